What follows belongs to an exercise in optimizing a design on an open flow for small area; a production flow would make more cautious choices.
Function was checked by simulation only, so behaviour that the tests miss may differ from the original.
Order is by start time. A run may have started before the one above it ended, and the first run may already hold edits.
Some runs may be left out. An edit can pass the tests and still lose a function that they never use.
Power figures rest on the tool's default switching activity, not on a simulated workload.

`config.mk`:
```
export PLATFORM = sky130hd
export DESIGN_NAME = eeprom3w
export DESIGN_NICKNAME = eeprom3w
export VERILOG_FILES = /design/flow/design.v
export SDC_FILE = /design/flow/constraint.sdc
export NUM_CORES = 4
export LEC_CHECK = 0
export CAP_MARGIN = 20
export CORE_MARGIN = 2
export CORE_UTILIZATION = 40
export SLEW_MARGIN = 20
```
`constraint.sdc`:
```
create_clock -name core_clock -period 10.0 [get_ports {clk}]
set_input_delay 2.0000 -clock core_clock [delete_from_list [all_inputs] [get_ports {clk}]]
set_output_delay 2.0000 -clock core_clock [all_outputs]
set_load 0.01 [all_outputs]
```
`design.v`:
```
module e3w_frame #(
    parameter POLL_MAX = 10000
) (
    input             clk,
    input             rst,
    input             go,
    input             poll,        
    input      [7:0]  opcode,
    input      [1:0]  payload,     
    input      [15:0] wword,
    output reg        done,        
    output     [15:0] rword,       
    output            timed_out,   
    output reg        ev_valid,
    output reg [1:0]  ev_kind,
    output reg [15:0] ev_wdata,
    input             ev_ready,
    input      [15:0] ev_rdata
);
    localparam PL_NONE = 2'd0, PL_NOP4 = 2'd1, PL_WR16 = 2'd2, PL_RD16 = 2'd3;
    localparam EV_W = 2'd0, EV_D = 2'd1, EV_R = 2'd2;
    localparam E_IDLE  = 4'd0,
               E_SEL0  = 4'd1,   
               E_SEL1  = 4'd2,   
               E_SELD  = 4'd3,   
               E_CBLO  = 4'd4,   
               E_CBD0  = 4'd5,   
               E_CBHI  = 4'd6,   
               E_CBD1  = 4'd7,   
               E_CBR   = 4'd8,   
               E_PDLY  = 4'd9,   
               E_DESEL = 4'd10;  
    localparam PH_START = 3'd0, PH_OPC = 3'd1, PH_PAY = 3'd2,
               PH_PLO = 3'd3, PH_PHI = 3'd4;
    localparam PW = $clog2(POLL_MAX + 1);
    reg [3:0]    state;
    reg [2:0]    phase;
    reg [1:0]    pl;
    reg [7:0]    osr;
    reg [15:0]   dsr;
    reg [4:0]    bitcnt;
    reg [PW-1:0] pcnt_lo;
    reg [PW-1:0] pcnt_hi;
    reg          t_lo, t_hi;
    assign rword     = dsr;
    assign timed_out = t_lo | t_hi;
    reg dbit;
    always @* begin
        case (phase)
            PH_START: dbit = 1'b1;
            PH_OPC:   dbit = osr[7];
            PH_PAY:   dbit = (pl == PL_WR16) ? dsr[15] : 1'b0;
            default:  dbit = 1'b0;
        endcase
    end
    always @* begin
        ev_valid = 1'b1;
        ev_kind  = EV_W;
        ev_wdata = 16'h0000;
        case (state)
            E_SEL0, E_DESEL: begin ev_kind = EV_W; ev_wdata = 16'h0000; end
            E_SEL1:          begin ev_kind = EV_W; ev_wdata = 16'h0004; end
            E_CBLO:          begin ev_kind = EV_W; ev_wdata = {13'd0, 1'b1, 1'b0, dbit}; end
            E_CBHI:          begin ev_kind = EV_W; ev_wdata = {13'd0, 1'b1, 1'b1, dbit}; end
            E_SELD, E_CBD0, E_CBD1, E_PDLY: ev_kind = EV_D;
            E_CBR:           ev_kind = EV_R;
            default:         ev_valid = 1'b0;
        endcase
    end
    wire fire = ev_valid && ev_ready;
    wire b    = ev_rdata[0];
    always @(posedge clk) begin
        done <= 1'b0;
        if (rst) begin
            state <= E_IDLE;
        end else begin
            case (state)
                E_IDLE: if (go) begin
                    pl    <= payload;
                    osr   <= opcode;
                    dsr   <= wword;
                    phase <= poll ? PH_PLO : PH_START;
                    if (poll) begin
                        pcnt_lo <= POLL_MAX;
                        pcnt_hi <= POLL_MAX;
                        t_lo    <= 1'b0;
                        t_hi    <= 1'b0;
                    end
                    state <= E_SEL0;
                end
                E_SEL0: if (fire) state <= E_SEL1;
                E_SEL1: if (fire) state <= E_SELD;
                E_SELD: if (fire) state <= E_CBLO;
                E_CBLO: if (fire) state <= E_CBD0;
                E_CBD0: if (fire) state <= E_CBHI;
                E_CBHI: if (fire) state <= E_CBD1;
                E_CBD1: if (fire) state <= E_CBR;
                E_CBR: if (fire) begin
                    case (phase)
                        PH_START: begin
                            phase  <= PH_OPC;
                            bitcnt <= 5'd8;
                            state  <= E_CBLO;
                        end
                        PH_OPC: begin
                            osr    <= osr << 1;
                            bitcnt <= bitcnt - 5'd1;
                            if (bitcnt == 5'd1) begin
                                if (pl == PL_NONE) begin
                                    state <= E_DESEL;
                                end else begin
                                    phase  <= PH_PAY;
                                    bitcnt <= (pl == PL_NOP4) ? 5'd4 : 5'd16;
                                    if (pl == PL_RD16) dsr <= 16'h0000;
                                    state  <= E_CBLO;
                                end
                            end else begin
                                state <= E_CBLO;
                            end
                        end
                        PH_PAY: begin
                            if (pl == PL_RD16)      dsr <= {dsr[14:0], b};
                            else if (pl == PL_WR16) dsr <= dsr << 1;
                            bitcnt <= bitcnt - 5'd1;
                            state  <= (bitcnt == 5'd1) ? E_DESEL : E_CBLO;
                        end
                        PH_PLO: begin
                            if (!b) begin
                                phase <= PH_PHI;
                                state <= E_CBLO;
                            end else begin
                                state <= E_PDLY;
                            end
                        end
                        default: begin  
                            if (b) begin
                                state <= E_IDLE;
                                done  <= 1'b1;
                            end else begin
                                state <= E_PDLY;
                            end
                        end
                    endcase
                end
                E_PDLY: if (fire) begin
                    if (phase == PH_PLO) begin
                        pcnt_lo <= pcnt_lo - 1'b1;
                        if (pcnt_lo == 1) begin
                            t_lo  <= 1'b1;
                            phase <= PH_PHI;
                        end
                        state <= E_CBLO;
                    end else begin
                        pcnt_hi <= pcnt_hi - 1'b1;
                        if (pcnt_hi == 1) begin
                            t_hi  <= 1'b1;
                            state <= E_IDLE;
                            done  <= 1'b1;
                        end else begin
                            state <= E_CBLO;
                        end
                    end
                end
                E_DESEL: if (fire) begin
                    state <= E_IDLE;
                    done  <= 1'b1;
                end
                default: state <= E_IDLE;
            endcase
        end
    end
endmodule
module e3w_classify (
    input      [15:0] magic,
    input      [15:0] modid,
    input      [15:0] layout,
    input      [15:0] variant,
    output reg [1:0]  modtype,
    output reg [31:0] devid,
    output reg [31:0] devrev,
    output reg [47:0] devname,      
    output reg [2:0]  devname_len
);
    localparam MT_NONE = 2'd0, MT_MEN = 2'd1, MT_THIRD = 2'd2;
    localparam [15:0] MAGIC_MEN = 16'h5346;
    wire       all_eq = (magic == modid) && (modid == layout) && (layout == variant);
    wire       sflag  = (modid[15:8] == 8'h53);
    wire       nflag  = (modid[15:8] == 8'h7D);
    wire [7:0] nval   = modid[7:0];
    wire [7:0] d2 = nval / 8'd100;
    wire [7:0] d1 = (nval / 8'd10) % 8'd10;
    wire [7:0] d0 = nval % 8'd10;
    reg [7:0] name [0:5];
    reg [2:0] len;
    integer k;
    always @* begin
        for (k = 0; k < 6; k = k + 1) name[k] = 8'h00;
        len = 3'd0;
        name[len] = "M";
        len = len + 3'd1;
        if (sflag) begin
            name[len] = "S";
            len = len + 3'd1;
        end
        if (nval >= 8'd100) begin
            name[len] = 8'h30 + d2;
            len = len + 3'd1;
        end
        if (nval >= 8'd10) begin
            name[len] = 8'h30 + d1;
            len = len + 3'd1;
        end
        name[len] = 8'h30 + d0;
        len = len + 3'd1;
        if (nflag) begin
            name[len] = "N";
            len = len + 3'd1;
        end
        if (all_eq) begin
            modtype     = MT_NONE;
            devid       = 32'hFFFF_FFFF;
            devrev      = 32'hFFFF_FFFF;
            devname     = 48'd0;
            devname_len = 3'd0;
        end else if (magic == MAGIC_MEN) begin
            modtype     = MT_MEN;
            devid       = {magic, modid};
            devrev      = {layout, variant};
            devname     = {name[5], name[4], name[3], name[2], name[1], name[0]};
            devname_len = len;
        end else begin
            modtype     = MT_THIRD;
            devid       = {magic, modid};
            devrev      = {layout, variant};
            devname     = 48'd0;
            devname_len = 3'd0;
        end
    end
endmodule
module eeprom3w (
    input             clk,
    input             rst,
    input             start,
    input      [2:0]  cmd,
    input      [3:0]  idx,
    input      [15:0] wdata,
    input             wbuf_we,
    input      [3:0]  wbuf_addr,
    input      [15:0] wbuf_wdata,
    input      [3:0]  rbuf_addr,
    output reg        busy,
    output reg [2:0]  status,
    output reg [15:0] rdata,
    output     [15:0] rbuf_rdata,
    output reg [1:0]  modtype,
    output reg [31:0] devid,
    output reg [31:0] devrev,
    output reg [47:0] devname,
    output reg [2:0]  devname_len,
    output            ev_valid,
    output     [1:0]  ev_kind,
    output     [15:0] ev_wdata,
    input             ev_ready,
    input      [15:0] ev_rdata
);
    localparam C_READ = 3'd0, C_ERASE = 3'd1, C_WRITE = 3'd2, C_ETW = 3'd3,
               C_READALL = 3'd4, C_WRITEALL = 3'd5, C_DECODE = 3'd6;
    localparam R_OK = 3'd0, R_TIMEOUT = 3'd1, R_VERIFY = 3'd2,
               R_ERASEFAIL = 3'd3, R_FAILED = 3'd4;
    localparam [7:0] OPC_READ = 8'h80, OPC_WRITE = 8'h40, OPC_ERASE = 8'hC0,
                     OPC_WEN = 8'h30, OPC_WDS = 8'h00;
    localparam PL_NONE = 2'd0, PL_NOP4 = 2'd1, PL_WR16 = 2'd2, PL_RD16 = 2'd3;
    localparam S_RD     = 4'd0,
               S_E_WEN  = 4'd1,
               S_E_ER   = 4'd2,
               S_E_POLL = 4'd3,
               S_E_WDS  = 4'd4,
               S_W_WEN  = 4'd5,
               S_W_WR   = 4'd6,
               S_W_POLL = 4'd7,
               S_W_WDS  = 4'd8,
               S_W_VRD  = 4'd9,
               S_CLASS  = 4'd10;
    reg [15:0] wbuf [0:15];
    reg [15:0] rbuf [0:15];
    reg [2:0]  c_cmd;
    reg [3:0]  cur_idx;
    reg [15:0] cur_word;
    reg [4:0]  cellcnt;
    reg [1:0]  dcnt;
    reg [3:0]  step;
    reg        f_go;
    reg [15:0] idw0, idw1, idw2, idw8;
    assign rbuf_rdata = rbuf[rbuf_addr];
    reg       f_poll;
    reg [7:0] f_opcode;
    reg [1:0] f_payload;
    always @* begin
        f_poll    = 1'b0;
        f_opcode  = OPC_WDS;
        f_payload = PL_NONE;
        case (step)
            S_RD, S_W_VRD: begin f_opcode = OPC_READ | {4'd0, cur_idx}; f_payload = PL_RD16; end
            S_E_WEN:       begin f_opcode = OPC_WEN; f_payload = PL_NOP4; end
            S_E_ER:        f_opcode = OPC_ERASE | {4'd0, cur_idx};
            S_W_WEN:       f_opcode = OPC_WEN;
            S_W_WR:        begin f_opcode = OPC_WRITE | {4'd0, cur_idx}; f_payload = PL_WR16; end
            S_E_POLL, S_W_POLL: f_poll = 1'b1;
            default:       f_opcode = OPC_WDS;
        endcase
    end
    wire        f_done;
    wire [15:0] f_rword;
    wire        f_tout;
    e3w_frame u_frame (
        .clk       (clk),
        .rst       (rst),
        .go        (f_go),
        .poll      (f_poll),
        .opcode    (f_opcode),
        .payload   (f_payload),
        .wword     (cur_word),
        .done      (f_done),
        .rword     (f_rword),
        .timed_out (f_tout),
        .ev_valid  (ev_valid),
        .ev_kind   (ev_kind),
        .ev_wdata  (ev_wdata),
        .ev_ready  (ev_ready),
        .ev_rdata  (ev_rdata)
    );
    wire [1:0]  k_modtype;
    wire [31:0] k_devid, k_devrev;
    wire [47:0] k_devname;
    wire [2:0]  k_len;
    e3w_classify u_class (
        .magic       (idw0),
        .modid       (idw1),
        .layout      (idw2),
        .variant     (idw8),
        .modtype     (k_modtype),
        .devid       (k_devid),
        .devrev      (k_devrev),
        .devname     (k_devname),
        .devname_len (k_len)
    );
    reg erase_t;    
    reg write_t;    
    function [3:0] id_cell(input [1:0] n);
        case (n)
            2'd0: id_cell = 4'd0;
            2'd1: id_cell = 4'd1;
            2'd2: id_cell = 4'd2;
            default: id_cell = 4'd8;
        endcase
    endfunction
    task end_cmd(input [2:0] code);
        begin
            status <= code;
            busy   <= 1'b0;
        end
    endtask
    always @(posedge clk) begin
        f_go <= 1'b0;
        if (rst) begin
            busy <= 1'b0;
            f_go <= 1'b0;
        end else if (!busy) begin
            if (wbuf_we)
                wbuf[wbuf_addr] <= wbuf_wdata;
            if (start && cmd != 3'd7) begin
                busy     <= 1'b1;
                c_cmd    <= cmd;
                cellcnt  <= 5'd0;
                dcnt     <= 2'd0;
                f_go     <= 1'b1;
                case (cmd)
                    C_READ: begin
                        cur_idx <= idx;
                        step    <= S_RD;
                    end
                    C_ERASE, C_ETW: begin
                        cur_idx  <= idx;
                        cur_word <= wdata;
                        step     <= S_E_WEN;
                    end
                    C_WRITE: begin
                        cur_idx  <= idx;
                        cur_word <= wdata;
                        step     <= S_W_WEN;
                    end
                    C_READALL: begin
                        cur_idx <= 4'd0;
                        step    <= S_RD;
                    end
                    C_WRITEALL: begin
                        cur_idx  <= 4'd0;
                        cur_word <= wbuf[0];
                        step     <= S_E_WEN;
                    end
                    default: begin  
                        cur_idx <= id_cell(2'd0);
                        step    <= S_RD;
                    end
                endcase
            end
        end else if (step == S_CLASS) begin
            modtype     <= k_modtype;
            devid       <= k_devid;
            devrev      <= k_devrev;
            devname     <= k_devname;
            devname_len <= k_len;
            end_cmd(R_OK);
        end else if (f_done) begin
            case (step)
                S_RD: begin
                    if (c_cmd == C_READ) begin
                        rdata <= f_rword;
                        end_cmd(R_OK);
                    end else if (c_cmd == C_READALL) begin
                        rbuf[cellcnt[3:0]] <= f_rword;
                        if (cellcnt == 5'd15) begin
                            end_cmd(R_OK);
                        end else begin
                            cellcnt <= cellcnt + 5'd1;
                            cur_idx <= cellcnt[3:0] + 4'd1;
                            f_go    <= 1'b1;
                        end
                    end else begin  
                        case (dcnt)
                            2'd0: idw0 <= f_rword;
                            2'd1: idw1 <= f_rword;
                            2'd2: idw2 <= f_rword;
                            default: idw8 <= f_rword;
                        endcase
                        if (dcnt == 2'd3) begin
                            step <= S_CLASS;
                        end else begin
                            dcnt    <= dcnt + 2'd1;
                            cur_idx <= id_cell(dcnt + 2'd1);
                            f_go    <= 1'b1;
                        end
                    end
                end
                S_E_WEN:  begin step <= S_E_ER;   f_go <= 1'b1; end
                S_E_ER:   begin step <= S_E_POLL; f_go <= 1'b1; end
                S_E_POLL: begin erase_t <= f_tout; step <= S_E_WDS; f_go <= 1'b1; end
                S_E_WDS: begin
                    if (c_cmd == C_ERASE) begin
                        end_cmd(erase_t ? R_TIMEOUT : R_OK);
                    end else if (erase_t) begin
                        end_cmd(c_cmd == C_ETW ? R_ERASEFAIL : R_FAILED);
                    end else begin
                        step <= S_W_WEN;
                        f_go <= 1'b1;
                    end
                end
                S_W_WEN:  begin step <= S_W_WR;   f_go <= 1'b1; end
                S_W_WR:   begin step <= S_W_POLL; f_go <= 1'b1; end
                S_W_POLL: begin write_t <= f_tout; step <= S_W_WDS; f_go <= 1'b1; end
                S_W_WDS: begin
                    if (write_t) begin
                        end_cmd(c_cmd == C_WRITEALL ? R_FAILED : R_TIMEOUT);
                    end else begin
                        step <= S_W_VRD;
                        f_go <= 1'b1;
                    end
                end
                S_W_VRD: begin
                    if (c_cmd != C_WRITEALL) begin
                        end_cmd(f_rword != cur_word ? R_VERIFY : R_OK);
                    end else if (f_rword != cur_word) begin
                        end_cmd(R_FAILED);
                    end else if (cellcnt == 5'd15) begin
                        end_cmd(R_OK);
                    end else begin
                        cellcnt  <= cellcnt + 5'd1;
                        cur_idx  <= cellcnt[3:0] + 4'd1;
                        cur_word <= wbuf[cellcnt[3:0] + 4'd1];
                        step     <= S_E_WEN;
                        f_go     <= 1'b1;
                    end
                end
                default: ;
            endcase
        end
    end
endmodule
```
`run.sh`:
```
#!/bin/bash
# synth_recipe.tcl (not shown) runs the flow's synth.tcl, then flattens the netlist and writes it again
# the make line also repeats each setting of config.mk as NAME=value (left out here)
make -C /OpenROAD-flow-scripts/flow DESIGN_CONFIG=/design/flow/config.mk WORK_HOME=/design/flow/orfs CLKGATE_MAP_FILE= SYNTH_SCRIPT=/design/flow/synth_recipe.tcl finish
```
==> impl_metrics.toml, run 1 <==
[sta]
tightest_slew_ns = 1.12
fmax_mhz = 148
relSlewSlack = 0.256
setup_tns_ns = 0
rsz0062_at_grt = "no"
finalHoldViolCount = 0
fin_worst_skew_ns = 0.0346
setup_viol = 0
period_needed_ns = 6.77
maxSlewViolCount = 0
period_share = 0.677

[drt]
viasPerCell = 5.50
drc_errors = 0
dr.first_iter.drc_count = 2102
wirelength_mm = 83.6
vias = 19900
drt_pass1_iterations = 6
ant_nets = 0
routedWlPerCell_um = 23.1

[pwr]
p_per_area_mw_per_mm2 = 185
p_leak_nw = 13.5
p_seq_frac = 0.531
netSwitchingFraction = 0.231
clockPowerShare = 0.396
peakVddDrop_mv = 0.137
switchingPower_mw = 1.77
p_int_mw = 5.88
combPwrFrac = 0.073

[clocking]
cts_resized = 0
cts_tree = "built"
cts_buffer_depth = 3
htreeDepth = 3
cts_sinks = 819
cts_buffers = 86
path_clk_slew_ns = 0.06
cts_setup_buffers = 0
cts-root-buf = "clkbuf_16"
hold_buffers = 0
clkLatencyLatePin_ns = 0.64

[critical_path]
startpoint = "rbuf_addr[0]"
r2r-start = "idw1[5]"
cp_data_arrival_time_ns = 4.77
crit_fanout = 41
reg2reg_depth = 14
rr_endpoint = "devname[14]"
crit_path_end_kind = "output pin"
rrSetupSlack_ns = 5.34
setup.worst_path.end = "rbuf_rdata[12]"
start_kind = "input pin"
crit_type = "input pin to output pin"
critPathRequiredTime_ns = 8.00

[worst_hold_path]
min_path_type = "flop to flop"
worstHoldStart = "u_frame.t_lo"

[synthesis]
synthArstFlopShare = 0
yosys_register_bits = 819
yosys.area.top_type_share = 0.695
synth-edff-count = 812
synth_cell_types = 96
ys_seq_area_frac = 0.699
synth_area_per_cell_um2 = 16.2
synth_area_mm2 = 0.0351
yosysTopAreaCell = "edfxtp_1"
ys.flop_type = "edfxtp_1"
syn_inst = 2163
synthTopCellsByArea = "edfxtp_1 69%, mux4_2 10%, nand2_1 1.7%"
yosys_warnings = 4

[place]
dpl.hpwl_mm = 52.9
portBuffers = 211
placed_area_mm2 = 0.0386
gp_congestion = 0.864

[die]
rows = 108
dieWidth_um = 300
die_area_mm2 = 0.0901
initial_core_util = 0.404
core_mm2 = 0.0869
die-height_um = 300
num_io_pins = 240

[status]
status = "complete, no violations"

[global_route]
grt_pass1_vias = 19700
grt_pass1_wl_mm = 125
gr-total-overflow = 0
grt_usage = 0.185
antenna_found_initial = 6
grt_max_degree = 96

[finish]
layout-drive-gt1-share = 0.151
finalNetCount = 2508
fin_area_mm2 = 0.0413
syn_to_final_growth_pct = 17.6

[job]
maxCapViolCount = 0
## per-layer routing
| layer | part of all wire | track usage | vias up | wire, µm |
|---|---|---|---|---|
| li1 | - | - | 8946 | - |
| met5 | 0.00049 | 0 | - | 41 |
| met3 | 0.065 | 0.0371 | 140 | 5420 |
| met4 | 0.025 | 0.0529 | 6 | 2070 |
| met2 | 0.49 | 0.300 | 754 | 40600 |
| met1 | 0.42 | 0.253 | 10100 | 35400 |
## area by class of cell
| class | instances | area (µm²) |
|---|---|---|
| repair buffers | 252 | 2420 |
| inverters | 39 | 148 |
| clock buffers | 104 | 2240 |
| well taps | 1155 | 1450 |
| diodes | 3 | 7.51 |
| flip-flops and latches | 819 | 24500 |
| multi-input cells | 1201 | 10100 |
| clock inverters | 52 | 434 |
| fillers | 7374 | 45600 |
## worst min path at each step
| stage | slack, ns | cells past startpoint | end |
|---|---|---|---|
| final | 0.52 | 1 | write_t |
| after global routing | 0.55 | 1 | write_t |
| after CTS | 0.52 | 1 | erase_t |
| after detailed placement | 0.51 | 1 | erase_t |
| after global placement | 0.50 | 1 | erase_t |
| after floorplan | 0.48 | 2 | u_frame.osr[6] |
## cell usage after synthesis (6+ instances only)
library cell	n
xor2_1	11
nand4b_1	7
edfxtp_1	812
a31oi_1	15
nor3_1	44
inv_1	34
buf_2	6
a221oi_1	7
nor2_1	123
buf_4	18
a21oi_1	81
a22o_1	7
o22ai_1	9
xnor2_1	49
nor4_1	12
and2_1	25
nand2b_1	79
buf_1	17
mux4_2	160
o21ai_0	63
nor2b_1	21
a22oi_1	9
nand4_1	17
ha_1	40
or4_1	6
mux2i_1	23
dfxtp_1	7
clkbuf_1	73
nand2_1	162
and3_1	27
or3_1	13
nand3_1	62
## power by group through the flow
| stage | Sequential, mW | Combinational (mW) | Clock, mW |
|---|---|---|---|
| 6_report | 4.06 | 0.560 | 3.03 |
| 3_3_place_gp | 4.12 | 0.554 | 0 |
| 5_1_grt | 4.08 | 0.612 | 3.23 |
| 3_5_place_dp | 4.14 | 0.565 | 0 |
| 4_1_cts | 4.06 | 0.567 | 3.10 |
| 2_1_floorplan | 4.06 | 0.371 | 0 |
## registers in the layout, summed over array words and instances (netlist names), 16 cells and up
signal	count
rbuf	256
wbuf	256
devname	48
devid	32
devrev	32
cur_word	16
idw0	16
idw1	16
idw2	16
idw8	16
rdata	16
u_frame.dsr	16
## cells in the final DEF, fill, tap and decap left out, types with 17 or more instances in the layout
| cell | count |
|---|---|
| nor3_1 | 39 |
| nand2_1 | 162 |
| inv_1 | 34 |
| nor2_1 | 122 |
| xnor2_1 | 47 |
| ha_1 | 39 |
| mux2i_1 | 23 |
| nand3_1 | 62 |
| a21oi_1 | 81 |
| o21ai_0 | 63 |
| buf_4 | 40 |
| and3_1 | 25 |
| nor2b_1 | 21 |
| clkdlybuf4s50_1 | 209 |
| edfxtp_1 | 812 |
| clkbuf_1 | 17 |
| clkbuf_16 | 87 |
| nand2b_1 | 79 |
| and2_1 | 23 |
| nand4_1 | 17 |
| mux4_2 | 160 |
| clkinv_1 | 25 |
## cell families after synthesis
group,synth area share
compound gates,0.0504
xor+xnor,0.0154
fa+ha+maj,0.0148
buf+inv,0.0192
flops,0.699
mux,0.110
other cells,0.000214
simple gates,0.0911
## worst max-delay path, cell delays in order
cell and delay [ns]:
buf_4 0.60, buf_4 0.56, mux4_2 0.57, mux4_2 0.50
clkdlybuf4s50_1 0.51
## per-stage QoR
step / power (mW) / setup slack [ns] / hold slack, ns / cells / utilization
detailed placement: 4.70 / 3.09 / 0.507 / 3465 / 0.444
finish: 7.66 / 3.23 / 0.516 / 3625 / 0.475
global route: 7.92 / 2.97 / 0.551 / 3625 / 0.475
floorplan: 4.43 / 2.49 / 0.484 / 2175 / -
CTS: 7.73 / 3.10 / 0.521 / 3621 / 0.475
global placement: 4.68 / 3.10 / 0.503 / 3465 / 0.444
==> run 2: changes to the inputs <==
==> design.v (replaced) <==
module e3w_frame;
endmodule
module e3w_classify (
    input      [15:0] magic,
    input      [15:0] modid,
    input             all_eq,
    output     [1:0]  modtype,
    output     [47:0] devname,      
    output     [2:0]  devname_len
);
    wire       men   = (magic == 16'h5346);
    wire       sflag = (modid[15:8] == 8'h53);
    wire       nflag = (modid[15:8] == 8'h7D);
    wire [7:0] nval  = modid[7:0];
    assign modtype = all_eq ? 2'd0 : men ? 2'd1 : 2'd2;
    function [3:0] add3(input [3:0] x);
        case (x)
            4'd5: add3 = 4'd8;
            4'd6: add3 = 4'd9;
            4'd7: add3 = 4'd10;
            4'd8: add3 = 4'd11;
            4'd9: add3 = 4'd12;
            default: add3 = x;
        endcase
    endfunction
    wire [3:0] a1 = add3({1'b0, nval[7:5]});
    wire [3:0] a2 = add3({a1[2:0], nval[4]});
    wire [3:0] a3 = add3({a2[2:0], nval[3]});
    wire [3:0] a4 = add3({a3[2:0], nval[2]});
    wire [3:0] a5 = add3({a4[2:0], nval[1]});
    wire [3:0] b1 = add3({1'b0, a1[3], a2[3], a3[3]});
    wire [3:0] b2 = add3({b1[2:0], a4[3]});
    wire [3:0] d0 = {a5[2:0], nval[0]};
    wire [3:0] d1 = {b2[2:0], a5[3]};
    wire [3:0] d2 = {2'b00, b1[3], b2[3]};
    wire three = (nval >= 8'd100);
    wire two   = !three && (nval >= 8'd10);
    wire one   = !three && !two;
    localparam [7:0] CH_M = "M", CH_S = "S", CH_N = "N";
    wire [7:0] c_h = {4'h3, d2};
    wire [7:0] c_t = {4'h3, d1};
    wire [7:0] c_o = {4'h3, d0};
    wire [7:0] c_n = nflag ? CH_N : 8'h00;
    wire [7:0] dg1 = three ? c_h : two ? c_t : c_o;    
    wire [7:0] dg2 = three ? c_t : two ? c_o : c_n;    
    wire [7:0] dg3 = three ? c_o : two ? c_n : 8'h00;
    wire [7:0] dg4 = three ? c_n : 8'h00;
    wire [7:0] n1 = sflag ? CH_S : dg1;
    wire [7:0] n2 = sflag ? dg1  : dg2;
    wire [7:0] n3 = sflag ? dg2  : dg3;
    wire [7:0] n4 = sflag ? dg3  : dg4;
    assign devname = men ? {8'h00, n4, n3, n2, n1, CH_M} : 48'd0;
    wire       sn = sflag | nflag;
    reg  [2:0] len;
    always @* begin
        case ({three, two, sn})
            3'b100:  len = 3'd4;
            3'b101:  len = 3'd5;
            3'b010:  len = 3'd3;
            3'b011:  len = 3'd4;
            3'b001:  len = 3'd3;
            default: len = 3'd2;
        endcase
    end
    assign devname_len = men ? len : 3'd0;
endmodule
module eeprom3w (
    input             clk,
    input             rst,
    input             start,
    input      [2:0]  cmd,
    input      [3:0]  idx,
    input      [15:0] wdata,
    input             wbuf_we,
    input      [3:0]  wbuf_addr,
    input      [15:0] wbuf_wdata,
    input      [3:0]  rbuf_addr,
    output reg        busy,
    output reg [2:0]  status,
    output reg [15:0] rdata,
    output     [15:0] rbuf_rdata,
    output     [1:0]  modtype,
    output     [31:0] devid,
    output     [31:0] devrev,
    output     [47:0] devname,
    output     [2:0]  devname_len,
    output reg        ev_valid,
    output reg [1:0]  ev_kind,
    output reg [15:0] ev_wdata,
    input             ev_ready,
    input      [15:0] ev_rdata
);
    localparam C_READ = 3'd0, C_ERASE = 3'd1, C_WRITE = 3'd2, C_ETW = 3'd3,
               C_READALL = 3'd4, C_WRITEALL = 3'd5, C_DECODE = 3'd6;
    localparam R_OK = 3'd0, R_TIMEOUT = 3'd1, R_VERIFY = 3'd2,
               R_ERASEFAIL = 3'd3, R_FAILED = 3'd4;
    localparam F_RD   = 3'd0,   
               F_EWEN = 3'd1,   
               F_ER   = 3'd2,   
               F_WWEN = 3'd3,   
               F_WR   = 3'd4,   
               F_POLL = 3'd5,   
               F_WDS  = 3'd6;   
    localparam E_IDLE  = 4'd0,
               E_SEL0  = 4'd1,   
               E_SEL1  = 4'd2,   
               E_SELD  = 4'd3,   
               E_CBLO  = 4'd4,   
               E_CBD0  = 4'd5,   
               E_CBHI  = 4'd6,   
               E_CBD1  = 4'd7,   
               E_CBR   = 4'd8,   
               E_PDLY  = 4'd9,   
               E_DESEL = 4'd10,  
               E_FILL  = 4'd11;  
    localparam [13:0] POLL_LAST = 14'd10006;  
    reg [255:0] wbuf;
    reg [255:0] rbuf;
    reg [63:0]  idw;         
    reg [2:0]  c_cmd;
    reg [3:0]  cur_idx;
    reg [15:0] cur_word;
    reg [2:0]  frame;
    reg        ewr;          
    reg [3:0]  st;
    reg [13:0] cnt;          
    reg        phi;          
    reg        tout;
    reg        mism;
    reg        alleq;
    assign devid  = idw[63:32];
    assign devrev = idw[31:0];
    e3w_classify u_class (
        .magic       (idw[63:48]),
        .modid       (idw[47:32]),
        .all_eq      (alleq),
        .modtype     (modtype),
        .devname     (devname),
        .devname_len (devname_len)
    );
    integer i;
    reg [15:0] rsel;
    always @* begin
        rsel = 16'd0;
        for (i = 0; i < 16; i = i + 1)
            if (rbuf_addr == i) rsel = rbuf[16*i +: 16];
    end
    assign rbuf_rdata = rsel;
    wire [3:0] bpos = ~cnt[3:0];
    wire wb_bit = wbuf[{cur_idx, bpos}];
    wire cw_bit = cur_word[bpos];
    wire w_bit  = (c_cmd == C_WRITEALL) ? wb_bit : cw_bit;
    reg [7:0] opcode;
    always @* begin
        case (frame)
            F_RD:           opcode = {4'h8, cur_idx};
            F_ER:           opcode = {4'hC, cur_idx};
            F_WR:           opcode = {4'h4, cur_idx};
            F_EWEN, F_WWEN: opcode = 8'h30;
            default:        opcode = 8'h00;
        endcase
    end
    reg dbit;
    always @* begin
        if (frame == F_POLL)   dbit = 1'b0;
        else if (!cnt[4])      dbit = cnt[3] ? opcode[~cnt[2:0]] : 1'b1;
        else if (frame == F_WR) dbit = w_bit;
        else                   dbit = 1'b0;
    end
    reg lastbit;
    always @* begin
        case (frame)
            F_RD, F_WR: lastbit = (cnt[4:0] == 5'd31);
            F_EWEN:     lastbit = (cnt[4:0] == 5'd19);
            default:    lastbit = (cnt[4:0] == 5'd15);
        endcase
    end
    always @* begin
        ev_valid = busy;
        ev_kind  = 2'd0;
        ev_wdata = 16'h0000;
        case (st)
            E_SEL1:  ev_wdata[2] = 1'b1;
            E_CBLO:  ev_wdata[2:0] = {2'b10, dbit};
            E_CBHI:  ev_wdata[2:0] = {2'b11, dbit};
            E_SELD, E_CBD0, E_CBD1, E_PDLY: ev_kind = 2'd1;
            E_CBR:   ev_kind = 2'd2;
            E_FILL:  ev_valid = 1'b0;
            default: ;
        endcase
    end
    wire fire = ev_valid && ev_ready;
    wire b    = ev_rdata[0];
    wire sample  = fire && (st == E_CBR);
    wire pay_in  = sample && frame == F_RD && cnt[4];
    wire filling = (st == E_DESEL || st == E_FILL) && alleq && frame == F_RD &&
                   c_cmd == C_DECODE && cur_idx == 4'd8 && cnt[6:0] != 7'd96;
    wire fill_last = cnt[6:0] == 7'd95;
    always @(posedge clk) begin
        if (!busy && wbuf_we)
            for (i = 0; i < 16; i = i + 1)
                if (wbuf_addr == i) wbuf[16*i +: 16] <= wbuf_wdata;
        if (pay_in && c_cmd == C_READ)
            rdata <= {rdata[14:0], b};
        if (pay_in && c_cmd == C_READALL)
            for (i = 0; i < 16; i = i + 1)
                if (cur_idx == i) rbuf[16*i +: 16] <= {rbuf[16*i +: 15], b};
        if ((pay_in && c_cmd == C_DECODE) || filling)
            idw <= {idw[62:0], b | filling};
        if (busy && !rst && pay_in && c_cmd == C_DECODE) begin
            if (cur_idx == 4'd0) alleq <= 1'b1;
            else if (b != idw[15]) alleq <= 1'b0;
        end
    end
    task finish(input [2:0] code);
        begin
            status <= code;
            busy   <= 1'b0;
            st     <= E_IDLE;
        end
    endtask
    task next_frame(input [2:0] f);
        begin
            frame <= f;
            st    <= E_SEL0;
            cnt   <= 14'd7;
            phi   <= 1'b0;
        end
    endtask
    task frame_end;
        begin
            case (frame)
                F_RD: begin
                    if (c_cmd == C_READ) finish(R_OK);
                    else if (c_cmd == C_READALL) begin
                        if (cur_idx == 4'd15) finish(R_OK);
                        else begin cur_idx <= cur_idx + 4'd1; next_frame(F_RD); end
                    end else if (c_cmd == C_DECODE) begin
                        if (cur_idx == 4'd8) begin
                            if (alleq) st <= E_FILL;
                            else finish(R_OK);
                        end else begin
                            cur_idx <= (cur_idx == 4'd2) ? 4'd8 : cur_idx + 4'd1;
                            next_frame(F_RD);
                        end
                    end else begin  
                        if (c_cmd != C_WRITEALL) finish(mism ? R_VERIFY : R_OK);
                        else if (mism) finish(R_FAILED);
                        else if (cur_idx == 4'd15) finish(R_OK);
                        else begin
                            cur_idx <= cur_idx + 4'd1;
                            ewr     <= 1'b0;
                            next_frame(F_EWEN);
                        end
                    end
                end
                F_EWEN: next_frame(F_ER);
                F_ER:   next_frame(F_POLL);
                F_WWEN: next_frame(F_WR);
                F_WR:   next_frame(F_POLL);
                F_POLL: next_frame(F_WDS);
                default: begin  
                    if (!ewr) begin
                        if (c_cmd == C_ERASE) finish(tout ? R_TIMEOUT : R_OK);
                        else if (tout) finish(c_cmd == C_ETW ? R_ERASEFAIL : R_FAILED);
                        else begin ewr <= 1'b1; next_frame(F_WWEN); end
                    end else begin
                        if (tout) finish(c_cmd == C_WRITEALL ? R_FAILED : R_TIMEOUT);
                        else next_frame(F_RD);
                    end
                end
            endcase
        end
    endtask
    always @(posedge clk) begin
        if (rst) begin
            busy <= 1'b0;
            st   <= E_IDLE;
        end else if (!busy) begin
            if (start && cmd != 3'd7) begin
                busy     <= 1'b1;
                c_cmd    <= cmd;
                cur_word <= wdata;
                tout     <= 1'b0;
                mism     <= 1'b0;
                ewr      <= (cmd == C_WRITE);
                cur_idx  <= cmd[2] ? 4'd0 : idx;
                case (cmd)
                    C_ERASE, C_ETW, C_WRITEALL: next_frame(F_EWEN);
                    C_WRITE:                    next_frame(F_WWEN);
                    default:                    next_frame(F_RD);
                endcase
            end
        end else begin
            case (st)
                E_SEL0: if (fire) st <= E_SEL1;
                E_SEL1: if (fire) st <= E_SELD;
                E_SELD: if (fire) st <= E_CBLO;
                E_CBLO: if (fire) st <= E_CBD0;
                E_CBD0: if (fire) st <= E_CBHI;
                E_CBHI: if (fire) st <= E_CBD1;
                E_CBD1: if (fire) st <= E_CBR;
                E_CBR: if (fire) begin
                    if (frame == F_POLL) begin
                        if (!phi) begin
                            if (!b) begin
                                phi <= 1'b1;
                                cnt <= 14'd7;
                                st  <= E_CBLO;
                            end else st <= E_PDLY;
                        end else begin
                            if (b) frame_end;
                            else st <= E_PDLY;
                        end
                    end else begin
                        if (cnt[4] && frame == F_RD && (c_cmd == C_WRITE || c_cmd == C_ETW ||
                             c_cmd == C_WRITEALL) && b != w_bit)
                            mism <= 1'b1;
                        cnt <= cnt + 14'd1;
                        st  <= lastbit ? E_DESEL : E_CBLO;
                    end
                end
                E_PDLY: if (fire) begin
                    cnt <= cnt + 14'd1;
                    st  <= E_CBLO;
                    if (cnt == POLL_LAST) begin
                        tout <= 1'b1;
                        if (!phi) begin
                            phi <= 1'b1;
                            cnt <= 14'd7;
                        end else frame_end;
                    end
                end
                E_DESEL: begin
                    if (filling) cnt <= cnt + 14'd1;
                    if (fire) frame_end;
                end
                E_FILL: begin
                    cnt <= cnt + 14'd1;
                    if (fill_last || !filling) finish(R_OK);
                end
                default: st <= E_IDLE;
            endcase
        end
    end
endmodule
==> run 2 against run 1 <==
Still clean on timing, DRC and antenna; synthesized cell count is 14% lower; clock power is 18% lower; die area is 20% lower; non-clock buffer count is 17 lower; clock skew is 0.011 ns lower; clock-buffer cell count is 19 lower; critical path type unchanged.
==> impl_metrics.toml, run 2 <==
[critical_path]
crit_path_end_kind = "output pin"
critPathRequiredTime_ns = 8.00
start_kind = "input pin"
crit_type = "input pin to output pin"
cp_data_arrival_time_ns = 5.51
crit_fanout = 37
cpMaxStageDelayCell = "nand2b_1"
max_stage_delay_ns = 0.64
cp_cell_sequence = "clkdlybuf4s50_1 > buf_4 > nand2b_1 > o22a_1 > o22a_1 > o22ai_1 > o21a_1 > o221ai_1 > o21ai_0 > a22o_1 > clkdlybuf4s50_1"

[place]
gp_congestion = 0.889
dpl.hpwl_mm = 43.5
placed_cells = 2911
portBuffers = 195

[sta]
tightest_slew_ns = 1.11
rsz0062_at_grt = "no"
period_share = 0.751
setup_viol = 0
period_needed_ns = 7.51
whs_ns = 0.437
fmax_mhz = 133
finalHoldViolCount = 0
relSlewSlack = 0.258
setup_tns_ns = 0
maxSlewViolCount = 0
fin_worst_skew_ns = 0.0232

[synthesis]
yosys.area.top_type_share = 0.687
synth_area_per_cell_um2 = 15.0
synth_area_mm2 = 0.0280
synthArstFlopShare = 0
synth-edff-count = 640
ys_top_cells_by_count = "640 x edfxtp_1, 150 x nor2_1, 104 x nand2_1"
yosys_warnings = 2
yosys_register_bits = 645
synth.most_common_cell = "edfxtp_1"
yosysTopAreaCell = "edfxtp_1"
synth_cell_types = 84
ys.flop_type = "edfxtp_1"
ys_seq_area_frac = 0.690
syn_inst = 1865
synthTopCellsByArea = "edfxtp_1 69%, mux4_2 6.0%, mux2i_1 2.0%"

[drt]
vias = 17300
ant_nets = 0
dr.first_iter.drc_count = 2063
viasPerCell = 5.70
drt_pass1_iterations = 5
routedWlPerCell_um = 22.7
wirelength_mm = 69.0
drc_errors = 0

[clocking]
clkLatencyLatePin_ns = 0.61
cts_sinks = 645
cts_resized = 0
cts_setup_buffers = 0
path_clk_slew_ns = 0.06
hold_buffers = 0
htreeDepth = 3
cts-root-buf = "clkbuf_16"
cts_buffer_depth = 3
cts_tree = "built"
cts_buffers = 71

[die]
die-height_um = 269
rows = 96
die_area_mm2 = 0.0721
num_io_pins = 240
initial_core_util = 0.406
core_mm2 = 0.0689
dieWidth_um = 269

[finish]
finalNetCount = 2129
layout_commonest_cell = "edfxtp_1"
antenna_cells = 0
final_cell_mix = "640 x edfxtp_1, 193 x clkdlybuf4s50_1, 142 x nor2_1, 104 x nand2_1, 87 x o21ai_0"
fin_util = 0.478
syn_to_final_growth_pct = 17.8
stdcell_count = 3035
layout-drive-gt1-share = 0.124

[pwr]
p_leak_nw = 10.7
peakVddDrop_mv = 0.169
power.total_mw = 5.80
p_per_area_mw_per_mm2 = 176

[worst_hold_path]
min_path_type = "flop to flop"

[job]
maxCapViolCount = 0

[global_route]
gr-total-overflow = 0
grt_pass1_wl_mm = 104
grt_max_degree = 81
grt_pass1_vias = 16600
grt_usage = 0.189
antenna_found_initial = 1

[status]
status = "complete, no violations"
[run 2: cell families (layout without fill, tap and decap cells)]
group / after synthesis / in the layout / synth area share
multiplexers: 145 / 145 / 0.0893
buffers and inverters: 175 / 386 / 0.0325
AO/OA/AOI/OAI: 404 / 404 / 0.0966
XOR/XNOR: 11 / 11 / 0.00344
AND/OR/NAND/NOR: 476 / 476 / 0.0843
other: 1 / 29 / 0.000134
flip-flops: 645 / 645 / 0.690
adder cells (fa/ha/maj): 8 / 8 / 0.00358
[run 2: critical path: cells and delay by family]
| kind | cells | cell delay, ns |
|---|---|---|
| AOI/OAI and AO/OA | 7 | 1.41 |
| buffers and inverters | 3 | 1.44 |
| and+or+nand+nor | 1 | 0.64 |
[run 2: through the flow]
stage	worst slack (ns)	area, µm²
after floorplan	3.97	28100
after global placement	2.12	30800
after detailed placement	2.51	30800
after CTS	2.51	32900
after global routing	2.17	33000
final	2.49	33000
[run 2: worst paths after layout]
| path | startpoint | end | slack (ns) | depth (start not counted) |
|---|---|---|---|---|
| max | rbuf_addr[2] | rbuf_rdata[3] | 2.49 | 11 |
| min | rbuf[235] | rbuf[236] | 0.44 | 0 |
| min reg2reg | rbuf[235] | rbuf[236] | 0.44 | 0 |
| max reg2reg | cnt[1] | mism | 5.96 | 9 |
[run 2: routing by layer]
layer  share of wire  global-route usage
met2            0.44               0.281
met1            0.46               0.286
met4           0.020              0.0459
met3           0.073              0.0355
met5         0.00022                   0
[run 2: final cells by class]
cell class              count  area (µm²)
fillers                  6000       36000
well taps                 931        1160
multi-input cells        1073        8000
clock inverters            39         318
clock buffers              85        1830
flip-flops and latches    645       19300
inverters                  27         101
repair buffers            235        2240
[run 2: where the power goes]
group / leakage [nW] / total (mW) / internal (mW) / switching [mW]
logic: 3.86 / 0.338 / 0.130 / 0.208
registers: 5.76 / 2.99 / 2.98 / 0.0184
clock network: 1.05 / 2.47 / 1.41 / 1.06
total: 10.7 / 5.80 / 4.52 / 1.28
==> run 3: changes to the inputs <==
--- a/design.v
+++ b/design.v
@@ -116,5 +116,8 @@
     localparam [13:0] POLL_LAST = 14'd10006;  
     reg [255:0] wbuf;
-    reg [255:0] rbuf;
+    reg [255:0] rbuf;        
+    reg [3:0]   rph;         
+    reg         pend;        
+    reg         pbit;
     reg [63:0]  idw;         
     reg [2:0]  c_cmd;
@@ -141,14 +144,23 @@
     integer i;
     reg [15:0] rsel;
+    wire [3:0]  rslot = rbuf_addr - rph;
+    wire [15:0] rdec = 16'd1 << rslot;
     always @* begin
         rsel = 16'd0;
         for (i = 0; i < 16; i = i + 1)
-            if (rbuf_addr == i) rsel = rbuf[16*i +: 16];
+            rsel = rsel | ({16{rdec[i]}} & rbuf[16*i +: 16]);
     end
     assign rbuf_rdata = rsel;
     wire [3:0] bpos = ~cnt[3:0];
-    wire wb_bit = wbuf[{cur_idx, bpos}];
-    wire cw_bit = cur_word[bpos];
-    wire w_bit  = (c_cmd == C_WRITEALL) ? wb_bit : cw_bit;
+    wire        wall = (c_cmd == C_WRITEALL);
+    wire [15:0] wdec = wall ? (16'd1 << cur_idx) : 16'd0;
+    wire [15:0] bdec = 16'd1 << bpos;
+    reg  [15:0] wsel;
+    always @* begin
+        wsel = wall ? 16'd0 : cur_word;
+        for (i = 0; i < 16; i = i + 1)
+            wsel = wsel | ({16{wdec[i]}} & wbuf[16*i +: 16]);
+    end
+    wire w_bit = |(wsel & bdec);
     reg [7:0] opcode;
     always @* begin
@@ -177,5 +189,5 @@
     end
     always @* begin
-        ev_valid = busy;
+        ev_valid = busy && !pend;
         ev_kind  = 2'd0;
         ev_wdata = 16'h0000;
@@ -196,4 +208,5 @@
     wire filling = (st == E_DESEL || st == E_FILL) && alleq && frame == F_RD &&
                    c_cmd == C_DECODE && cur_idx == 4'd8 && cnt[6:0] != 7'd96;
+    wire ins = pend && (rph == cur_idx);
     wire fill_last = cnt[6:0] == 7'd95;
     always @(posedge clk) begin
@@ -203,7 +216,7 @@
         if (pay_in && c_cmd == C_READ)
             rdata <= {rdata[14:0], b};
+        rbuf <= {ins ? {rbuf[14:0], pbit} : rbuf[15:0], rbuf[255:16]};
         if (pay_in && c_cmd == C_READALL)
-            for (i = 0; i < 16; i = i + 1)
-                if (cur_idx == i) rbuf[16*i +: 16] <= {rbuf[16*i +: 15], b};
+            pbit <= b;
         if ((pay_in && c_cmd == C_DECODE) || filling)
             idw <= {idw[62:0], b | filling};
@@ -275,4 +288,12 @@
     always @(posedge clk) begin
         if (rst) begin
+            rph <= 4'd0;
+            pend <= 1'b0;
+        end else begin
+            rph <= rph + 4'd1;
+            if (pay_in && c_cmd == C_READALL) pend <= 1'b1;
+            else if (ins) pend <= 1'b0;
+        end
+        if (rst) begin
             busy <= 1'b0;
             st   <= E_IDLE;
--- a/config.mk
+++ b/config.mk
@@ -8,4 +8,5 @@
 export CAP_MARGIN = 20
 export CORE_MARGIN = 2
-export CORE_UTILIZATION = 40
+export CORE_UTILIZATION = 60
+export PLACE_DENSITY = 0.7
 export SLEW_MARGIN = 20
==> run 3 against run 2 <==
Register-to-register slack got worse by 0.29 ns; power decreased by 5.8%; critical path depth shrank 1; fmax down 4.1%; synthesized cell count is 0.86% lower; wire length decreased by 5.7%; die area shrank 41%; critical endpoint is now rbuf_rdata[0]; final cell count shrank 14%; global-route usage grew 12 points; design area decreased by 12%; combinational power shrank 23%; clock-buffer cell count grew 9.
==> impl_metrics.toml, run 3 <==
[status]
status = "complete, no violations"

[pwr]
clockPowerShare = 0.425
netSwitchingFraction = 0.223
p_int_mw = 4.24
switchingPower_mw = 1.22
peakVddDrop_mv = 0.163
combPwrFrac = 0.048
p_leak_nw = 10.1
p_per_area_mw_per_mm2 = 189
p_seq_frac = 0.528

[finish]
layout_commonest_cell = "edfxtp_1"
finalNetCount = 2125
final_cell_mix = "385 x edfxtp_1, 266 x dfxtp_1, 195 x clkdlybuf4s50_1, 130 x a22oi_1, 127 x nand2_1"
fin_util = 0.722
layout-drive-gt1-share = 0.0909
syn_to_final_growth_pct = 18.1
fin_area_mm2 = 0.0289

[drt]
m1WireLength_mm = 25.6
drc_errors = 0
wl_met3_mm = 5.58
wirelength_mm = 65.0
ant_nets = 0
dr.first_iter.drc_count = 1717
vias = 16800
drt_pass1_iterations = 6
maxUsedRoutingLayer = "met4"
routedWlPerCell_um = 24.8
met2_length_mm = 31.0
viasPerCell = 6.41

[sta]
relSlewSlack = 0.250
maxSlewViolCount = 0
rsz0062_at_grt = "no"
setup_viol = 0
finalHoldViolCount = 0
setup_tns_ns = 0
fin_worst_skew_ns = 0.0260
tightest_slew_ns = 1.12
period_needed_ns = 7.83
whs_ns = 0.341
fmax_mhz = 128
period_share = 0.783

[place]
portBuffers = 195
gp_congestion = 0.914
placed_area_mm2 = 0.0268
dpl.hpwl_mm = 40.2

[worst_hold_path]
hold_path_depth = 0
whs_endpoint = "rbuf[64]"
worstHoldStart = "rbuf[80]"
min_path_type = "flop to flop"

[global_route]
grt_max_degree = 65
grt_usage = 0.307
grt_pass1_wl_mm = 97.5
gr-total-overflow = 0
grt_pass1_vias = 16100
antenna_found_initial = 1

[synthesis]
syn_inst = 1849
synth_cell_types = 83
synth_area_mm2 = 0.0244
synthTopCellsByArea = "edfxtp_1 47%, dfxtp_1 22%, a22oi_1 4.0%"
yosys_warnings = 2
synthArstFlopShare = 0
yosys.area.top_type_share = 0.473
ys_seq_area_frac = 0.691
synth.most_common_cell = "edfxtp_1"
synth-edff-count = 385
yosys_register_bits = 651
synth_area_per_cell_um2 = 13.2
yosysTopAreaCell = "edfxtp_1"
ys_top_cells_by_count = "385 x edfxtp_1, 266 x dfxtp_1, 130 x a22oi_1"
ys.flop_type = "edfxtp_1"

[clocking]
cts_buffer_depth = 3
cts_buffers = 66
clkLatencyLatePin_ns = 0.59
htreeDepth = 3
cts_setup_buffers = 0
cts-root-buf = "clkbuf_16"
cts_sinks = 651
path_clk_slew_ns = 0.06
cts_tree = "built"
cts_resized = 0
hold_buffers = 0

[die]
die-height_um = 206
rows = 73
dieWidth_um = 206
core_mm2 = 0.0400
initial_core_util = 0.611
die_area_mm2 = 0.0424
num_io_pins = 240

[critical_path]
r2r-start = "cur_idx[0]"
reg2reg_depth = 11
rr_endpoint = "mism"
rrSetupSlack_ns = 5.67
crit_fanout = 16
critPathRequiredTime_ns = 8.00
crit_type = "input pin to output pin"
cp_data_arrival_time_ns = 5.83
crit_path_end_kind = "output pin"
start_kind = "input pin"

[job]
maxCapViolCount = 0
run 3: changes by cell type in the layout (fill, tap and decap cells not counted), sizes merged, moves of 18 or more:
| cell | delta |
|---|---|
| a22o | +26 |
| o21ai | -30 |
| edfxtp | -255 |
| nand2 | +23 |
| nor2 | -39 |
| nand4 | +18 |
| a221oi | +36 |
| mux2i | -42 |
| dfxtp | +261 |
| o22a | -18 |
| a22oi | +110 |
| mux2 | +22 |
| a21oi | -24 |
| mux4 | -80 |
run 3: cells by family after synthesis:
family	share of synthesized area
buf+inv	0.0311
other cells	0.000153
simple gates	0.103
flops	0.691
mux	0.0204
xor+xnor	0.00824
fa+ha+maj	0.00952
compound gates	0.137
run 3: power groups by stage:
stage / sequential, mW / combinational, mW / clock, mW
2_1_floorplan: 2.93 / 0.151 / 0
3_3_place_gp: 2.94 / 0.250 / 0
3_5_place_dp: 2.94 / 0.255 / 0
4_1_cts: 2.88 / 0.256 / 2.34
5_1_grt: 2.88 / 0.277 / 2.45
6_report: 2.88 / 0.261 / 2.32
run 3: worst max path at each step:
stage                       startpoint       endpoint  slack (ns)  cells past startpoint
final                     rbuf_addr[0]  rbuf_rdata[0]        2.17                     10
after detailed placement  rbuf_addr[0]  rbuf_rdata[1]        2.19                     10
after floorplan               ev_ready         idw[0]        2.51                      3
after global placement    rbuf_addr[0]  rbuf_rdata[1]        2.25                     10
after global routing      rbuf_addr[0]  rbuf_rdata[4]        2.00                     10
after CTS                 rbuf_addr[0]  rbuf_rdata[1]        2.17                     10
run 3: worst max-delay path, stage by stage:
cell and delay, ns:
clkdlybuf4s50_1 0.47, inv_1 0.06, ha_1 0.22, fa_1 0.80, nand2b_1 0.26, nor2_2 0.91
a22o_1 0.25, a221oi_1 0.05, nand4_1 0.24, clkdlybuf4s50_1 0.57
run 3: stage by stage:
stage               std cells  setup WS, ns  power, mW
finish                   2617          2.17       5.46
global placement         2496          2.25       3.19
global route             2617          2.00       5.61
detailed placement       2496          2.19       3.19
floorplan                1877          2.51       3.08
CTS                      2616          2.17       5.48
run 3: layer usage:
| metal | vias up | GRT usage |
|---|---|---|
| met5 | - | 0 |
| met4 | 0 | 0.142 |
| met3 | 177 | 0.0481 |
| met2 | 918 | 0.496 |
| met1 | 8227 | 0.412 |
| li1 | 7463 | - |
run 3: cell type report:
cell class | count | area (µm²)
Timing Repair Buffer | 224 | 2170
Antenna cell | 1 | 2.50
Tap cell | 525 | 657
Fill cell | 2730 | 11100
Multi-Input combinational cell | 1066 | 7020
Inverter | 30 | 113
Clock buffer | 94 | 1820
Clock inverter | 26 | 201
Sequential cell | 651 | 16900
==> run 4: changes to the inputs <==
==> flow/run.sh (new file) <==
#!/bin/bash
# Layout flow: the standard flow (standard.sh) with two changes:
#  - port buffers are sky130_fd_sc_hd__buf_1 (every input and output port
#    still gets its own buffer);
#  - clock tree synthesis uses clkbuf_8 sinks in small clusters and no
#    dummy loads.
# Every tool's output goes to standard.log in the work folder.
set -euo pipefail
export BUFFER_PORTS_ARGS="-buffer_cell sky130_fd_sc_hd__buf_1"
export CTS_ARGS="-sink_clustering_enable -repair_clock_nets -dont_use_dummy_load -buf_list sky130_fd_sc_hd__clkbuf_8 -sink_clustering_size 12 -sink_clustering_max_diameter 60"
bash standard.sh > standard.log 2>&1
==> standard.sh (new file) <==
#!/bin/bash
# synth_recipe.tcl (not shown) runs the flow's synth.tcl, then flattens the netlist and writes it again
# the make line also repeats each setting of config.mk as NAME=value (left out here)
make -C /OpenROAD-flow-scripts/flow DESIGN_CONFIG=/design/flow/config.mk WORK_HOME=/design/flow/orfs CLKGATE_MAP_FILE= SYNTH_SCRIPT=/design/flow/synth_recipe.tcl "${@:-finish}"
removed: run.sh
==> run 4 against run 3 <==
Still clean on timing, DRC and antenna; fmax up 11%; global-route usage down 0.48 points; clock-buffer cell count down 28; synthesized area unchanged; via count down 1.0%.
==> impl_metrics.toml, run 4 <==
[synthesis]
ys.flop_type = "edfxtp_1"
synth_area_mm2 = 0.0244
synth-edff-count = 385
ys_seq_area_frac = 0.691
synth_area_per_cell_um2 = 13.2
ys_top_cells_by_count = "385 x edfxtp_1, 266 x dfxtp_1, 130 x a22oi_1"
yosys.area.top_type_share = 0.473
synthArstFlopShare = 0
synth_cell_types = 83
synthTopCellsByArea = "edfxtp_1 47%, dfxtp_1 22%, a22oi_1 4.0%"
yosys_warnings = 2
syn_inst = 1849
yosysTopAreaCell = "edfxtp_1"
synth.most_common_cell = "edfxtp_1"
yosys_register_bits = 651

[drt]
viasPerCell = 6.46
drt_pass1_iterations = 7
ant_nets = 0
dr.first_iter.drc_count = 1788
wirelength_mm = 63.7
vias = 16600
routedWlPerCell_um = 24.8
drc_errors = 0

[die]
initial_core_util = 0.611
rows = 73
die_area_mm2 = 0.0424
core_mm2 = 0.0400
num_io_pins = 240
dieWidth_um = 206
die-height_um = 206

[sta]
tightest_slew_ns = 1.11
relSlewSlack = 0.260
fmax_mhz = 142
setup_viol = 0
finalHoldViolCount = 0
setup_tns_ns = 0
period_share = 0.704
layout_setup_ws_ns = 2.96
period_needed_ns = 7.04
fin_worst_skew_ns = 0.0587
rsz0062_at_grt = "no"
maxSlewViolCount = 0

[critical_path]
start_kind = "flop"
cpMaxStageDelayCell = "edfxtp_1"
rr_endpoint = "mism"
cpLargestDelayFamily = "compound AO/OA/AOI/OAI gates"
rrSetupSlack_ns = 5.60
crit_path_end_kind = "output pin"
crit_type = "flop to output pin"
critPathBufInv = 2
worst-path-stages = 12
cp_cell_sequence = "inv_1 > ha_1 > and3b_1 > and2_1 > a221oi_1 > and3_1 > nand4_1 > a2111oi_0 > o211ai_1 > a21oi_1 > o31ai_1 > buf_1"
critPathRequiredTime_ns = 8.00
max_stage_delay_ns = 0.61
crit_fanout = 15
reg2reg_depth = 11
startpoint = "cur_idx[0]"
r2r-start = "cur_idx[0]"
setup.worst_path.end = "ev_wdata[0]"
cp_data_arrival_time_ns = 5.04

[status]
status = "complete, no violations"

[global_route]
grt_usage = 0.303
grt_pass1_vias = 16100
grt_max_degree = 65
gr-total-overflow = 0
grt_pass1_wl_mm = 95.6
antenna_found_initial = 0

[finish]
fin_area_mm2 = 0.0266
finalNetCount = 2134
fin_util = 0.664
antenna_cells = 0
final_cell_mix = "385 x edfxtp_1, 266 x dfxtp_1, 195 x buf_1, 130 x a22oi_1, 127 x nand2_1"
nFillCells = 2999
stdcell_count = 2571
syn_to_final_growth_pct = 8.73
layout_commonest_cell = "edfxtp_1"
layout-drive-gt1-share = 0.0811

[job]
maxCapViolCount = 0

[clocking]
cts_buffer_depth = 3
cts-root-buf = "clkbuf_8"
hold_buffers = 0
htreeDepth = 3
cts_tree = "built"
clkLatencyLatePin_ns = 0.62
cts_setup_buffers = 0
path_clk_slew_ns = 0.08
cts_buffers = 66
cts_sinks = 651
cts_resized = 0

[place]
gp_congestion = 0.912
dpl.hpwl_mm = 40.2
placed_area_mm2 = 0.0257
portBuffers = 195
placed_cells = 2505
place_ws_ns = 3.05

[pwr]
p_leak_nw = 9.09
peakVddDrop_mv = 0.158
p_per_area_mw_per_mm2 = 171

[worst_hold_path]
min_path_type = "flop to flop"
-- run 4: cell counts after synthesis --
No cell type changed its count.
-- run 4: cell families (layout without fill, tap and decap cells) --
family,after synthesis,in the layout,share of synthesized area
adder cells (fa/ha/maj),18,18,0.00952
multiplexers,45,45,0.0204
AND/OR/NAND/NOR,493,493,0.103
buffers and inverters,160,329,0.0311
XOR/XNOR,23,23,0.00824
flip-flops,651,651,0.691
other,1,29,0.000153
AO/OA/AOI/OAI,458,458,0.137
-- run 4: area by class of cell --
class / instances / area (µm²) / area share
timing repair buffer: 233 / 1020 / 0.0383
clock buffer: 66 / 908 / 0.0342
tap: 525 / 657 / 0.0247
sequential: 651 / 16900 / 0.635
multi-input combinational: 1066 / 6990 / 0.263
inverter: 30 / 113 / 0.00424
-- run 4: worst min-delay path by stage --
stage                     cells after the start   endpoint  slack [ns]  startpoint
after floorplan                               0  rbuf[108]        0.33   rbuf[124]
after global placement                        0  rbuf[223]        0.33   rbuf[239]
after detailed placement                      0   rbuf[17]        0.34    rbuf[33]
after CTS                                     0   rbuf[18]        0.33    rbuf[34]
after global routing                          0   rbuf[18]        0.33    rbuf[34]
final                                         0   rbuf[87]        0.33   rbuf[103]
-- run 4: power by group --
group | leakage, nW | switching [mW] | total (mW) | internal, mW
clock | 0.475 | 0.823 | 1.41 | 0.590
sequential | 5.63 | 0.0239 | 2.88 | 2.85
combinational | 2.99 | 0.183 | 0.247 | 0.0643
total | 9.09 | 1.03 | 4.54 | 3.51
-- run 4: metal layers --
layer,share of wire,global-route usage,vias to the layer above
met5,0,0,-
met3,0.082,0.0513,178
li1,-,-,7407
met1,0.40,0.399,8171
met2,0.48,0.491,856
met4,0.043,0.145,0
-- run 4: per-stage QoR --
stage | total power, mW | hold WS (ns)
after floorplan | 3.08 | 0.331
after global placement | 3.17 | 0.333
after detailed placement | 3.18 | 0.337
after CTS | 4.56 | 0.329
after global routing | 4.67 | 0.334
final | 4.54 | 0.334
==> run 5: changes to the inputs <==
--- a/design.v
+++ b/design.v
@@ -116,6 +116,7 @@
     localparam [13:0] POLL_LAST = 14'd10006;  
     reg [255:0] wbuf;
-    reg [255:0] rbuf;        
+    reg [255:0] rbuf;
     reg [3:0]   rph;         
+    reg         rinit;       
     reg         pend;        
     reg         pbit;
@@ -129,6 +130,5 @@
     reg [13:0] cnt;          
     reg        phi;          
-    reg        tout;
-    reg        mism;
+    reg        fl;           
     reg        alleq;
     assign devid  = idw[63:32];
@@ -153,14 +153,6 @@
     assign rbuf_rdata = rsel;
     wire [3:0] bpos = ~cnt[3:0];
-    wire        wall = (c_cmd == C_WRITEALL);
-    wire [15:0] wdec = wall ? (16'd1 << cur_idx) : 16'd0;
     wire [15:0] bdec = 16'd1 << bpos;
-    reg  [15:0] wsel;
-    always @* begin
-        wsel = wall ? 16'd0 : cur_word;
-        for (i = 0; i < 16; i = i + 1)
-            wsel = wsel | ({16{wdec[i]}} & wbuf[16*i +: 16]);
-    end
-    wire w_bit = |(wsel & bdec);
+    wire w_bit = |(cur_word & bdec);
     reg [7:0] opcode;
     always @* begin
@@ -208,10 +200,11 @@
     wire filling = (st == E_DESEL || st == E_FILL) && alleq && frame == F_RD &&
                    c_cmd == C_DECODE && cur_idx == 4'd8 && cnt[6:0] != 7'd96;
+    wire [3:0] wslot = wbuf_addr - rph - 4'd1;
     wire ins = pend && (rph == cur_idx);
     wire fill_last = cnt[6:0] == 7'd95;
     always @(posedge clk) begin
-        if (!busy && wbuf_we)
-            for (i = 0; i < 16; i = i + 1)
-                if (wbuf_addr == i) wbuf[16*i +: 16] <= wbuf_wdata;
+        for (i = 0; i < 16; i = i + 1)
+            wbuf[16*i +: 16] <= (!busy && wbuf_we && wslot == i) ? wbuf_wdata
+                                                                  : wbuf[16*((i+1)%16) +: 16];
         if (pay_in && c_cmd == C_READ)
             rdata <= {rdata[14:0], b};
@@ -258,6 +251,6 @@
                         end
                     end else begin  
-                        if (c_cmd != C_WRITEALL) finish(mism ? R_VERIFY : R_OK);
-                        else if (mism) finish(R_FAILED);
+                        if (c_cmd != C_WRITEALL) finish(fl ? R_VERIFY : R_OK);
+                        else if (fl) finish(R_FAILED);
                         else if (cur_idx == 4'd15) finish(R_OK);
                         else begin
@@ -275,9 +268,9 @@
                 default: begin  
                     if (!ewr) begin
-                        if (c_cmd == C_ERASE) finish(tout ? R_TIMEOUT : R_OK);
-                        else if (tout) finish(c_cmd == C_ETW ? R_ERASEFAIL : R_FAILED);
+                        if (c_cmd == C_ERASE) finish(fl ? R_TIMEOUT : R_OK);
+                        else if (fl) finish(c_cmd == C_ETW ? R_ERASEFAIL : R_FAILED);
                         else begin ewr <= 1'b1; next_frame(F_WWEN); end
                     end else begin
-                        if (tout) finish(c_cmd == C_WRITEALL ? R_FAILED : R_TIMEOUT);
+                        if (fl) finish(c_cmd == C_WRITEALL ? R_FAILED : R_TIMEOUT);
                         else next_frame(F_RD);
                     end
@@ -287,9 +280,10 @@
     endtask
     always @(posedge clk) begin
+        if (!rst || rinit) rph <= rph + 4'd1;
+        else               rph <= 4'd0;
+        if (rst) rinit <= 1'b1;
         if (rst) begin
-            rph <= 4'd0;
             pend <= 1'b0;
         end else begin
-            rph <= rph + 4'd1;
             if (pay_in && c_cmd == C_READALL) pend <= 1'b1;
             else if (ins) pend <= 1'b0;
@@ -303,6 +297,5 @@
                 c_cmd    <= cmd;
                 cur_word <= wdata;
-                tout     <= 1'b0;
-                mism     <= 1'b0;
+                fl       <= 1'b0;
                 ewr      <= (cmd == C_WRITE);
                 cur_idx  <= cmd[2] ? 4'd0 : idx;
@@ -314,4 +307,6 @@
             end
         end else begin
+            if (c_cmd == C_WRITEALL && !ewr && rph == cur_idx)
+                cur_word <= wbuf[15:0];
             case (st)
                 E_SEL0: if (fire) st <= E_SEL1;
@@ -337,5 +332,5 @@
                         if (cnt[4] && frame == F_RD && (c_cmd == C_WRITE || c_cmd == C_ETW ||
                              c_cmd == C_WRITEALL) && b != w_bit)
-                            mism <= 1'b1;
+                            fl <= 1'b1;
                         cnt <= cnt + 14'd1;
                         st  <= lastbit ? E_DESEL : E_CBLO;
@@ -346,5 +341,5 @@
                     st  <= E_CBLO;
                     if (cnt == POLL_LAST) begin
-                        tout <= 1'b1;
+                        fl <= 1'b1;
                         if (!phi) begin
                             phi <= 1'b1;
==> run 5 against run 4 <==
Still clean; power grew 7.4%; register-to-register slack improved by 0.86 ns; design area shrank 1.5%; worst setup slack worse by 0.48 ns; sequential share of layout area decreased by 9.0 points; clock-buffer cell count decreased by 6; synthesized area about the same; clock skew is 0.010 ns higher; worst hold slack got worse by 0.043 ns; global-route usage decreased by 4.4 points; largest cell class unchanged; largest power group unchanged.
==> impl_metrics.toml, run 5 <==
[pwr]
clockPowerShare = 0.275
p_int_mw = 3.76
power.total_mw = 4.87
peakVddDrop_mv = 0.151
p_leak_nw = 9.73
p_per_area_mw_per_mm2 = 186
combPwrFrac = 0.096
p_seq_frac = 0.629
switchingPower_mw = 1.11
netSwitchingFraction = 0.228

[finish]
final_cell_mix = "521 x dfxtp_1, 301 x mux2_2, 195 x buf_1, 142 x nand2_1, 128 x edfxtp_1"
stdcell_count = 2736
finalNetCount = 2300
syn_to_final_growth_pct = 7.20
nFillCells = 3162
antenna_cells = 0
layout-drive-gt1-share = 0.197
fin_area_mm2 = 0.0262
layout_commonest_cell = "dfxtp_1"

[critical_path]
setup.worst_path.end = "rbuf_rdata[13]"
reg2reg_depth = 7
rrSetupSlack_ns = 6.46
cp_data_arrival_time_ns = 5.51
cp_cell_sequence = "buf_1 > inv_1 > ha_2 > fa_4 > buf_4 > mux2_2 > a32o_1 > a2111oi_0 > a21oi_1 > a211o_1 > buf_1"
max_stage_delay_ns = 1.19
crit_fanout = 49
worst-path-stages = 11
cp_common_cell = "buf_1"
start_kind = "input pin"
rr_endpoint = "status[2]"
cpLargestDelayFamily = "adder cells"
critPathBufInv = 4
startpoint = "rbuf_addr[0]"
crit_path_end_kind = "output pin"
critPathRequiredTime_ns = 8.00
crit_type = "input pin to output pin"
cpMaxStageDelayCell = "fa_4"
r2r-start = "busy"

[worst_hold_path]
min_path_type = "flop to flop"

[synthesis]
ys.flop_type = "dfxtp_1"
synthTopCellsByArea = "dfxtp_1 43%, edfxtp_1 16%, mux2_2 14%"
synth_area_per_cell_um2 = 11.8
synth_area_mm2 = 0.0244
ys_top_cells_by_count = "522 x dfxtp_1, 301 x mux2_2, 143 x nand2_1"
synth.most_common_cell = "dfxtp_1"
ys_seq_area_frac = 0.585
yosysTopAreaCell = "dfxtp_1"
synthArstFlopShare = 0
synth-edff-count = 128
yosys_register_bits = 650
synth_cell_types = 91
syn_inst = 2063
yosys_warnings = 2
yosys.area.top_type_share = 0.428

[sta]
period_share = 0.751
fin_worst_skew_ns = 0.0688
maxSlewViolCount = 0
setup_tns_ns = 0
period_needed_ns = 7.51
tightest_slew_ns = 0.992
whs_ns = 0.291
finalHoldViolCount = 0
setup_viol = 0
fmax_mhz = 133
rsz0062_at_grt = "no"
relSlewSlack = 0.337

[drt]
wl_met3_mm = 2.97
ant_nets = 0
vias = 16200
dr.first_iter.drc_count = 1078
m1WireLength_mm = 25.1
wirelength_mm = 55.9
routedWlPerCell_um = 20.4
met2_length_mm = 26.2
drc_errors = 0
drt_pass1_iterations = 5
viasPerCell = 5.91
maxUsedRoutingLayer = "met4"

[clocking]
htreeDepth = 2
cts_buffers = 60
cts_setup_buffers = 0
clkLatencyLatePin_ns = 0.67
cts_tree = "built"
path_clk_slew_ns = 0.08
hold_buffers = 0
cts_resized = 0
cts-root-buf = "clkbuf_8"
cts_buffer_depth = 3
cts_sinks = 650

[die]
die_area_mm2 = 0.0423
rows = 73
num_io_pins = 240
core_mm2 = 0.0399
initial_core_util = 0.612
dieWidth_um = 206
die-height_um = 206

[global_route]
grt_usage = 0.259
grt_pass1_wl_mm = 86.2
grt_max_degree = 65
grt_pass1_vias = 15500
gr-total-overflow = 0
antenna_found_initial = 1

[place]
placed_area_mm2 = 0.0254
gp_congestion = 0.914
portBuffers = 195
placed_cells = 2676
dpl.hpwl_mm = 37.1

[job]
maxCapViolCount = 0

[status]
status = "complete, no violations"
[run 5: cell types whose count changed after synthesis, moves of 29 or more]
cell	delta
mux2_2	+272
a21oi_1	+30
a22o_1	-34
buf_2	+29
a22oi_1	-110
edfxtp_1	-257
dfxtp_1	+256
[run 5: worst min-delay path by stage]
| stage | start | endpoint | slack [ns] | cells past startpoint |
|---|---|---|---|---|
| 6_report | rbuf[130] | rbuf[114] | 0.29 | 0 |
| 5_1_grt | rbuf[130] | rbuf[114] | 0.30 | 0 |
| 4_1_cts | rbuf[130] | rbuf[114] | 0.30 | 0 |
| 3_5_place_dp | rbuf[25] | rbuf[9] | 0.33 | 0 |
| 3_3_place_gp | rbuf[65] | rbuf[49] | 0.32 | 0 |
| 2_1_floorplan | rbuf[127] | rbuf[111] | 0.32 | 0 |
[run 5: kinds of logic after synthesis]
logic type,synth area share
flip-flops,0.585
multiplexers,0.158
AND/OR/NAND/NOR,0.0974
buffers and inverters,0.0387
XOR/XNOR,0.0100
AO/OA/AOI/OAI,0.100
other,0.000154
adder cells (fa/ha/maj),0.0103
[run 5: power by group through the flow]
| stage | Combinational (mW) | Clock, mW | Sequential, mW |
|---|---|---|---|
| 3_5_place_dp | 0.463 | 0 | 3.12 |
| 2_1_floorplan | 0.383 | 0 | 3.07 |
| 6_report | 0.466 | 1.34 | 3.07 |
| 4_1_cts | 0.468 | 1.38 | 3.07 |
| 5_1_grt | 0.509 | 1.46 | 3.09 |
| 3_3_place_gp | 0.451 | 0 | 3.11 |
[run 5: metal layers]
layer,GRT usage,vias to the layer above
met4,0.0926,0
met3,0.0383,103
li1,-,7655
met2,0.425,497
met5,0,-
met1,0.351,7915
[run 5: final cells by class]
class	instances	area, µm²	share of cell area
multi-input combinational	1242	9350	0.357
inverter	40	150	0.00573
clock buffer	60	826	0.0315
tap	525	657	0.0251
sequential	650	14300	0.546
timing repair buffer	219	912	0.0348
[run 5: metrics by stage]
step / utilization / worst slack [ns]
global route: 0.656 / 2.31
CTS: 0.656 / 2.51
finish: 0.656 / 2.49
global placement: 0.635 / 2.51
detailed placement: 0.635 / 2.52
floorplan: - / 3.63
==> run 6: changes to the inputs <==
--- a/design.v
+++ b/design.v
@@ -205,6 +205,6 @@
     always @(posedge clk) begin
         for (i = 0; i < 16; i = i + 1)
-            wbuf[16*i +: 16] <= (!busy && wbuf_we && wslot == i) ? wbuf_wdata
-                                                                  : wbuf[16*((i+1)%16) +: 16];
+            wbuf[16*i +: 16] <= (!busy && wbuf_we && wslot == i) ? wbuf_wdata ^ {16{i[0]}}
+                                                                  : ~wbuf[16*((i+1)%16) +: 16];
         if (pay_in && c_cmd == C_READ)
             rdata <= {rdata[14:0], b};
--- a/flow/run.sh
+++ b/flow/run.sh
@@ -8,4 +8,4 @@
 set -euo pipefail
 export BUFFER_PORTS_ARGS="-buffer_cell sky130_fd_sc_hd__buf_1"
-export CTS_ARGS="-sink_clustering_enable -repair_clock_nets -dont_use_dummy_load -buf_list sky130_fd_sc_hd__clkbuf_8 -sink_clustering_size 12 -sink_clustering_max_diameter 60"
+export CTS_ARGS="-sink_clustering_enable -repair_clock_nets -dont_use_dummy_load -buf_list sky130_fd_sc_hd__clkbuf_8 -sink_clustering_size 14 -sink_clustering_max_diameter 60"
 bash standard.sh > standard.log 2>&1
--- a/config.mk
+++ b/config.mk
@@ -8,5 +8,5 @@
 export CAP_MARGIN = 20
 export CORE_MARGIN = 2
-export CORE_UTILIZATION = 60
-export PLACE_DENSITY = 0.7
+export CORE_UTILIZATION = 75
+export PLACE_DENSITY = 0.85
 export SLEW_MARGIN = 20
==> run 6 against run 5 <==
Final cell count decreased by 2.2%; sequential share of layout area increased by 2.0 points; synthesized area decreased by 2.3%; register-to-register slack got worse by 0.26 ns; largest power group unchanged; critical endpoint is now rbuf_rdata[8]; non-clock buffer count decreased by 3; highest routed layer unchanged; core utilization increased by 15 points.
==> impl_metrics.toml, run 6 <==
[status]
status = "complete, no violations"

[finish]
syn_to_final_growth_pct = 5.85
finalNetCount = 2361
final_cell_mix = "521 x dfxtp_1, 215 x nor2_1, 195 x buf_1, 190 x a21oi_1, 155 x mux2i_1"
layout_commonest_cell = "dfxtp_1"
layout-drive-gt1-share = 0.0788

[synthesis]
synth_cell_types = 103
synthArstFlopShare = 0
synth-xor-area-share = 0.0105
yosys.area_share.simple = 0.114
synth_compound_area_frac = 0.129
ys.flop_type = "dfxtp_1"
yosys_register_bits = 650
yosysTopAreaCell = "dfxtp_1"
ys_top_cells_by_count = "522 x dfxtp_1, 216 x nor2_1, 190 x a21oi_1"
synth-edff-count = 128
ys_seq_area_frac = 0.599
synth_area_per_cell_um2 = 11.1
syn_inst = 2153
synth_comb_area_leader = "compound AO/OA/AOI/OAI gates"
yosys_warnings = 2
yosys.area.top_type_share = 0.438
synthTopCellsByArea = "dfxtp_1 44%, edfxtp_1 16%, mux2i_1 6.5%"
synth_mux_area_frac = 0.0928
synth_fa_ha_area_frac = 0.0106
synth_area_mm2 = 0.0239
synth.most_common_cell = "dfxtp_1"

[sta]
tightest_slew_ns = 1.15
setup_tns_ns = 0
fin_worst_skew_ns = 0.0619
period_needed_ns = 7.60
maxSlewViolCount = 0
fmax_mhz = 132
setup_viol = 0
rsz0062_at_grt = "no"
whs_ns = 0.320
period_share = 0.760
relSlewSlack = 0.230
finalHoldViolCount = 0

[place]
portBuffers = 195
gp_congestion = 0.957
dpl.hpwl_mm = 36.2

[drt]
routedWlPerCell_um = 20.6
wirelength_mm = 55.2
drt_pass1_iterations = 6
drc_errors = 0
vias = 16800
viasPerCell = 6.26
ant_nets = 0
dr.first_iter.drc_count = 1637

[die]
rows = 65
dieWidth_um = 182
core_mm2 = 0.0315
num_io_pins = 240
initial_core_util = 0.758
die_area_mm2 = 0.0333
die-height_um = 182

[pwr]
p_int_mw = 3.63
clockPowerShare = 0.265
combPwrFrac = 0.079
netSwitchingFraction = 0.234
p_per_area_mw_per_mm2 = 188
switchingPower_mw = 1.11
peakVddDrop_mv = 0.168
p_leak_nw = 9.68
p_seq_frac = 0.656

[critical_path]
cp_common_cell = "buf_1"
start_kind = "input pin"
cp_data_arrival_time_ns = 5.60
crit_fanout = 18
critPathRequiredTime_ns = 8.00
cpLargestDelayFamily = "simple AND/OR/NAND/NOR gates"
crit_path_end_kind = "output pin"
critPathBufInv = 4
cpMaxStageDelayCell = "nor2_1"
max_stage_delay_ns = 0.92
cp_cell_sequence = "buf_1 > inv_1 > ha_1 > fa_2 > buf_4 > or2_2 > nor2_1 > a22oi_1 > a21oi_1 > a211oi_1 > o211ai_1 > buf_1"
crit_type = "input pin to output pin"

[global_route]
grt_usage = 0.326
gr-total-overflow = 0
grt_max_degree = 65
grt_pass1_vias = 16200
grt_pass1_wl_mm = 86.3
antenna_found_initial = 2

[clocking]
clkLatencyLatePin_ns = 0.65
cts_tree = "built"
path_clk_slew_ns = 0.09
cts_buffer_depth = 3
cts_buffers = 54
cts-root-buf = "clkbuf_8"
hold_buffers = 0
cts_resized = 0
cts_sinks = 650
cts_setup_buffers = 0
htreeDepth = 2

[worst_hold_path]
min_path_type = "flop to flop"

[job]
maxCapViolCount = 0
run 6: changes by cell type after synthesis, sizes merged, moves of 6 or more:
| cell | previous run | this run |
|---|---|---|
| mux2 | 301 | 47 |
| mux2i | 26 | 155 |
| nor2 | 99 | 221 |
| a21oi | 91 | 193 |
| clkbuf | 71 | 84 |
| nand3 | 53 | 41 |
| a22oi | 21 | 30 |
| buf | 88 | 95 |
| or3 | 9 | 3 |
| xnor2 | 19 | 13 |
run 6: final timing paths:
kind | start | end | slack, ns | depth (start not counted)
setup reg to reg | busy | idw[33] | 6.20 | 7
hold / removal | rbuf[103] | rbuf[87] | 0.32 | 0
hold reg to reg | rbuf[103] | rbuf[87] | 0.32 | 0
setup / recovery | rbuf_addr[0] | rbuf_rdata[8] | 2.40 | 12
run 6: power by group through the flow:
| stage | logic, mW | registers [mW] | clock network, mW |
|---|---|---|---|
| final | 0.376 | 3.11 | 1.25 |
| after global routing | 0.418 | 3.13 | 1.36 |
| after CTS | 0.376 | 3.11 | 1.27 |
| after detailed placement | 0.370 | 3.16 | 0 |
| after global placement | 0.356 | 3.16 | 0 |
| after floorplan | 0.297 | 3.11 | 0 |
run 6: routing by layer:
metal,up-vias,part of all wire,global-route usage
li1,7814,-,-
met1,8126,0.41,0.430
met2,699,0.49,0.549
met3,123,0.068,0.0471
met4,0,0.033,0.125
met5,-,0,0
run 6: logic make-up after synthesis:
kind of cell / after synthesis
xor gates and xnor gates: 26
muxes: 208
adders and majority gates: 19
DFF: 650
and+or+nand+nor: 558
other: 1
buffers and inverters: 216
AOI/OAI and AO/OA: 475
run 6: worst register-to-register path, stage by stage, from the launching register on:
cell and delay, ns:
dfxtp_2 0.31, buf_4 0.44, clkinv_1 0.55, nor3_2 0.37, and2_1 0.46, nand4_1 0.40, o21ai_4 0.24, buf_4 0.66
run 6: cell type report:
class,instances,area [µm²]
diodes,2,5.00
clock buffers,54,743
fillers,2002,6200
inverters,37,139
multi-input cells,1315,8690
flip-flops and latches,650,14300
well taps,402,503
repair buffers,216,897
run 6: stage by stage:
step	power [mW]	util	std cells	setup slack (ns)	instance area (µm²)
floorplan	3.41	-	2181	2.45	24000
global placement	3.51	0.778	2619	2.56	24500
detailed placement	3.53	0.779	2620	2.52	24500
CTS	4.75	0.802	2674	2.50	25300
global route	4.91	0.803	2676	2.31	25300
finish	4.74	0.803	2676	2.40	25300
==> run 7: changes to the inputs <==
--- a/design.v
+++ b/design.v
@@ -76,5 +76,5 @@
     input      [15:0] wbuf_wdata,
     input      [3:0]  rbuf_addr,
-    output reg        busy,
+    output            busy,
     output reg [2:0]  status,
     output reg [15:0] rdata,
@@ -114,5 +114,11 @@
                E_DESEL = 4'd10,  
                E_FILL  = 4'd11;  
-    localparam [13:0] POLL_LAST = 14'd10006;  
+    localparam [13:0] CNT0      = {9'd1, 5'd7};
+    localparam [13:0] POLL_LAST = {9'd471, 5'd22};   
+    localparam [13:0] FILL_LAST = {9'd4, 5'd31};     
+    localparam [13:0] FILL_END  = {9'd8, 5'd0};      
+    function [13:0] cnt_inc(input [13:0] c);
+        cnt_inc = {(&c[4:0]) ? {c[12:5], c[13] ^ c[9]} : c[13:5], c[4:0] + 5'd1};
+    endfunction
     reg [255:0] wbuf;
     reg [255:0] rbuf;
@@ -128,4 +134,5 @@
     reg        ewr;          
     reg [3:0]  st;
+    assign busy = (st != E_IDLE);
     reg [13:0] cnt;          
     reg        phi;          
@@ -199,8 +206,8 @@
     wire pay_in  = sample && frame == F_RD && cnt[4];
     wire filling = (st == E_DESEL || st == E_FILL) && alleq && frame == F_RD &&
-                   c_cmd == C_DECODE && cur_idx == 4'd8 && cnt[6:0] != 7'd96;
+                   c_cmd == C_DECODE && cur_idx == 4'd8 && cnt != FILL_END;
     wire [3:0] wslot = wbuf_addr - rph - 4'd1;
     wire ins = pend && (rph == cur_idx);
-    wire fill_last = cnt[6:0] == 7'd95;
+    wire fill_last = cnt == FILL_LAST;
     always @(posedge clk) begin
         for (i = 0; i < 16; i = i + 1)
@@ -222,5 +229,4 @@
         begin
             status <= code;
-            busy   <= 1'b0;
             st     <= E_IDLE;
         end
@@ -230,5 +236,5 @@
             frame <= f;
             st    <= E_SEL0;
-            cnt   <= 14'd7;
+            cnt   <= CNT0;
             phi   <= 1'b0;
         end
@@ -290,9 +296,7 @@
         end
         if (rst) begin
-            busy <= 1'b0;
             st   <= E_IDLE;
         end else if (!busy) begin
             if (start && cmd != 3'd7) begin
-                busy     <= 1'b1;
                 c_cmd    <= cmd;
                 cur_word <= wdata;
@@ -322,5 +326,5 @@
                             if (!b) begin
                                 phi <= 1'b1;
-                                cnt <= 14'd7;
+                                cnt <= CNT0;
                                 st  <= E_CBLO;
                             end else st <= E_PDLY;
@@ -333,10 +337,10 @@
                              c_cmd == C_WRITEALL) && b != w_bit)
                             fl <= 1'b1;
-                        cnt <= cnt + 14'd1;
+                        cnt <= cnt_inc(cnt);
                         st  <= lastbit ? E_DESEL : E_CBLO;
                     end
                 end
                 E_PDLY: if (fire) begin
-                    cnt <= cnt + 14'd1;
+                    cnt <= cnt_inc(cnt);
                     st  <= E_CBLO;
                     if (cnt == POLL_LAST) begin
@@ -344,14 +348,14 @@
                         if (!phi) begin
                             phi <= 1'b1;
-                            cnt <= 14'd7;
+                            cnt <= CNT0;
                         end else frame_end;
                     end
                 end
                 E_DESEL: begin
-                    if (filling) cnt <= cnt + 14'd1;
+                    if (filling) cnt <= cnt_inc(cnt);
                     if (fire) frame_end;
                 end
                 E_FILL: begin
-                    cnt <= cnt + 14'd1;
+                    cnt <= cnt_inc(cnt);
                     if (fill_last || !filling) finish(R_OK);
                 end
==> flow/run.sh (replaced) <==
#!/bin/bash
# Layout flow: the standard flow (standard.sh) with two changes:
#  - port buffers are sky130_fd_sc_hd__buf_1 (every input and output port
#    still gets its own buffer);
#  - clock tree synthesis uses clkbuf_4 sinks in small clusters and no
#    dummy loads.
# Every tool's output goes to standard.log in the work folder.
set -euo pipefail
export BUFFER_PORTS_ARGS="-buffer_cell sky130_fd_sc_hd__buf_1"
export CTS_ARGS="-sink_clustering_enable -repair_clock_nets -dont_use_dummy_load -buf_list sky130_fd_sc_hd__clkbuf_4 -sink_clustering_size 8 -sink_clustering_max_diameter 40"
bash standard.sh > standard.log 2>&1
==> run 7 against run 6 <==
Critical endpoint is now rbuf_rdata[9]; worst hold slack worse by 0.054 ns; register-to-register slack gained 0.12 ns; sequential share of layout area up 1.2 points; worst setup slack better by 0.10 ns; highest routed layer unchanged; die area fell by 2.4%; clock power barely moved.
==> impl_metrics.toml, run 7 <==
[status]
status = "complete, no violations"

[critical_path]
reg2reg_depth = 6
crit_fanout = 17
cpLargestDelayFamily = "XOR/XNOR gates"
critPathBufInv = 4
rrSetupSlack_ns = 6.32
cp_cell_sequence = "buf_1 > inv_1 > ha_1 > fa_1 > xor2_2 > buf_4 > nor2_1 > a221oi_1 > a21oi_1 > a31o_2 > or4_1 > buf_1"
r2r-start = "st[3]"
start_kind = "input pin"
crit_path_end_kind = "output pin"
worst-path-stages = 12
cp_data_arrival_time_ns = 5.50
cpMaxStageDelayCell = "xor2_2"
crit_type = "input pin to output pin"
rr_endpoint = "cnt[2]"
max_stage_delay_ns = 0.76
critPathRequiredTime_ns = 8.00
cp_common_cell = "buf_1"

[synthesis]
ys_seq_area_frac = 0.613
yosys.area.top_type_share = 0.448
yosysTopAreaCell = "dfxtp_1"
synth-edff-count = 128
yosys_register_bits = 649
yosys_warnings = 2
synth_area_per_cell_um2 = 10.9
synth_cell_types = 94
synthArstFlopShare = 0
synthTopCellsByArea = "dfxtp_1 45%, edfxtp_1 16%, mux2i_1 6.2%"
synth.most_common_cell = "dfxtp_1"
synth_area_mm2 = 0.0233
ys_top_cells_by_count = "521 x dfxtp_1, 221 x nor2_1, 206 x a21oi_1"
ys.flop_type = "dfxtp_1"
syn_inst = 2138

[pwr]
p_per_area_mw_per_mm2 = 227
switchingPower_mw = 1.60
p_int_mw = 4.02
combPwrFrac = 0.162
p_leak_nw = 9.14
peakVddDrop_mv = 0.212
power.total_mw = 5.62
clockPowerShare = 0.218
netSwitchingFraction = 0.284
p_seq_frac = 0.620

[drt]
drc_errors = 0
drt_pass1_iterations = 6
dr.first_iter.drc_count = 1773
wirelength_mm = 54.5
viasPerCell = 6.24
ant_nets = 0
vias = 16800
routedWlPerCell_um = 20.2

[clocking]
cts_buffer_depth = 3
clkLatencyLatePin_ns = 0.78
cts_tree = "built"
path_clk_slew_ns = 0.09
cts_setup_buffers = 0
cts_sinks = 649
hold_buffers = 0
cts_resized = 0
cts-root-buf = "clkbuf_4"
htreeDepth = 3
cts_buffers = 93

[die]
core_mm2 = 0.0306
die_area_mm2 = 0.0325
initial_core_util = 0.762
rows = 64
num_io_pins = 240
die-height_um = 180
dieWidth_um = 180

[sta]
setup_viol = 0
period_share = 0.750
tightest_slew_ns = 1.12
period_needed_ns = 7.50
rsz0062_at_grt = "no"
finalHoldViolCount = 0
whs_ns = 0.266
relSlewSlack = 0.253
fmax_mhz = 133
fin_worst_skew_ns = 0.0972
setup_tns_ns = 0
maxSlewViolCount = 0

[finish]
stdcell_count = 2698
syn_to_final_growth_pct = 6.03
layout-drive-gt1-share = 0.0796
nFillCells = 1906
layout_commonest_cell = "dfxtp_1"
finalNetCount = 2389
final_cell_mix = "521 x dfxtp_1, 220 x nor2_1, 206 x a21oi_1, 195 x buf_1, 176 x nand2_1"

[worst_hold_path]
min_path_type = "flop to flop"
whs_endpoint = "rbuf[222]"
worstHoldStart = "rbuf[238]"
hold_path_depth = 0

[global_route]
gr-total-overflow = 0
grt_max_degree = 65
grt_pass1_wl_mm = 86.4
grt_pass1_vias = 16600
antenna_found_initial = 3
grt_usage = 0.330

[place]
portBuffers = 195
gp_congestion = 0.921
dpl.hpwl_mm = 35.7
placed_cells = 2602

[job]
maxCapViolCount = 0
## run 7: cell count changes after synthesis, sizes merged, moves of 9 or more
cell | previous run | this run
o211ai | 18 | 9
a21oi | 193 | 207
mux2 | 47 | 18
o21ai | 72 | 47
mux2i | 155 | 144
a22o | 4 | 18
nor2 | 221 | 230
nand2 | 141 | 181
nor2b | 19 | 9
## run 7: area by class of cell
| cell class | instances | area, µm² | area share |
|---|---|---|---|
| Tap cell | 396 | 495 | 0.0201 |
| Antenna cell | 3 | 7.51 | 0.000304 |
| Inverter | 33 | 124 | 0.00501 |
| Clock buffer | 93 | 698 | 0.0283 |
| Sequential cell | 649 | 14300 | 0.578 |
| Timing Repair Buffer | 225 | 977 | 0.0396 |
| Multi-Input combinational cell | 1299 | 8130 | 0.329 |
## run 7: worst max-delay path by stage
| stage | from | endpoint | slack (ns) |
|---|---|---|---|
| after detailed placement | rbuf_addr[0] | rbuf_rdata[9] | 2.56 |
| after global routing | rbuf_addr[0] | rbuf_rdata[9] | 2.37 |
| final | rbuf_addr[0] | rbuf_rdata[9] | 2.50 |
| after CTS | rbuf_addr[0] | rbuf_rdata[9] | 2.56 |
| after floorplan | ev_ready | idw[0] | 2.57 |
| after global placement | rbuf_addr[0] | rbuf_rdata[9] | 2.65 |
## run 7: logic make-up after synthesis
group	share of synthesized area
DFF	0.613
and+or+nand+nor	0.121
AOI/OAI and AO/OA	0.126
buffers and inverters	0.0458
muxes	0.0735
xor gates and xnor gates	0.0101
adders and majority gates	0.0114
other	0.000161
## run 7: power groups by stage
stage / sequential (mW) / combinational, mW / clock, mW
after floorplan: 3.39 / 0.752 / 0
after global placement: 3.52 / 0.852 / 0
after detailed placement: 3.52 / 0.895 / 0
after CTS: 3.47 / 0.902 / 1.24
after global routing: 3.52 / 1.02 / 1.34
final: 3.48 / 0.911 / 1.22
## run 7: per-layer routing
| layer | share of wire | global-route usage |
|---|---|---|
| met5 | 0 | 0 |
| met2 | 0.48 | 0.535 |
| met1 | 0.42 | 0.444 |
| met3 | 0.080 | 0.0608 |
| met4 | 0.028 | 0.131 |
## run 7: metrics by stage
stage	utilization	area, µm²	setup WS, ns
after global placement	0.783	24000	2.65
after CTS	0.807	24700	2.56
after global routing	0.808	24700	2.37
final	0.808	24700	2.50
after detailed placement	0.784	24000	2.56
after floorplan	-	23400	2.57
==> run 8: changes to the inputs <==
--- a/config.mk
+++ b/config.mk
@@ -6,4 +6,5 @@
 export NUM_CORES = 4
 export LEC_CHECK = 0
+export ABC_AREA = 1
 export CAP_MARGIN = 20
 export CORE_MARGIN = 2
==> run 8 against run 7 <==
Still clean on timing, DRC and antenna; combinational power grew 12%; first-iteration DRC count up 10%; final cell count grew 14%.
==> impl_metrics.toml, run 8 <==
[worst_hold_path]
min_path_type = "flop to flop"
worstHoldStart = "rbuf[241]"

[critical_path]
rrSetupSlack_ns = 6.45
cpMaxStageDelayCell = "inv_1"
crit_fanout = 14
crit_type = "input pin to output pin"
worst-path-stages = 13
rr_endpoint = "cnt[8]"
crit_path_end_kind = "output pin"
cp_data_arrival_time_ns = 5.19
reg2reg_depth = 13
critPathRequiredTime_ns = 8.00
cpLargestDelayFamily = "buffers and inverters"
cp_common_cell = "inv_1"
critPathBufInv = 5
start_kind = "input pin"
startpoint = "rbuf_addr[0]"
cp_cell_sequence = "buf_1 > inv_1 > ha_1 > fa_1 > xor2_1 > inv_1 > nor3_1 > nand2_1 > inv_1 > a22o_1 > a221oi_1 > nand4_1 > buf_1"
r2r-start = "cur_idx[0]"
max_stage_delay_ns = 0.63
setup.worst_path.end = "rbuf_rdata[7]"

[drt]
drt_pass1_iterations = 6
drc_errors = 0
dr.first_iter.drc_count = 1959
ant_nets = 0
viasPerCell = 6.04
vias = 18600
routedWlPerCell_um = 19.0
wirelength_mm = 58.7

[synthesis]
synth.most_common_cell = "dfxtp_1"
synth_area_per_cell_um2 = 9.35
yosys_register_bits = 649
ys.flop_type = "dfxtp_1"
synth_cell_types = 60
synthArstFlopShare = 0
syn_inst = 2483
yosysTopAreaCell = "dfxtp_1"
ys_seq_area_frac = 0.615
synthTopCellsByArea = "dfxtp_1 45%, edfxtp_1 17%, a21oi_1 6.8%"
synth_area_mm2 = 0.0232
yosys_warnings = 2
ys_top_cells_by_count = "521 x dfxtp_1, 323 x nor2_1, 321 x nand2_1"
yosys.area.top_type_share = 0.449
synth-edff-count = 128

[sta]
fmax_mhz = 139
tightest_slew_ns = 0.991
fin_worst_skew_ns = 0.0863
period_needed_ns = 7.19
finalHoldViolCount = 0
rsz0062_at_grt = "no"
period_share = 0.719
setup_viol = 0
whs_ns = 0.298
maxSlewViolCount = 0
setup_tns_ns = 0
relSlewSlack = 0.337

[die]
dieWidth_um = 180
initial_core_util = 0.761
die-height_um = 180
num_io_pins = 240
core_mm2 = 0.0305
rows = 64
die_area_mm2 = 0.0324

[status]
status = "complete, no violations"

[finish]
nFillCells = 1938
syn_to_final_growth_pct = 6.66
layout-drive-gt1-share = 0.0642
final_cell_mix = "521 x dfxtp_1, 322 x nor2_1, 319 x nand2_1, 315 x a21oi_1, 220 x inv_1"
layout_commonest_cell = "dfxtp_1"
finalNetCount = 2768

[place]
dpl.hpwl_mm = 38.0
gp_congestion = 0.973
portBuffers = 195

[pwr]
p_leak_nw = 10.5
netSwitchingFraction = 0.291
clockPowerShare = 0.215
combPwrFrac = 0.175
p_seq_frac = 0.609
peakVddDrop_mv = 0.187
p_int_mw = 4.11
switchingPower_mw = 1.68
p_per_area_mw_per_mm2 = 234

[global_route]
grt_pass1_wl_mm = 91.6
grt_pass1_vias = 18000
grt_max_degree = 65
grt_usage = 0.354
antenna_found_initial = 9
gr-total-overflow = 0

[clocking]
cts_buffer_depth = 3
htreeDepth = 3
cts_buffers = 95
cts_sinks = 649
cts_resized = 0
cts-root-buf = "clkbuf_4"
cts_tree = "built"
path_clk_slew_ns = 0.09
cts_setup_buffers = 0
clkLatencyLatePin_ns = 0.83
hold_buffers = 0

[job]
maxCapViolCount = 0
[run 8: cell count changes in the layout (fill, tap and decap cells not counted), sizes merged, moves of 22 or more]
| cell | previous run | this run |
|---|---|---|
| a21oi | 207 | 318 |
| nand4 | 16 | 38 |
| nor2 | 230 | 332 |
| nand2 | 181 | 338 |
| inv | 32 | 229 |
| mux2i | 144 | 0 |
| nand3 | 43 | 95 |
| o21ai | 47 | 113 |
| a22oi | 32 | 1 |
[run 8: layout make-up]
class,count,area [µm²],share of cell area
clock buffers,95,713,0.0288
repair buffers,217,897,0.0362
diodes,11,27.5,0.00111
flip-flops and latches,649,14300,0.576
multi-input cells,1485,7490,0.302
well taps,396,495,0.0200
inverters,232,872,0.0352
[run 8: logic make-up after synthesis]
kind of cell               synth area share
DFF                                   0.615
and+or+nand+nor                       0.158
adders and majority gates            0.0114
xor gates and xnor gates            0.00781
AOI/OAI and AO/OA                     0.139
other                              0.000161
buffers and inverters                0.0684
[run 8: how the worst min path moves through the flow]
stage	slack, ns	endpoint	depth (start not counted)
CTS	0.31	rbuf[225]	0
global placement	0.33	rbuf[115]	0
global route	0.32	rbuf[48]	0
detailed placement	0.34	rbuf[78]	0
floorplan	0.33	rbuf[66]	0
finish	0.30	rbuf[225]	0
[run 8: through the flow]
step                 util  cells  power (mW)  worst slack, ns  area, µm²
global route        0.812   3083        6.06             2.66      24800
global placement    0.788   2979        4.50             3.03      24000
CTS                 0.811   3074        5.78             2.87      24700
floorplan               -   2511        4.25             3.99      23300
detailed placement  0.788   2979        4.56             2.88      24000
finish              0.812   3085        5.79             2.81      24800
[run 8: power by group through the flow]
stage               combinational (mW)  sequential [mW]  clock (mW)
floorplan                        0.752             3.49           0
global route                      1.13             3.57        1.35
CTS                               1.00             3.52        1.26
finish                            1.02             3.53        1.25
detailed placement               0.988             3.57           0
global placement                 0.945             3.55           0
[run 8: per-layer routing]
metal	vias to the layer above	GRT usage	wire (µm)
met3	196	0.0624	4880
met1	8786	0.454	23100
met4	0	0.176	2550
met2	1013	0.584	28100
met5	-	0	0
li1	8638	-	-
==> run 9: changes to the inputs <==
--- a/design.v
+++ b/design.v
@@ -95,11 +95,13 @@
     localparam R_OK = 3'd0, R_TIMEOUT = 3'd1, R_VERIFY = 3'd2,
                R_ERASEFAIL = 3'd3, R_FAILED = 3'd4;
-    localparam F_RD   = 3'd0,   
-               F_EWEN = 3'd1,   
-               F_ER   = 3'd2,   
-               F_WWEN = 3'd3,   
-               F_WR   = 3'd4,   
-               F_POLL = 3'd5,   
-               F_WDS  = 3'd6;   
+    localparam F_EWEN  = 4'd0,   
+               F_ER    = 4'd1,   
+               F_EPOLL = 4'd2,   
+               F_EWDS  = 4'd3,   
+               F_WWEN  = 4'd4,   
+               F_WR    = 4'd5,   
+               F_WPOLL = 4'd6,   
+               F_WWDS  = 4'd7,   
+               F_RD    = 4'd8;   
     localparam E_IDLE  = 4'd0,
                E_SEL0  = 4'd1,   
@@ -131,6 +133,8 @@
     reg [3:0]  cur_idx;
     reg [15:0] cur_word;
-    reg [2:0]  frame;
-    reg        ewr;          
+    reg [3:0]  frame;
+    wire       f_rd   = frame[3];
+    wire       f_poll = !frame[3] && frame[1:0] == 2'd2;
+    wire       ewr    = frame[2];    
     reg [3:0]  st;
     assign busy = (st != E_IDLE);
@@ -164,15 +168,13 @@
     reg [7:0] opcode;
     always @* begin
-        case (frame)
-            F_RD:           opcode = {4'h8, cur_idx};
-            F_ER:           opcode = {4'hC, cur_idx};
-            F_WR:           opcode = {4'h4, cur_idx};
-            F_EWEN, F_WWEN: opcode = 8'h30;
-            default:        opcode = 8'h00;
-        endcase
+        if (f_rd)                    opcode = {4'h8, cur_idx};
+        else if (frame == F_ER)      opcode = {4'hC, cur_idx};
+        else if (frame == F_WR)      opcode = {4'h4, cur_idx};
+        else if (frame[1:0] == 2'd0) opcode = 8'h30;
+        else                         opcode = 8'h00;
     end
     reg dbit;
     always @* begin
-        if (frame == F_POLL)   dbit = 1'b0;
+        if (f_poll)            dbit = 1'b0;
         else if (!cnt[4])      dbit = cnt[3] ? opcode[~cnt[2:0]] : 1'b1;
         else if (frame == F_WR) dbit = w_bit;
@@ -181,9 +183,7 @@
     reg lastbit;
     always @* begin
-        case (frame)
-            F_RD, F_WR: lastbit = (cnt[4:0] == 5'd31);
-            F_EWEN:     lastbit = (cnt[4:0] == 5'd19);
-            default:    lastbit = (cnt[4:0] == 5'd15);
-        endcase
+        if (f_rd || frame == F_WR) lastbit = (cnt[4:0] == 5'd31);
+        else if (frame == F_EWEN)  lastbit = (cnt[4:0] == 5'd19);
+        else                       lastbit = (cnt[4:0] == 5'd15);
     end
     always @* begin
@@ -204,6 +204,6 @@
     wire b    = ev_rdata[0];
     wire sample  = fire && (st == E_CBR);
-    wire pay_in  = sample && frame == F_RD && cnt[4];
-    wire filling = (st == E_DESEL || st == E_FILL) && alleq && frame == F_RD &&
+    wire pay_in  = sample && f_rd && cnt[4];
+    wire filling = (st == E_DESEL || st == E_FILL) && alleq && f_rd &&
                    c_cmd == C_DECODE && cur_idx == 4'd8 && cnt != FILL_END;
     wire [3:0] wslot = wbuf_addr - rph - 4'd1;
@@ -232,5 +232,5 @@
         end
     endtask
-    task next_frame(input [2:0] f);
+    task next_frame(input [3:0] f);
         begin
             frame <= f;
@@ -242,6 +242,5 @@
     task frame_end;
         begin
-            case (frame)
-                F_RD: begin
+            if (f_rd) begin
                     if (c_cmd == C_READ) finish(R_OK);
                     else if (c_cmd == C_READALL) begin
@@ -262,25 +261,16 @@
                         else begin
                             cur_idx <= cur_idx + 4'd1;
-                            ewr     <= 1'b0;
                             next_frame(F_EWEN);
                         end
                     end
-                end
-                F_EWEN: next_frame(F_ER);
-                F_ER:   next_frame(F_POLL);
-                F_WWEN: next_frame(F_WR);
-                F_WR:   next_frame(F_POLL);
-                F_POLL: next_frame(F_WDS);
-                default: begin  
-                    if (!ewr) begin
-                        if (c_cmd == C_ERASE) finish(fl ? R_TIMEOUT : R_OK);
-                        else if (fl) finish(c_cmd == C_ETW ? R_ERASEFAIL : R_FAILED);
-                        else begin ewr <= 1'b1; next_frame(F_WWEN); end
-                    end else begin
-                        if (fl) finish(c_cmd == C_WRITEALL ? R_FAILED : R_TIMEOUT);
-                        else next_frame(F_RD);
-                    end
-                end
-            endcase
+            end else if (frame == F_EWDS) begin
+                if (c_cmd == C_ERASE) finish(fl ? R_TIMEOUT : R_OK);
+                else if (fl) finish(c_cmd == C_ETW ? R_ERASEFAIL : R_FAILED);
+                else next_frame(F_WWEN);
+            end else if (frame == F_WWDS) begin
+                if (fl) finish(c_cmd == C_WRITEALL ? R_FAILED : R_TIMEOUT);
+                else next_frame(F_RD);
+            end else
+                next_frame(frame + 4'd1);
         end
     endtask
@@ -302,5 +292,4 @@
                 cur_word <= wdata;
                 fl       <= 1'b0;
-                ewr      <= (cmd == C_WRITE);
                 cur_idx  <= cmd[2] ? 4'd0 : idx;
                 case (cmd)
@@ -322,5 +311,5 @@
                 E_CBD1: if (fire) st <= E_CBR;
                 E_CBR: if (fire) begin
-                    if (frame == F_POLL) begin
+                    if (f_poll) begin
                         if (!phi) begin
                             if (!b) begin
@@ -334,5 +323,5 @@
                         end
                     end else begin
-                        if (cnt[4] && frame == F_RD && (c_cmd == C_WRITE || c_cmd == C_ETW ||
+                        if (cnt[4] && f_rd && (c_cmd == C_WRITE || c_cmd == C_ETW ||
                              c_cmd == C_WRITEALL) && b != w_bit)
                             fl <= 1'b1;
==> run 9 against run 8 <==
Worst hold slack got worse by 0.0039 ns; sequential power barely moved; combinational power about the same; final cell count grew 0.58%; core utilization increased by 0.24 points; worst setup slack worse by 0.088 ns; die area up 0.84%; global-route usage is 0.19 points higher; critical endpoint is now rbuf_rdata[12]; largest power group unchanged; highest routed layer unchanged.
==> impl_metrics.toml, run 9 <==
[drt]
viasPerCell = 6.08
vias = 18900
drt_pass1_iterations = 6
drc_errors = 0
routedWlPerCell_um = 19.4
wirelength_mm = 60.1
dr.first_iter.drc_count = 1838
ant_nets = 0

[clocking]
htreeDepth = 3
cts_buffers = 95
path_clk_slew_ns = 0.08
cts_tree = "built"
cts_buffer_depth = 3
cts_setup_buffers = 0
hold_buffers = 0
clkLatencyLatePin_ns = 0.80
cts_resized = 0
cts-root-buf = "clkbuf_4"
cts_sinks = 649

[pwr]
p_per_area_mw_per_mm2 = 232
peakVddDrop_mv = 0.192
p_leak_nw = 10.5
power.total_mw = 5.80

[synthesis]
yosys_warnings = 2
synth_area_per_cell_um2 = 9.32
synth.most_common_cell = "dfxtp_1"
syn_inst = 2514
synth_cell_types = 59
synth_area_mm2 = 0.0234
yosys.area.top_type_share = 0.445
yosys_register_bits = 649
yosysTopAreaCell = "dfxtp_1"
ys_top_cells_by_count = "521 x dfxtp_1, 330 x nand2_1, 326 x a21oi_1, 326 x nor2_1, 217 x inv_1"
ys_seq_area_frac = 0.609
synthTopCellsByArea = "dfxtp_1 45%, edfxtp_1 16%, a21oi_1 7.0%"
synthArstFlopShare = 0
synth-edff-count = 128
ys.flop_type = "dfxtp_1"

[finish]
final_cell_mix = "521 x dfxtp_1, 326 x a21oi_1, 325 x nor2_1, 320 x nand2_1, 217 x inv_1"
syn_to_final_growth_pct = 6.62
layout_commonest_cell = "dfxtp_1"
layout-drive-gt1-share = 0.0663
finalNetCount = 2792

[place]
place_ws_ns = 2.87
gp_congestion = 0.919
portBuffers = 195
dpl.hpwl_mm = 40.0

[critical_path]
crit_fanout = 15
cpLargestDelayFamily = "buffers and inverters"
max_stage_delay_ns = 0.67
critPathBufInv = 4
cp_data_arrival_time_ns = 5.28
cpMaxStageDelayCell = "xor2_1"
crit_path_end_kind = "output pin"
crit_type = "input pin to output pin"
cp_cell_sequence = "buf_1 > ha_1 > nand2_1 > o21ai_0 > xor2_1 > inv_2 > nand2_1 > inv_1 > nand2_1 > nand4_1 > a2111oi_0 > nand3_1 > buf_1"
cp_common_cell = "nand2_1"
start_kind = "input pin"
critPathRequiredTime_ns = 8.00

[die]
num_io_pins = 240
die-height_um = 181
initial_core_util = 0.764
rows = 64
dieWidth_um = 181
die_area_mm2 = 0.0327
core_mm2 = 0.0307

[global_route]
grt_max_degree = 65
grt_usage = 0.356
gr-total-overflow = 0
grt_pass1_wl_mm = 93.0
grt_pass1_vias = 18300
antenna_found_initial = 8

[sta]
relSlewSlack = 0.448
rsz0062_at_grt = "no"
fin_worst_skew_ns = 0.103
layout_setup_ws_ns = 2.72
whs_ns = 0.295
period_needed_ns = 7.28
tightest_slew_ns = 0.828
setup_tns_ns = 0
period_share = 0.728
fmax_mhz = 137
maxSlewViolCount = 0
setup_viol = 0
finalHoldViolCount = 0

[status]
status = "complete, no violations"

[worst_hold_path]
min_path_type = "flop to flop"

[job]
maxCapViolCount = 0
==> run 9: cell count changes after synthesis, moves of 7 or more <==
cell,previous run,this run
a21oi_1,315,326
nand3_1,92,74
o22ai_1,4,26
nand2_1,321,330
o21ai_0,102,122
nand4_1,37,44
nor4_1,13,4
o211ai_1,21,3
nand2_2,16,6
nor3_1,36,29
==> run 9: power by group <==
| group | switching (mW) | internal, mW |
|---|---|---|
| Clock | 0.803 | 0.435 |
| Sequential | 0.235 | 3.29 |
| Combinational | 0.664 | 0.371 |
==> run 9: metal layers <==
| layer | share of wire | wire [µm] | track usage | vias to the layer above |
|---|---|---|---|---|
| met2 | 0.48 | 28800 | 0.582 | 1061 |
| met5 | 0 | 0 | 0 | - |
| met4 | 0.037 | 2250 | 0.176 | 0 |
| li1 | - | - | - | 8737 |
| met1 | 0.39 | 23600 | 0.454 | 8885 |
| met3 | 0.090 | 5410 | 0.0740 | 168 |
==> run 9: worst paths after layout <==
| path | startpoint | end | slack, ns | cells past startpoint |
|---|---|---|---|---|
| min reg2reg | rbuf[145] | rbuf[129] | 0.29 | 0 |
| max | rbuf_addr[2] | rbuf_rdata[12] | 2.72 | 13 |
| min | rbuf[145] | rbuf[129] | 0.29 | 0 |
| max reg2reg | frame[3] | cur_idx[1] | 6.61 | 7 |
==> run 9: cell families after synthesis <==
logic type	synth area share
fa+ha+maj	0.0129
mux	0.000481
simple gates	0.156
xor+xnor	0.00524
flops	0.609
buf+inv	0.0677
other cells	0.000160
compound gates	0.148
==> run 9: final cells by class <==
cell class / instances / area, µm²
clock buffers: 95 / 713
multi-input cells: 1518 / 7700
fillers: 1945 / 5700
inverters: 229 / 860
repair buffers: 208 / 910
diodes: 8 / 20.0
well taps: 396 / 495
flip-flops and latches: 649 / 14300
==> run 9: metrics by stage <==
stage / instances / utilization / area [µm²]
3_5_place_dp: 3000 / 0.790 / 24200
3_3_place_gp: 2996 / 0.786 / 24100
4_1_cts: 3095 / 0.813 / 24900
5_1_grt: 3103 / 0.814 / 25000
2_1_floorplan: 2542 / - / 23500
6_report: 3103 / 0.814 / 25000
==> run 10: changes to the inputs <==
==> design.v: back to that of run 7 <==
--- a/flow/run.sh
+++ b/flow/run.sh
@@ -8,4 +8,4 @@
 set -euo pipefail
 export BUFFER_PORTS_ARGS="-buffer_cell sky130_fd_sc_hd__buf_1"
-export CTS_ARGS="-sink_clustering_enable -repair_clock_nets -dont_use_dummy_load -buf_list sky130_fd_sc_hd__clkbuf_4 -sink_clustering_size 8 -sink_clustering_max_diameter 40"
+export CTS_ARGS="-sink_clustering_enable -repair_clock_nets -dont_use_dummy_load -buf_list sky130_fd_sc_hd__clkbuf_4 -sink_clustering_size 10 -sink_clustering_max_diameter 45"
 bash standard.sh > standard.log 2>&1
--- a/config.mk
+++ b/config.mk
@@ -6,5 +6,4 @@
 export NUM_CORES = 4
 export LEC_CHECK = 0
-export ABC_AREA = 1
 export CAP_MARGIN = 20
 export CORE_MARGIN = 2
==> run 10 against run 9 <==
Final cell count fell by 14%; critical path type unchanged; wire length fell by 10%; core utilization fell by 1.1 points; design area fell by 1.6%; largest cell class unchanged.
==> impl_metrics.toml, run 10 <==
[status]
status = "complete, no violations"

[synthesis]
syn_inst = 2138
synth-edff-count = 128
synth_area_mm2 = 0.0233
synth_cell_types = 94
synthArstFlopShare = 0
ys_top_cells_by_count = "521 x dfxtp_1, 221 x nor2_1, 206 x a21oi_1"
yosys.area.top_type_share = 0.448
yosys_register_bits = 649
ys_seq_area_frac = 0.613
yosys_warnings = 2
synth_area_per_cell_um2 = 10.9
ys.flop_type = "dfxtp_1"
synthTopCellsByArea = "dfxtp_1 45%, edfxtp_1 16%, mux2i_1 6.2%"
synth.most_common_cell = "dfxtp_1"
yosysTopAreaCell = "dfxtp_1"

[die]
num_io_pins = 240
rows = 64
dieWidth_um = 180
initial_core_util = 0.762
core_mm2 = 0.0306
die_area_mm2 = 0.0325
die-height_um = 180

[place]
gp_congestion = 0.921
dpl.hpwl_mm = 35.7
portBuffers = 195

[pwr]
clockPowerShare = 0.203
p_int_mw = 3.94
netSwitchingFraction = 0.284
switchingPower_mw = 1.57
p_per_area_mw_per_mm2 = 224
peakVddDrop_mv = 0.260
combPwrFrac = 0.165
p_seq_frac = 0.632
p_leak_nw = 9.06

[sta]
relSlewSlack = 0.296
fin_worst_skew_ns = 0.123
finalHoldViolCount = 0
setup_tns_ns = 0
period_share = 0.748
period_needed_ns = 7.48
tightest_slew_ns = 1.05
whs_ns = 0.274
fmax_mhz = 134
maxSlewViolCount = 0
setup_viol = 0
rsz0062_at_grt = "no"

[finish]
finalNetCount = 2372
syn_to_final_growth_pct = 5.47
final_cell_mix = "521 x dfxtp_1, 220 x nor2_1, 206 x a21oi_1, 195 x buf_1, 176 x nand2_1"
nFillCells = 1933
layout_commonest_cell = "dfxtp_1"
layout-drive-gt1-share = 0.0727

[clocking]
path_clk_slew_ns = 0.11
cts_sinks = 649
cts_setup_buffers = 0
cts_buffer_depth = 3
cts_resized = 0
cts-root-buf = "clkbuf_4"
cts_tree = "built"
cts_buffers = 76
htreeDepth = 3
clkLatencyLatePin_ns = 0.74
hold_buffers = 0

[global_route]
grt_usage = 0.325
gr-total-overflow = 0
grt_pass1_wl_mm = 85.3
grt_max_degree = 65
grt_pass1_vias = 16400
antenna_found_initial = 2

[critical_path]
critPathRequiredTime_ns = 8.00
max_stage_delay_ns = 0.76
cp_common_cell = "buf_1"
crit_type = "input pin to output pin"
critPathBufInv = 4
rrSetupSlack_ns = 6.35
r2r-start = "st[3]"
cp_cell_sequence = "buf_1 > inv_1 > ha_1 > fa_1 > xor2_2 > buf_4 > nor2_1 > a221oi_1 > a21oi_1 > a31o_2 > or4_1 > buf_1"
rr_endpoint = "cnt[2]"
cpLargestDelayFamily = "XOR/XNOR gates"
crit_path_end_kind = "output pin"
reg2reg_depth = 6
crit_fanout = 17
start_kind = "input pin"
cpMaxStageDelayCell = "xor2_2"
cp_data_arrival_time_ns = 5.48

[worst_hold_path]
whs_endpoint = "rbuf[210]"
hold_path_depth = 0
min_path_type = "flop to flop"
worstHoldStart = "rbuf[226]"

[drt]
viasPerCell = 6.25
drt_pass1_iterations = 8
dr.first_iter.drc_count = 1832
routedWlPerCell_um = 20.1
drc_errors = 0
ant_nets = 0
wirelength_mm = 53.9
vias = 16700

[job]
maxCapViolCount = 0
run 10: changes by cell type after synthesis, moves of 17 or more:
cell / delta
a21oi_1: -120
nand4_1: -28
inv_1: -186
clkbuf_1: +21
nor2_1: -105
o21ai_0: -78
nand2_1: -149
a22oi_1: +32
mux2_2: +17
o22ai_1: -20
nand3_1: -32
mux2i_1: +144
run 10: worst max path at each step:
stage          cells past startpoint          from  slack (ns)       endpoint
3_3_place_gp                      12  rbuf_addr[0]        2.65  rbuf_rdata[9]
2_1_floorplan                      3      ev_ready        2.57         idw[0]
3_5_place_dp                      12  rbuf_addr[0]        2.56  rbuf_rdata[9]
5_1_grt                           12  rbuf_addr[0]        2.38  rbuf_rdata[9]
4_1_cts                           12  rbuf_addr[0]        2.56  rbuf_rdata[9]
6_report                          12  rbuf_addr[0]        2.52  rbuf_rdata[9]
run 10: cell type report:
type	count	area, µm²	area share
diodes	2	5.00	0.000204
well taps	396	495	0.0202
clock buffers	76	571	0.0232
multi-input cells	1299	8130	0.331
inverters	33	124	0.00504
repair buffers	225	977	0.0398
flip-flops and latches	649	14300	0.581
run 10: cell families (layout without fill, tap and decap cells):
| kind of cell | Yosys count | in the layout | synth area share |
|---|---|---|---|
| other cells | 1 | 31 | 0.000161 |
| flops | 649 | 649 | 0.613 |
| fa+ha+maj | 20 | 20 | 0.0114 |
| compound gates | 452 | 452 | 0.126 |
| simple gates | 606 | 606 | 0.121 |
| xor+xnor | 27 | 27 | 0.0101 |
| buf+inv | 218 | 334 | 0.0458 |
| mux | 165 | 165 | 0.0735 |
run 10: metrics by stage:
| step | setup slack, ns | total power [mW] | instance area [µm²] | instances | utilization |
|---|---|---|---|---|---|
| 3_3_place_gp | 2.65 | 4.37 | 24000 | 2601 | 0.783 |
| 5_1_grt | 2.38 | 5.77 | 24600 | 2680 | 0.803 |
| 4_1_cts | 2.56 | 5.50 | 24600 | 2678 | 0.803 |
| 3_5_place_dp | 2.56 | 4.42 | 24000 | 2602 | 0.784 |
| 2_1_floorplan | 2.57 | 4.15 | 23400 | 2166 | - |
| 6_report | 2.52 | 5.51 | 24600 | 2680 | 0.803 |
run 10: routing by layer:
metal / part of all wire / GRT usage
met1: 0.42 / 0.441
met2: 0.47 / 0.531
met3: 0.080 / 0.0546
met4: 0.030 / 0.121
met5: 0 / 0
run 10: power by group through the flow:
stage / clock (mW) / combinational, mW / sequential (mW)
after floorplan: 0 / 0.752 / 3.39
after global placement: 0 / 0.852 / 3.52
after detailed placement: 0 / 0.895 / 3.52
after CTS: 1.13 / 0.901 / 3.47
after global routing: 1.23 / 1.02 / 3.52
final: 1.12 / 0.907 / 3.48

-- afterwards: timing with drivers on the ports --
In the flow no input, the clock included, has a driving cell. The finished layouts below were timed again as built, in two steps. Step 1, drivers: a clkbuf_16 drives clk and a buf_2 each remaining input, both assumed. Step 2 times the ports against the registers' clock, not the clock port: input delays grow and output delays shrink by t, the midpoint of the rising clock arrivals with the driver on. Three values: no drivers, after step 1, after step 2; two values: the first two.
| run | t, ns | setup WS [ns] | worst setup path after step 2 | worst register clock-pin slew, ns |
|---|---|---|---|---|
| run 1 | 0.685 | 3.232 / 3.204 / 3.204 | input to output | 0.07 / 0.07 |
| run 2 | 0.661 | 2.493 / 2.464 / 2.464 | input to output | 0.06 / 0.06 |
| run 3 | 0.638 | 2.169 / 2.144 / 2.144 | input to output | 0.06 / 0.06 |
| run 4 | 0.654 | 2.962 / 2.911 / 3.006 | input to output | 0.09 / 0.09 |
| run 5 | 0.689 | 2.485 / 2.463 / 2.463 | input to output | 0.09 / 0.09 |
| run 6 | 0.671 | 2.403 / 2.329 / 2.329 | input to output | 0.09 / 0.09 |
| run 7 | 0.787 | 2.504 / 2.478 / 2.478 | input to output | 0.09 / 0.09 |
| run 8 | 0.834 | 2.806 / 2.784 / 2.784 | input to output | 0.10 / 0.10 |
| run 9 | 0.805 | 2.718 / 2.690 / 2.690 | input to output | 0.10 / 0.10 |
| run 10 | 0.728 | 2.517 / 2.492 / 2.492 | input to output | 0.11 / 0.11 |
After both steps every run listed still meets setup and hold. The setup slack of run 6, which loses most, moves by -0.074 ns with the drivers and by -0.074 ns with both steps.
